This is an optimization exercise on Yosys and OpenROAD, whose aim is small area, a short achievable clock period and few clock cycles per item, not a production implementation. Where RTL was checked, it was by simulation tests only, not by an equivalence proof against the original. The runs stand in the order in which they began. Some may have run side by side, so a run need not build on the results above it, and the first need not be the original design. Not every run is shown, and edits may drop behaviour that the tests do not exercise. Function not checked in runs 2 and 3: the RTL went through the layout flow alone. Power and IR drop assume default switching activity.

==> design/flow/design.v <==
module qrc_fxp (
    input  wire        clk,
    input  wire        rst,
    input  wire        in_valid,
    output wire        in_ready,
    input  wire [2:0]  in_op,
    input  wire [7:0]  in_fb,
    input  wire [15:0] in_raw,
    input  wire [63:0] in_val,
    input  wire [31:0] in_meas,
    input  wire [4:0]  in_capdac,
    output reg         out_valid,
    input  wire        out_ready,
    output reg  [1:0]  out_status,
    output reg  [15:0] out_rdata,
    output reg  [63:0] out_rval
);
    localparam [2:0] OP_DEC_S = 3'd0;
    localparam [2:0] OP_ENC_S = 3'd1;
    localparam [2:0] OP_DEC_U = 3'd2;
    localparam [2:0] OP_ENC_U = 3'd3;
    localparam [2:0] OP_MEAS  = 3'd4;
    reg        cv_sign;
    reg [26:0] cv_mag;
    reg [7:0]  cv_scale;
    always @* begin
        cv_sign  = 1'b0;
        cv_mag   = 27'd0;
        cv_scale = in_fb;
        case (in_op)
            OP_DEC_S: begin
                cv_sign = in_raw[15];
                cv_mag  = in_raw[15] ? {11'd0, -in_raw} : {11'd0, in_raw};
            end
            OP_DEC_U: begin
                cv_mag = {11'd0, in_raw};
            end
            OP_MEAS: begin
                cv_scale = 8'd19;
            end
            default: ;
        endcase
    end
    wire signed [27:0] meas_sum = $signed({{4{in_meas[31]}}, in_meas[31:8]})
                                + $signed({1'b0, in_capdac * 27'd1638400});
    reg        mv_sign;
    reg [26:0] mv_mag;
    always @* begin
        mv_sign = meas_sum[27];
        mv_mag  = meas_sum[27] ? -meas_sum[26:0] : meas_sum[26:0];
    end
    wire        n_sign = (in_op == OP_MEAS) ? mv_sign : cv_sign;
    wire [26:0] n_mag  = (in_op == OP_MEAS) ? mv_mag  : cv_mag;
    reg [4:0] lead;
    integer i;
    always @* begin
        lead = 5'd0;
        for (i = 0; i < 27; i = i + 1)
            if (n_mag[i]) lead = i[4:0];
    end
    wire [26:0] n_norm = n_mag << (5'd26 - lead);
    wire [10:0] n_exp  = 11'd1023 + {6'd0, lead} - {3'd0, cv_scale};
    wire [63:0] dec_result = (n_mag == 27'd0) ? 64'd0
                           : {n_sign, n_exp, n_norm[25:0], 26'd0};
    wire        e_sign = in_val[63];
    wire [10:0] e_exp  = in_val[62:52];
    wire [52:0] e_mant = {1'b1, in_val[51:0]};
    wire signed [12:0] e_k = $signed({2'b00, e_exp}) - 13'sd1023
                           + $signed({5'd0, in_fb});
    wire [119:0] e_wide = {67'd0, e_mant} << e_k[6:0];
    reg  [15:0]  e_int;
    always @* begin
        if (e_exp == 11'h7FF || e_exp == 11'd0 || e_k < 0 || e_k > 13'sd67)
            e_int = 16'd0;
        else
            e_int = e_wide[67:52];
    end
    wire [15:0] enc_result = e_sign ? -e_int : e_int;
    assign in_ready = !out_valid || out_ready;
    always @(posedge clk) begin
        if (rst) begin
            out_valid <= 1'b0;
        end else if (in_ready) begin
            out_valid <= in_valid;
            if (in_valid) begin
                out_status <= 2'd0;
                out_rdata  <= 16'd0;
                out_rval   <= 64'd0;
                case (in_op)
                    OP_DEC_S, OP_DEC_U, OP_MEAS: out_rval  <= dec_result;
                    OP_ENC_S, OP_ENC_U:          out_rdata <= enc_result;
                    default:                     out_status <= 2'd2;
                endcase
            end
        end
    end
endmodule
==> design/flow/run.sh <==
#!/bin/bash
# synth_recipe.tcl (not shown) runs the flow's synth.tcl, then flattens the netlist and writes it again
# the make line also repeats each setting of config.mk as NAME=value (left out here)
make -C /OpenROAD-flow-scripts/flow DESIGN_CONFIG=/design/flow/config.mk WORK_HOME=/design/flow/orfs CLKGATE_MAP_FILE= SYNTH_SCRIPT=/design/flow/synth_recipe.tcl finish
==> design/flow/config.mk <==
export PLATFORM = sky130hd
export DESIGN_NAME = qrc_fxp
export DESIGN_NICKNAME = qrc_fxp
export VERILOG_FILES = /design/flow/design.v
export SDC_FILE = /design/flow/constraint.sdc
export NUM_CORES = 4
export LEC_CHECK = 0
export CAP_MARGIN = 20
export CORE_MARGIN = 2
export CORE_UTILIZATION = 40
export SLEW_MARGIN = 20
==> design/flow/constraint.sdc <==
create_clock -name core_clock -period 9.0 [get_ports {clk}]
set_input_delay 1.8000 -clock core_clock [delete_from_list [all_inputs] [get_ports {clk}]]
set_output_delay 1.8000 -clock core_clock [all_outputs]
set_load 0.01 [all_outputs]
==> flow_metrics.py, run 1 <==
metrics = {
    "grt": {
        "grt_pass1_vias": 10916,
        "grt_pass1_wl_microns": 58300,
        "grt-ovfl-total": 0,
        "grt_max_degree": 57,
        "grt_util_all_layers_pct": 25.5,
        "antenna_found_initial": 0,
    },
    "power": {
        "powerDensity_nw_per_um2": 221,
        "clock_power_share_pct": 7.8,
        "peakVddDrop_v": 0.000145,
        "cellLeakagePower_nw": 5.27,
        "internal_power_w": 0.00152,
        "switching_share_pct": 48.8,
        "switching_power_w": 0.00145,
        "combPwrFrac_pct": 79.0,
        "power_frac_seq_pct": 13.2,
    },
    "sta": {
        "fin_crit_ps": 8620,
        "finalMaxSlewViolations": 0,
        "max_slew_margin_pct": 31.8,
        "fmax_mhz": 116,
        "hold_viol": 0,
        "rsz0062_at_grt": "no",
        "fin_worst_skew_ps": 12.9,
        "max_slew.worst_pin.slew_ps": 1020,
        "fin_crit_sh_pct": 95.8,
        "setup_viol_count_final": 0,
    },
    "floorplan": {
        "die_h_microns": 168,
        "start_util_pct": 40.9,
        "num_rows": 59,
        "chipWidth_microns": 168,
        "boundaryPins": 216,
        "dieArea_sq_um": 28100,
        "coreArea_sq_um": 26200,
    },
    "layout": {
        "layout_common_cells": "clkdlybuf4s50_1 (179), nand2_1 (143), nor2_1 (140), a21oi_1 (96), mux2i_1 (95)",
        "fillers": 2557,
        "fin_util_pct": 51.4,
        "nets": 1766,
        "regArea_sq_um": 1670,
        "layout_commonest_cell": "clkdlybuf4s50_1",
        "diodes": 0,
        "syn2layout_area_growth_pct": 25.7,
        "drive_gt1_share_pct": 13.1,
        "fin_area_sq_um": 13500,
        "multi_input_area_sq_um": 8570,
    },
    "clock_tree": {
        "cts.sinks": 56,
        "cts_buffers": 5,
        "htreeDepth": 2,
        "path_clk_slew_ps": 70,
        "cts_tree": "built",
        "clockBufferDepth": 2,
        "cts_root_buf": "clkbuf_16",
        "clk_latency_ps": 310,
        "postCtsHoldBufs": 0,
    },
    "synthesis": {
        "synthArstFlopShare_pct": 0,
        "synth_edf_count": 55,
        "syn-cell-area_sq_um": 10700,
        "synth_seq_cells": 56,
        "syn_area_per_cell_sq_um": 7.67,
        "synth_area_leader_cell": "edfxtp_1",
        "yosys_warnings": 1,
        "syn-instance-count": 1399,
        "ys_types": 82,
        "ys.flop_type": "edfxtp_1",
        "seq_area_frac_synth_pct": 15.6,
        "synthTopCellsByArea": "edfxtp_1 (15%), mux2i_1 (9.1%), mux4_2 (6.5%), ha_1 (5.5%), nor2_1 (5.1%)",
        "synth_top_area_share_pct": 15.4,
    },
    "setup_path": {
        "critPathKind": "primary input to register",
        "rrSetupSlack_ps": 7370,
        "end_kind": "register",
        "worst-path-max-fanout": 10,
        "worst-endpoint-arrival_ps": 8650,
        "worstPathRequired_ps": 9030,
        "slowest_delay_ps": 480,
        "cp_common_cell": "ha_1",
        "start_kind": "primary input",
        "cp_slowest_cell": "clkdlybuf4s50_1",
    },
    "placement": {
        "place_area_sq_um": 13200,
        "port_buffers": 180,
        "gp_congestion": 0.952,
        "dpl.hpwl_microns": 29500,
    },
    "route": {
        "ant_nets": 0,
        "drc": 0,
        "drtPass1Iterations": 6,
        "avgRoutedWirePerCell_microns": 19.1,
        "drtIter0Drc": 910,
        "vias": 11566,
        "viasPerCell": 6.03,
        "wl_microns": 36600,
    },
    "min_path": {
        "hp-class": "register to register",
    },
    "flow_run": {
        "maxCapViolCount": 0,
    },
    "outcome": {
        "outcome": "timing/DRC/antenna clean",
    },
}
-- worst paths after layout --
kind / startpoint / cells past startpoint / end
worst max-delay path: in_capdac[3] / 33 / out_rval[50]
worst min-delay path: out_valid / 3 / out_valid
worst max register to register: out_valid / 3 / out_rval[30]
worst min register to register: out_valid / 3 / out_valid
-- cell type report --
class	instances	share of cell area, %
clock inverter	2	0.288
inverter	47	1.31
sequential	56	12.4
multi-input combinational	1204	63.6
tap	335	3.11
timing repair buffer	269	18.3
clock buffer	6	0.956
-- timing repair --
item,4_1_cts,5_1_grt
gates resized for setup,0,21
setup buffers,0,3
endpoints found under the setup margin,0,28
-- per-layer routing --
layer	part of all wire (%)	track usage [%]
met1	45	35.3
met3	6.9	3.26
met2	46	42.3
met4	2.4	6.65
met5	0	0
-- sequential cells by signal, summed over array words and instances (netlist names) --
register	flops
out_status	1
out_rval	38
out_valid	1
out_rdata	16
-- cells by family after synthesis --
logic type,synth area share (%)
simple gates,24.0
compound gates,24.0
buf+inv,6.86
mux,18.6
flops,15.6
xor+xnor,4.57
fa+ha+maj,6.23
other cells,0.0350
-- metrics by stage --
stage          hold slack, ps  setup TNS, ps  setup WS (ps)  instances  total power, W
3_5_place_dp              627          -3550           -293       1908         0.00269
2_1_floorplan             625              0           54.8       1425         0.00200
4_1_cts                   641              0           3.95       1916         0.00293
3_3_place_gp              620          -2830           -222       1908         0.00267
6_report                  635              0            378       1919         0.00297
5_1_grt                   680              0           6.69       1919         0.00320
-- synth_stat cells (16+ instances only) --
| cell | count |
|---|---|
| o21ai_0 | 75 |
| o211ai_1 | 26 |
| inv_1 | 46 |
| nand3_1 | 50 |
| buf_1 | 17 |
| buf_4 | 27 |
| nor2_1 | 146 |
| xnor2_1 | 33 |
| edfxtp_1 | 55 |
| mux2_2 | 27 |
| nor3_1 | 37 |
| and2_1 | 17 |
| ha_1 | 47 |
| a21o_1 | 19 |
| mux4_2 | 31 |
| mux2i_1 | 98 |
| xor2_1 | 18 |
| nand2_1 | 144 |
| a211oi_1 | 22 |
| nand4_1 | 16 |
| clkbuf_1 | 67 |
| nor2b_1 | 17 |
| nor4_1 | 19 |
| a31oi_1 | 24 |
| a21oi_1 | 98 |
-- power groups by stage --
stage | combinational, W | clock [W] | sequential (W)
global route | 0.00255 | 0.000244 | 0.000397
global placement | 0.00227 | 0 | 0.000399
floorplan | 0.00158 | 0 | 0.000423
finish | 0.00235 | 0.000232 | 0.000392
CTS | 0.00230 | 0.000237 | 0.000393
detailed placement | 0.00229 | 0 | 0.000399
-- worst max-delay path: cells and delay by family --
family / cells / cell delay, ps
fa+ha+maj: 6 / 1630
simple gates: 7 / 1140
xor+xnor: 1 / 160
buf+inv: 9 / 1440
compound gates: 8 / 1820
mux: 2 / 660
Testbench counts, summed over its fixed seeds: cycles 12,008, items 12,000.
==> inputs of run 2 (changes only) <==
==> design/flow/design.v (replaced) <==
module qrc_fxp (
    input  wire        clk,
    input  wire        rst,
    input  wire        in_valid,
    output wire        in_ready,
    input  wire [2:0]  in_op,
    input  wire [7:0]  in_fb,
    input  wire [15:0] in_raw,
    input  wire [63:0] in_val,
    input  wire [31:0] in_meas,
    input  wire [4:0]  in_capdac,
    output reg         out_valid,
    input  wire        out_ready,
    output wire [1:0]  out_status,
    output wire [15:0] out_rdata,
    output wire [63:0] out_rval
);
    wire op_dec_s = (in_op == 3'd0);
    wire op_dec_u = (in_op == 3'd2);
    wire op_meas  = (in_op == 3'd4);
    wire op_enc   = (in_op == 3'd1) || (in_op == 3'd3);
    wire op_rsv   = in_op[2] && (in_op[1:0] != 2'd0);
    wire [10:0] meas_hi = {{3{in_meas[31]}}, in_meas[31:24]}
                        + {1'b0, in_capdac, 4'd0} + {2'b0, in_capdac, 3'd0}
                        + {6'd0, in_capdac};
    reg [26:0] dw;
    always @* begin
        dw = 27'd0;
        if (op_meas)  dw = {meas_hi, in_meas[23:8]};
        if (op_dec_s) dw = {{11{in_raw[15]}}, in_raw};
        if (op_dec_u) dw = {11'd0, in_raw};
    end
    wire        dw_sign = dw[26];
    wire [25:0] dw_mag  = dw_sign ? -dw[25:0] : dw[25:0];
    wire [7:0]  dw_scale = op_meas ? 8'd19 : in_fb;
    wire [10:0] ev_exp = in_val[62:52];
    wire [12:0] ev_t   = 13'd1090 - {2'd0, ev_exp} - {5'd0, in_fb};
    wire        ev_ok  = op_enc && (ev_exp != 11'd0) && (ev_exp != 11'h7FF)
                       && (ev_t <= 13'd67);
    wire [67:0] ev_x   = {1'b1, in_val[51:0], 15'd0};
    reg  [30:0] ev_win;
    always @* begin
        case (ev_t[6:4])
            3'd0:    ev_win = ev_x[30:0];
            3'd1:    ev_win = ev_x[46:16];
            3'd2:    ev_win = ev_x[62:32];
            3'd3:    ev_win = {12'd0, ev_x[67:48]};
            default: ev_win = {27'd0, ev_x[67:64]};
        endcase
    end
    reg        r_rsv;
    reg        d_sign;
    reg [25:0] d_mag;
    reg [7:0]  d_scale;
    reg        e_sign;
    reg [3:0]  e_t;
    reg [30:0] e_win;
    assign in_ready = out_ready;
    always @(posedge clk) begin
        if (rst)
            out_valid <= 1'b0;
        else if (out_ready)
            out_valid <= in_valid;
    end
    always @(posedge clk) begin
        if (out_ready) begin
            r_rsv   <= op_rsv;
            d_sign  <= dw_sign;
            d_mag   <= dw_mag;
            d_scale <= dw_scale;
            e_sign  <= in_val[63] && ev_ok;
            e_t     <= ev_t[3:0];
            e_win   <= ev_ok ? ev_win : 31'd0;
        end
    end
    reg [4:0] lead;
    integer i;
    always @* begin
        lead = 5'd0;
        for (i = 0; i < 26; i = i + 1)
            if (d_mag[i]) lead = i[4:0];
    end
    wire        d_nz   = |d_mag;
    wire [25:0] d_norm = d_mag << (5'd25 - lead);
    wire [10:0] d_exp  = 11'd1023 + {6'd0, lead} - {3'd0, d_scale};
    assign out_rval = {d_sign, d_nz ? d_exp : 11'd0, d_norm[24:0], 27'd0};
    wire [30:0] e_sh = e_win >> e_t;
    assign out_rdata  = e_sign ? -e_sh[15:0] : e_sh[15:0];
    assign out_status = {r_rsv, 1'b0};
endmodule
--- a/design/flow/config.mk
+++ b/design/flow/config.mk
@@ -6,6 +6,8 @@
 export NUM_CORES = 4
 export LEC_CHECK = 0
+export ABC_AREA = 1
 export CAP_MARGIN = 20
 export CORE_MARGIN = 2
 export CORE_UTILIZATION = 40
+export SETUP_SLACK_MARGIN = 4.5
 export SLEW_MARGIN = 20
==> flow_metrics.py, run 2 <==
metrics = {
    "grt": {
        "grt_max_degree": 74,
        "grt_pass1_vias": 8883,
        "grt-ovfl-total": 0,
        "antenna_found_initial": 0,
        "grt_pass1_wl_microns": 45000,
        "grt_util_all_layers_pct": 24.7,
    },
    "layout": {
        "fillers": 1842,
        "nets": 1766,
        "fin_util_pct": 62.6,
        "drive_gt1_share_pct": 29.0,
        "layout_common_cells": "nand2_1 (303), inv_1 (147), clkdlybuf4s50_1 (112), nand3_1 (111), nor2_1 (100)",
        "layout_commonest_cell": "nand2_1",
        "diodes": 0,
        "reg_top3": "e_win x31, d_mag x26, d_scale x8",
        "syn2layout_area_growth_pct": 52.9,
        "largest_reg_flops": 31,
        "top_register": "e_win",
    },
    "power": {
        "peakVddDrop_v": 0.0000992,
        "power.total_w": 0.00220,
        "cellLeakagePower_nw": 5.85,
        "powerDensity_nw_per_um2": 167,
    },
    "clock_tree": {
        "cts.sinks": 73,
        "path_clk_slew_ps": 60,
        "clockBufferDepth": 2,
        "postCtsHoldBufs": 0,
        "cts_buffers": 9,
        "htreeDepth": 3,
        "cts_root_buf": "clkbuf_16",
        "clk_latency_ps": 340,
        "cts_tree": "built",
    },
    "synthesis": {
        "syn_area_per_cell_sq_um": 6.57,
        "syn-instance-count": 1314,
        "synthTopCellsByArea": "edfxtp_1 (25%), nand2_1 (15%), nand3_1 (8.3%), inv_1 (6.8%), nor2_1 (5.6%)",
        "yosys_warnings": 1,
        "seq_area_frac_synth_pct": 25.3,
        "ys_types": 61,
        "ys.flop_type": "edfxtp_1",
        "synthArstFlopShare_pct": 0,
        "synth_top_area_share_pct": 25.0,
        "synth_commonest_cells": "nand2_1 (335), inv_1 (157), nand3_1 (143)",
        "synth_area_leader_cell": "edfxtp_1",
        "post-synth-top-count-cell": "nand2_1",
        "synth_edf_count": 72,
        "syn-cell-area_sq_um": 8640,
        "synth_seq_cells": 73,
    },
    "setup_path": {
        "crit_family": "simple AND/OR/NAND/NOR gates",
        "cp_common_cell": "nand2_1",
        "cp_slowest_cell": "edfxtp_1",
        "worst-endpoint-arrival_ps": 3670,
        "critPathKind": "register to output port",
        "start_kind": "register",
        "worst-path-max-fanout": 3,
        "worstPathRequired_ps": 7200,
        "path_buf_inv": 3,
        "slowest_delay_ps": 440,
        "end_kind": "output port",
        "rrSetupSlack_ps": 8420,
    },
    "route": {
        "vias": 9696,
        "viasPerCell": 5.20,
        "wl_microns": 29700,
        "avgRoutedWirePerCell_microns": 15.9,
        "drc": 0,
        "drtIter0Drc": 735,
        "ant_nets": 0,
        "drtPass1Iterations": 8,
    },
    "placement": {
        "gp_congestion": 0.891,
        "pre_cts_slack_ps": 2140,
        "port_buffers": 179,
        "dpl.hpwl_microns": 19800,
    },
    "floorplan": {
        "dieArea_sq_um": 22800,
        "die_h_microns": 151,
        "chipWidth_microns": 151,
        "coreArea_sq_um": 21100,
        "num_rows": 53,
        "boundaryPins": 216,
        "start_util_pct": 41.0,
    },
    "sta": {
        "tns_ps": 0,
        "hold_viol": 0,
        "fin_worst_skew_ps": 0,
        "max_slew_margin_pct": 30.6,
        "fin_crit_ps": 5470,
        "final.setup.worst_slack_ps": 3530,
        "fin_crit_sh_pct": 60.8,
        "rsz0062_at_grt": "yes",
        "finalMaxSlewViolations": 0,
        "max_slew.worst_pin.slew_ps": 1040,
        "setup_viol_count_final": 0,
        "fmax_mhz": 183,
        "fin_hold_ws_ps": 494,
    },
    "min_path": {
        "hp-class": "register to register",
    },
    "outcome": {
        "outcome": "timing/DRC/antenna clean",
    },
    "flow_run": {
        "maxCapViolCount": 0,
    },
}
-- run 2: cell count changes in the layout (fill, tap and decap cells not counted), sizes merged, moves of 31 or more --
cell           previous run  this run
nand2                   144       343
inv                      48       173
mux2i                    98         2
nand3                    50       144
buf                      89       170
clkdlybuf4s50           179       112
a21oi                    98        35
mux4                     31         0
-- run 2: power breakdown --
part / internal, W / total, W / switching [W]
Sequential: 0.000411 / 0.000442 / 0.0000311
Clock: 0.000187 / 0.000324 / 0.000137
Combinational: 0.000619 / 0.00144 / 0.000817
-- run 2: through the flow --
| stage | cell area (sq um) | cells |
|---|---|---|
| CTS | 12300 | 1839 |
| detailed placement | 10500 | 1716 |
| finish | 13200 | 1866 |
| global placement | 10500 | 1716 |
| floorplan | 8830 | 1341 |
| global route | 13200 | 1866 |
-- run 2: layer usage --
metal	wire, microns	vias up	GRT usage, %
li1	-	4882	-
met4	501	0	6.54
met2	13700	348	39.3
met5	0	-	0
met3	1830	38	3.70
met1	13700	4428	35.1
-- run 2: cell families after synthesis --
group / after synthesis / synth area share [%]
multiplexers: 2 / 0.232
XOR/XNOR: 45 / 4.56
adder cells (fa/ha/maj): 48 / 7.82
flip-flops: 73 / 25.3
AO/OA/AOI/OAI: 216 / 15.1
buffers and inverters: 260 / 13.3
AND/OR/NAND/NOR: 669 / 33.6
other: 1 / 0.0434
-- run 2: layout make-up --
type | count | area [sq um] | area share (%)
Clock buffer | 10 | 229 | 1.73
Clock inverter | 6 | 42.5 | 0.322
Inverter | 174 | 736 | 5.57
Multi-Input combinational cell | 1011 | 6780 | 51.3
Sequential cell | 73 | 2180 | 16.5
Tap cell | 275 | 344 | 2.61
Timing Repair Buffer | 312 | 2850 | 21.6
Timing Repair inverter | 5 | 45.0 | 0.341
-- run 2: final timing paths --
check                 start  cells after the start      endpoint
setup / recovery   d_mag[3]                     34  out_rval[58]
hold / removal    out_valid                      2     out_valid
setup reg to reg  out_valid                      2     out_valid
hold reg to reg   out_valid                      2     out_valid
-- run 2: timing repair --
item | in CTS | in global routing
endpoints found under the setup margin | 110 | 109
gates resized for setup | 368 | 221
cloned | 12 | 3
pin swaps | 79 | 81
endpoints found under the hold margin | 0 | 0
setup buffers | 95 | 24
-- run 2: worst min-delay path, cell delays in order (launching register included) --
cell and delay, ps:
dfxtp_1 320, mux2i_1 60, nor2_1 70
==> inputs of run 3 (changes only) <==
--- a/design/flow/config.mk
+++ b/design/flow/config.mk
@@ -6,8 +6,8 @@
 export NUM_CORES = 4
 export LEC_CHECK = 0
-export ABC_AREA = 1
+export ABC_CLOCK_PERIOD_IN_PS = 4000
 export CAP_MARGIN = 20
 export CORE_MARGIN = 2
 export CORE_UTILIZATION = 40
-export SETUP_SLACK_MARGIN = 4.5
+export SETUP_SLACK_MARGIN = 5
 export SLEW_MARGIN = 20
==> flow_metrics.py, run 3 <==
metrics = {
    "outcome": {
        "outcome": "timing/DRC/antenna clean",
    },
    "floorplan": {
        "dieArea_sq_um": 23300,
        "chipWidth_microns": 153,
        "coreArea_sq_um": 21800,
        "start_util_pct": 40.6,
        "num_rows": 54,
        "boundaryPins": 216,
        "die_h_microns": 153,
    },
    "route": {
        "avgRoutedWirePerCell_microns": 19.0,
        "top_layer": "met4",
        "dr_wl_met3_microns": 1560,
        "drtPass1Iterations": 5,
        "wl_met1_microns": 13500,
        "drc": 0,
        "viasPerCell": 5.61,
        "met2RoutedLength_microns": 14700,
        "wl_microns": 30500,
        "drtIter0Drc": 604,
        "ant_nets": 0,
        "vias": 9037,
    },
    "clock_tree": {
        "cts.sinks": 73,
        "cts_root_buf": "clkbuf_16",
        "clockBufferDepth": 2,
        "clk_latency_ps": 340,
        "cts_tree": "built",
        "cts_buffers": 9,
        "htreeDepth": 3,
        "postCtsHoldBufs": 0,
        "path_clk_slew_ps": 60,
    },
    "setup_path": {
        "worst-path-max-fanout": 4,
        "rrSetupSlack_ps": 8410,
        "worst-endpoint-arrival_ps": 3420,
        "critPathKind": "register to output port",
        "start_kind": "register",
        "end_kind": "output port",
        "worstReg2RegEnd": "out_valid",
        "worstPathRequired_ps": 7200,
        "reg2reg_depth": 2,
        "r2r_start": "out_valid",
    },
    "flow_run": {
        "maxCapViolCount": 0,
    },
    "sta": {
        "fin_worst_skew_ps": 0,
        "rsz0062_at_grt": "yes",
        "final.setup.worst_slack_ps": 3780,
        "fin_crit_ps": 5220,
        "max_slew.worst_pin.slew_ps": 846,
        "fin_crit_sh_pct": 58.0,
        "finalMaxSlewViolations": 0,
        "max_slew_margin_pct": 43.6,
        "fmax_mhz": 191,
        "tns_ps": 0,
        "setup_viol_count_final": 0,
        "hold_viol": 0,
    },
    "min_path": {
        "min_path_cells": 2,
        "worstHoldEndpoint": "out_valid",
        "hp-class": "register to register",
        "worstHoldStart": "out_valid",
    },
    "placement": {
        "dpl.hpwl_microns": 19700,
        "pre_cts_slack_ps": 3030,
        "placed_cells": 1420,
        "gp_congestion": 0.857,
        "port_buffers": 179,
    },
    "layout": {
        "top_register": "e_win",
        "syn2layout_area_growth_pct": 65.8,
        "layout_common_cells": "buf_4 (120), clkdlybuf4s50_1 (106), nand2_1 (73), edfxtp_1 (72), nor2_1 (56)",
        "drive_gt1_share_pct": 45.9,
        "layout_commonest_cell": "buf_4",
        "fin_cells": 1612,
        "largest_reg_flops": 31,
        "fin_util_pct": 67.3,
        "nets": 1505,
        "reg_top3": "e_win x31, d_mag x26, d_scale x8",
    },
    "synthesis": {
        "synthArstFlopShare_pct": 0,
        "synth_commonest_cells": "nor2_1 (102), nand2_1 (90), edfxtp_1 (72)",
        "syn_area_per_cell_sq_um": 8.78,
        "post-synth-top-count-cell": "nor2_1",
        "synth_edf_count": 72,
        "synth_top_area_share_pct": 24.5,
        "synth_seq_cells": 73,
        "seq_area_frac_synth_pct": 24.7,
        "syn-cell-area_sq_um": 8830,
        "synthTopCellsByArea": "edfxtp_1 (24%), mux2i_1 (6.5%), mux4_2 (6.4%), ha_1 (5.4%), nor2_1 (4.3%)",
        "ys_types": 85,
        "ys.flop_type": "edfxtp_1",
        "syn-instance-count": 1006,
        "yosys_warnings": 1,
        "synth_area_leader_cell": "edfxtp_1",
    },
    "power": {
        "peakVddDrop_v": 0.0000900,
        "power.total_w": 0.00274,
        "cellLeakagePower_nw": 5.73,
        "powerDensity_nw_per_um2": 187,
    },
    "grt": {
        "grt_pass1_wl_microns": 46500,
        "grt_util_all_layers_pct": 24.4,
        "grt_max_degree": 57,
        "grt_pass1_vias": 8810,
        "grt-ovfl-total": 0,
        "antenna_found_initial": 2,
    },
}
run 3: cell count changes after synthesis, moves of 22 or more:
| cell | delta |
|---|---|
| nand2_1 | -245 |
| a21oi_1 | +22 |
| mux2_2 | +30 |
| inv_1 | -109 |
| mux2i_1 | +55 |
| o21ai_0 | -33 |
| mux4_2 | +25 |
| nand2b_1 | +26 |
| nor2_1 | -26 |
| nand3_1 | -133 |
run 3: critical path, stage by stage (launching register included):
cell      delay, ps
edfxtp_1        440
or2_1           250
or4_4           430
o31a_1          380
buf_12          160
ha_4            150
fa_2            330
a21o_1          180
a21oi_2         150
inv_1            70
a21oi_2         130
nor2_2           60
xor2_1          140
nor2_1           90
buf_4           140
run 3: worst max-delay path by stage:
stage | startpoint | to | slack, ps | cells past startpoint
2_1_floorplan | d_mag[23] | out_rval[58] | 4160 | 15
3_3_place_gp | in_capdac[1] | d_mag[20] | 3020 | 13
3_5_place_dp | in_capdac[1] | d_mag[20] | 3030 | 13
4_1_cts | d_mag[25] | out_rval[58] | 3790 | 14
5_1_grt | d_mag[25] | out_rval[58] | 3670 | 14
6_report | d_mag[25] | out_rval[58] | 3780 | 14
run 3: cell families after synthesis:
group	after synthesis	synth area share (%)
muxes	115	17.1
and+or+nand+nor	326	17.8
DFF	73	24.7
AOI/OAI and AO/OA	252	19.5
other	1	0.0425
adders and majority gates	48	7.65
xor gates and xnor gates	55	5.45
buffers and inverters	136	7.75
run 3: per-stage QoR:
step,cell area [sq um],hold slack (ps)
floorplan,9650,528
global placement,11200,479
detailed placement,11200,496
CTS,13500,510
global route,14600,566
finish,14600,518
run 3: power by group:
| part | switching (W) | leakage [nW] | internal [W] |
|---|---|---|---|
| Clock | 0.000137 | 0.138 | 0.000214 |
| Sequential | 0.0000414 | 0.700 | 0.000413 |
| Combinational | 0.000942 | 4.89 | 0.000995 |
| Total | 0.00112 | 5.73 | 0.00162 |
run 3: what timing repair did:
action,4_1_cts,5_1_grt
pin swaps,95,91
setup endpoints to repair,111,110
gates resized for setup,496,177
cloned,15,0
setup buffers,105,54
run 3: final cells by class:
type	count	area, sq um
fillers	1687	7110
repair buffers	361	3480
flip-flops and latches	73	2180
well taps	280	350
clock inverters	5	55.1
multi-input cells	827	8110
diodes	2	5.00
inverters	52	231
clock buffers	11	233
repair inverters	1	7.51
run 3: layer usage:
metal,vias to the layer above,global-route usage [%]
met1,4361,34.4
met2,311,40.0
met5,-,0
met4,0,6.88
li1,4305,-
met3,60,2.73
==> inputs of run 4 (changes only) <==
==> design/flow/design.v (replaced) <==
module qrc_fxp (
    input  wire        clk,
    input  wire        rst,
    input  wire        in_valid,
    output wire        in_ready,
    input  wire [2:0]  in_op,
    input  wire [7:0]  in_fb,
    input  wire [15:0] in_raw,
    input  wire [63:0] in_val,
    input  wire [31:0] in_meas,
    input  wire [4:0]  in_capdac,
    output reg         out_valid,
    input  wire        out_ready,
    output wire [1:0]  out_status,
    output wire [15:0] out_rdata,
    output wire [63:0] out_rval
);
    wire op_dec_s = (in_op == 3'd0);
    wire op_dec_u = (in_op == 3'd2);
    wire op_meas  = (in_op == 3'd4);
    wire op_dec   = op_dec_s || op_dec_u || op_meas;
    wire op_enc   = (in_op == 3'd1) || (in_op == 3'd3);
    reg [9:0] cap25;
    always @* begin
        case (in_capdac)
            5'd0:  cap25 = 10'd0;    5'd1:  cap25 = 10'd25;
            5'd2:  cap25 = 10'd50;   5'd3:  cap25 = 10'd75;
            5'd4:  cap25 = 10'd100;  5'd5:  cap25 = 10'd125;
            5'd6:  cap25 = 10'd150;  5'd7:  cap25 = 10'd175;
            5'd8:  cap25 = 10'd200;  5'd9:  cap25 = 10'd225;
            5'd10: cap25 = 10'd250;  5'd11: cap25 = 10'd275;
            5'd12: cap25 = 10'd300;  5'd13: cap25 = 10'd325;
            5'd14: cap25 = 10'd350;  5'd15: cap25 = 10'd375;
            5'd16: cap25 = 10'd400;  5'd17: cap25 = 10'd425;
            5'd18: cap25 = 10'd450;  5'd19: cap25 = 10'd475;
            5'd20: cap25 = 10'd500;  5'd21: cap25 = 10'd525;
            5'd22: cap25 = 10'd550;  5'd23: cap25 = 10'd575;
            5'd24: cap25 = 10'd600;  5'd25: cap25 = 10'd625;
            5'd26: cap25 = 10'd650;  5'd27: cap25 = 10'd675;
            5'd28: cap25 = 10'd700;  5'd29: cap25 = 10'd725;
            5'd30: cap25 = 10'd750;  default: cap25 = 10'd775;
        endcase
    end
    wire [10:0] meas_hi = {{3{in_meas[31]}}, in_meas[31:24]} + {1'b0, cap25};
    reg [26:0] dw;
    always @* begin
        dw = {meas_hi, in_meas[23:8]};
        if (op_dec_s) dw = {{11{in_raw[15]}}, in_raw};
        if (op_dec_u) dw = {11'd0, in_raw};
    end
    wire [7:0] dw_scale = op_meas ? 8'd19 : in_fb;
    wire [11:0] ev_s  = {1'b0, in_val[62:52]} + {4'd0, in_fb} + 12'd1;
    wire [6:0]  ev_k  = ev_s[6:0];
    wire        ev_ok = (in_val[62:52] != 11'd0) && (in_val[62:52] != 11'h7FF)
                      && (ev_s[11:7] == 5'b01000) && (ev_k <= 7'd67);
    wire [94:0] ev_f  = {15'd0, 1'b1, in_val[51:0], 27'd0};
    reg  [30:0] ev_win;
    always @* begin
        case (ev_k[6:4])
            3'd0:    ev_win = ev_f[94:64];
            3'd1:    ev_win = ev_f[78:48];
            3'd2:    ev_win = ev_f[62:32];
            3'd3:    ev_win = ev_f[46:16];
            3'd4:    ev_win = ev_f[30:0];
            default: ev_win = 31'd0;
        endcase
    end
    reg  v1;
    wire en2 = !out_valid || out_ready;
    wire en1 = !v1 || en2;
    assign in_ready = out_ready;
    always @(posedge clk) begin
        if (rst) begin
            v1        <= 1'b0;
            out_valid <= 1'b0;
        end else begin
            if (en1) v1 <= in_valid && out_ready;
            if (en2) out_valid <= v1;
        end
    end
    reg        s_dec, s_enc;
    reg [30:0] s_data;    
    reg [7:0]  s_aux;     
    always @(posedge clk) begin
        if (en1) begin
            s_dec  <= op_dec;
            s_enc  <= op_enc;
            s_data <= op_enc ? ev_win : {4'd0, dw};
            s_aux  <= op_enc ? {2'd0, ev_ok, in_val[63], ev_k[3:0]} : dw_scale;
        end
    end
    wire        d_sign = s_data[26];
    wire [25:0] d_mag  = d_sign ? -s_data[25:0] : s_data[25:0];
    reg [4:0] lead;
    integer i;
    always @* begin
        lead = 5'd0;
        for (i = 0; i < 26; i = i + 1)
            if (d_mag[i]) lead = i[4:0];
    end
    wire        d_nz   = |s_data[26:0];
    wire [25:0] d_norm = d_mag << (5'd25 - lead);
    wire [10:0] d_exp  = {3'b011, ~s_aux} + {6'd0, lead};
    wire [30:0] e_sh = s_data << s_aux[3:0];
    wire [15:0] e_q  = s_aux[4] ? -e_sh[30:15] : e_sh[30:15];
    reg        o_rsv, o_dec, o_enc;
    reg        o_sign;
    reg [10:0] o_exp;
    reg [8:0]  o_mhi;
    reg [15:0] o_low;     
    always @(posedge clk) begin
        if (en2) begin
            o_rsv  <= !s_dec && !s_enc;
            o_dec  <= s_dec;
            o_enc  <= s_enc && s_aux[5];
            o_sign <= s_dec && d_sign;
            o_exp  <= (s_dec && d_nz) ? d_exp : 11'd0;
            o_mhi  <= s_dec ? d_norm[24:16] : 9'd0;
            o_low  <= s_dec ? d_norm[15:0] : e_q;
        end
    end
    assign out_rval   = {o_sign, o_exp, o_mhi, o_dec ? o_low : 16'd0, 27'd0};
    assign out_rdata  = o_enc ? o_low : 16'd0;
    assign out_status = {o_rsv, 1'b0};
endmodule
==> design/flow/flow/run.sh (new file) <==
#!/bin/bash
# Standard layout, with plain buf_1 cells as the port buffers (ORFS picks a
# delay cell by default). Every ORFS step still writes its own log under
# orfs/logs; make's own output goes to flow_make.log.
set -euo pipefail
export BUFFER_PORTS_ARGS="-buffer_cell sky130_fd_sc_hd__buf_1"
bash standard.sh finish > flow_make.log 2>&1
==> design/flow/standard.sh (new file) <==
#!/bin/bash
# synth_recipe.tcl (not shown) runs the flow's synth.tcl, then flattens the netlist and writes it again
# the make line also repeats each setting of config.mk as NAME=value (left out here)
make -C /OpenROAD-flow-scripts/flow DESIGN_CONFIG=/design/flow/config.mk WORK_HOME=/design/flow/orfs CLKGATE_MAP_FILE= SYNTH_SCRIPT=/design/flow/synth_recipe.tcl "${@:-finish}"
--- a/design/flow/config.mk
+++ b/design/flow/config.mk
@@ -6,5 +6,5 @@
 export NUM_CORES = 4
 export LEC_CHECK = 0
-export ABC_CLOCK_PERIOD_IN_PS = 4000
+export ABC_AREA = 1
 export CAP_MARGIN = 20
 export CORE_MARGIN = 2
removed: design/flow/run.sh
==> flow_metrics.py, run 4 <==
metrics = {
    "floorplan": {
        "start_util_pct": 40.8,
        "num_rows": 55,
        "coreArea_sq_um": 22600,
        "chipWidth_microns": 156,
        "boundaryPins": 216,
        "die_h_microns": 156,
        "dieArea_sq_um": 24300,
    },
    "sta": {
        "rsz0062_at_grt": "yes",
        "fmax_mhz": 243,
        "max_slew.worst_pin.slew_ps": 930,
        "max_slew_margin_pct": 37.8,
        "fin_crit_ps": 4110,
        "final.setup.worst_slack_ps": 4890,
        "fin_worst_skew_ps": 13.6,
        "setup_viol_count_final": 0,
        "hold_viol": 0,
        "finalMaxSlewViolations": 0,
        "fin_crit_sh_pct": 45.7,
        "tns_ps": 0,
    },
    "layout": {
        "diodes": 0,
        "layout_common_cells": "nand2_1 (379), buf_1 (173), inv_1 (157), nand3_1 (124), o21ai_0 (95)",
        "syn2layout_area_growth_pct": 33.6,
        "top_register": "s_data",
        "largest_reg_flops": 31,
        "reg_top3": "s_data x31, o_low x16, o_exp x11",
        "drive_gt1_share_pct": 21.7,
        "fin_cells": 1957,
        "fillers": 2173,
        "multi_input_area_sq_um": 6620,
        "fin_util_pct": 54.5,
        "layout_commonest_cell": "nand2_1",
        "nets": 1834,
        "regArea_sq_um": 2470,
    },
    "route": {
        "vias": 10455,
        "drtPass1Iterations": 5,
        "viasPerCell": 5.34,
        "ant_nets": 0,
        "wl_microns": 30900,
        "avgRoutedWirePerCell_microns": 15.8,
        "drc": 0,
        "drtIter0Drc": 825,
    },
    "min_path": {
        "hp-class": "register to register",
    },
    "synthesis": {
        "syn_area_per_cell_sq_um": 6.50,
        "synth_commonest_cells": "nand2_1 (409), inv_1 (174), nand3_1 (136)",
        "synth_edf_count": 81,
        "post-synth-top-count-cell": "nand2_1",
        "synth_area_leader_cell": "edfxtp_1",
        "synth_seq_cells": 83,
        "synth_top_area_share_pct": 26.3,
        "seq_area_frac_synth_pct": 26.7,
        "synthArstFlopShare_pct": 0,
        "synthTopCellsByArea": "edfxtp_1 (26%), nand2_1 (17%), nand3_1 (7.4%), inv_1 (7.1%), o21ai_0 (6.2%)",
        "yosys_warnings": 1,
        "ys.flop_type": "edfxtp_1",
        "syn-instance-count": 1423,
        "ys_types": 58,
        "syn-cell-area_sq_um": 9250,
    },
    "power": {
        "power_frac_seq_pct": 20.2,
        "power.total_w": 0.00302,
        "clock_power_share_pct": 12.6,
        "switching_power_w": 0.00148,
        "cellLeakagePower_nw": 5.67,
        "internal_power_w": 0.00154,
        "switching_share_pct": 48.9,
        "powerDensity_nw_per_um2": 244,
        "peakVddDrop_v": 0.000115,
        "combPwrFrac_pct": 67.2,
    },
    "setup_path": {
        "worstPathRequired_ps": 9060,
        "worst-path-max-fanout": 8,
        "worst-endpoint-arrival_ps": 4170,
        "start_kind": "primary input",
        "critPathKind": "primary input to register",
        "end_kind": "register",
    },
    "grt": {
        "grt_pass1_vias": 9222,
        "antenna_found_initial": 0,
        "grt_max_degree": 53,
        "grt_util_all_layers_pct": 24.2,
        "grt-ovfl-total": 0,
        "grt_pass1_wl_microns": 46500,
    },
    "clock_tree": {
        "htreeDepth": 3,
        "cts_tree": "built",
        "cts_root_buf": "clkbuf_16",
        "postCtsHoldBufs": 0,
        "clockBufferDepth": 2,
        "cts.sinks": 83,
        "cts_buffers": 9,
        "clk_latency_ps": 360,
        "path_clk_slew_ps": 70,
    },
    "placement": {
        "pre_cts_slack_ps": 3790,
        "placed_cells": 1825,
        "dpl.hpwl_microns": 21900,
        "gp_congestion": 0.887,
        "port_buffers": 179,
    },
    "outcome": {
        "outcome": "timing/DRC/antenna clean",
    },
    "flow_run": {
        "maxCapViolCount": 0,
    },
}
## run 4: cell types whose count changed in the layout (fill, tap and decap cells not counted), sizes merged, moves of 30 or more
cell and change:
nand2 +326, inv +135, nand3 +128, clkdlybuf4s50 -106, o21ai +81, mux2i -56, buf +47, mux2 -30
## run 4: power by group through the flow
stage,registers (W),clock network (W),logic (W)
after floorplan,0.000602,0,0.00112
after global placement,0.000624,0,0.00143
after detailed placement,0.000625,0,0.00143
after CTS,0.000611,0.000387,0.00169
after global routing,0.000625,0.000400,0.00221
final,0.000610,0.000381,0.00203
## run 4: cells by family after synthesis
group / share of synthesized area [%]
DFF: 26.7
adders and majority gates: 4.98
muxes: 0.433
AOI/OAI and AO/OA: 19.3
and+or+nand+nor: 31.4
buffers and inverters: 13.6
xor gates and xnor gates: 3.57
other: 0.0406
## run 4: path summary, 6_finish.rpt
path	endpoint	from	depth (start not counted)	slack, ps
max	s_data[20]	in_val[52]	17	4890
min reg2reg	out_valid	v1	2	470
max reg2reg	o_low[15]	s_data[1]	30	4930
min	out_valid	v1	2	470
## run 4: what timing repair did
action                                  CTS  global route
endpoints found under the hold margin     0             0
gates cloned                              7             6
setup buffers                            65            37
pin swaps                                26            59
gates resized for setup                  90           171
endpoints found under the setup margin   66            63
## run 4: metrics by stage
stage          hold slack (ps)  area [sq um]
6_report                   465         12300
4_1_cts                    469         11300
5_1_grt                    493         12300
3_3_place_gp               455         10000
3_5_place_dp               459         10000
2_1_floorplan              425          9530
## run 4: final cells by class
type	instances	share of cell area, %
flip-flops and latches	83	20.0
repair buffers	290	14.1
well taps	285	2.89
multi-input cells	1085	53.6
clock buffers	9	1.82
repair inverters	7	0.405
inverters	191	6.48
clock inverters	7	0.618
## run 4: worst max-delay path, cell delays in order
cell and delay (ps):
buf_8 90, inv_12 30, ha_4 160, fa_2 330
nand3b_1 160, and2_4 160, nor2_4 110, o21ai_2 80
nand2_2 130, xor2_4 280, nor2_4 80, inv_4 110
nor2_4 70, buf_12 150, a22o_1 190, a21oi_2 150
o22ai_2 90
## run 4: routing by layer
metal / part of all wire [%] / vias to the layer above / global-route usage, % / wire (microns)
met5: 0 / - / 0 / 0
met4: 4.4 / 0 / 12.1 / 1370
met3: 6.8 / 90 / 3.81 / 2100
met2: 47 / 454 / 39.3 / 14500
met1: 42 / 4737 / 31.4 / 13000
li1: - / 5174 / - / -
Testbench counts for the RTL of run 4, summed over its fixed seeds: cycles 12,016, items 12,000.
==> inputs of run 5 (changes only) <==
==> design/flow/run.sh (new file) <==
#!/bin/bash
# synth_recipe.tcl (not shown) runs the flow's synth.tcl, then flattens the netlist and writes it again
# the make line also repeats each setting of config.mk as NAME=value (left out here)
make -C /OpenROAD-flow-scripts/flow DESIGN_CONFIG=/design/flow/config.mk WORK_HOME=/design/flow/orfs CLKGATE_MAP_FILE= SYNTH_SCRIPT=/design/flow/synth_recipe.tcl finish
removed: design/flow/flow/run.sh
removed: design/flow/standard.sh
==> flow_metrics.py, run 5 <==
metrics = {
    "outcome": {
        "outcome": "timing/DRC/antenna clean",
    },
    "synthesis": {
        "syn-instance-count": 1423,
        "syn_area_per_cell_sq_um": 6.50,
        "synth_seq_cells": 83,
        "synthTopCellsByArea": "edfxtp_1 (26%), nand2_1 (17%), nand3_1 (7.4%), inv_1 (7.1%), o21ai_0 (6.2%)",
        "post-synth-top-count-cell": "nand2_1",
        "syn-cell-area_sq_um": 9250,
        "ys_types": 58,
        "synth_edf_count": 81,
        "synthArstFlopShare_pct": 0,
        "synth_area_leader_cell": "edfxtp_1",
        "synth_top_area_share_pct": 26.3,
        "seq_area_frac_synth_pct": 26.7,
        "ys.flop_type": "edfxtp_1",
        "yosys_warnings": 1,
        "synth_commonest_cells": "nand2_1 (409), inv_1 (174), nand3_1 (136)",
    },
    "setup_path": {
        "cp_slowest_cell": "edfxtp_1",
        "reg2reg_depth": 30,
        "worstPathRequired_ps": 9110,
        "start_kind": "register",
        "slowest_delay_ps": 440,
        "worst-path-max-fanout": 8,
        "rrSetupSlack_ps": 4830,
        "worst-endpoint-arrival_ps": 4280,
        "end_kind": "register",
        "r2r_start": "s_data[3]",
        "worstReg2RegEnd": "o_mhi[0]",
        "cp_common_cell": "nand2_1",
        "critPathKind": "register to register",
    },
    "sta": {
        "max_slew_margin_pct": 35.6,
        "fin_crit_sh_pct": 46.3,
        "hold_viol": 0,
        "fin_worst_skew_ps": 18.5,
        "setup_viol_count_final": 0,
        "tns_ps": 0,
        "fin_crit_ps": 4170,
        "rsz0062_at_grt": "yes",
        "max_slew.worst_pin.slew_ps": 965,
        "finalMaxSlewViolations": 0,
        "fmax_mhz": 240,
    },
    "layout": {
        "largest_reg_flops": 31,
        "top_register": "s_data",
        "fillers": 1968,
        "nets": 1871,
        "multi_input_area_sq_um": 7120,
        "syn2layout_area_growth_pct": 55.1,
        "layout_common_cells": "nand2_1 (355), clkdlybuf4s50_1 (160), inv_1 (151), buf_4 (108), nand3_1 (96)",
        "regArea_sq_um": 2470,
        "layout_commonest_cell": "nand2_1",
        "drive_gt1_share_pct": 29.0,
        "diodes": 0,
        "reg_top3": "s_data x31, o_low x16, o_exp x11",
    },
    "placement": {
        "gp_congestion": 0.909,
        "port_buffers": 179,
        "dpl.hpwl_microns": 23600,
    },
    "clock_tree": {
        "cts_root_buf": "clkbuf_16",
        "clockBufferDepth": 2,
        "cts_buffers": 9,
        "path_clk_slew_ps": 70,
        "cts.sinks": 83,
        "clk_latency_ps": 360,
        "htreeDepth": 3,
        "cts_tree": "built",
        "postCtsHoldBufs": 0,
    },
    "floorplan": {
        "coreArea_sq_um": 22600,
        "dieArea_sq_um": 24300,
        "chipWidth_microns": 156,
        "num_rows": 55,
        "boundaryPins": 216,
        "start_util_pct": 40.8,
        "die_h_microns": 156,
    },
    "grt": {
        "grt-ovfl-total": 0,
        "grt_pass1_vias": 9928,
        "antenna_found_initial": 1,
        "grt_max_degree": 53,
        "grt_util_all_layers_pct": 26.2,
        "grt_pass1_wl_microns": 50500,
    },
    "route": {
        "wl_microns": 34500,
        "viasPerCell": 5.40,
        "ant_nets": 0,
        "drc": 0,
        "drtIter0Drc": 849,
        "drtPass1Iterations": 6,
        "avgRoutedWirePerCell_microns": 17.3,
        "vias": 10764,
    },
    "min_path": {
        "hp-class": "register to register",
        "worstHoldStart": "v1",
        "min_path_cells": 2,
        "worstHoldEndpoint": "out_valid",
    },
    "power": {
        "powerDensity_nw_per_um2": 245,
        "power.total_w": 0.00351,
        "peakVddDrop_v": 0.000146,
        "cellLeakagePower_nw": 6.54,
    },
    "flow_run": {
        "maxCapViolCount": 0,
    },
}
[run 5: cell counts after synthesis]
Identical to the previous run, type by type.
[run 5: worst max-delay path by stage]
stage | from | end | cells after the start
3_5_place_dp | in_fb[2] | s_data[3] | 13
4_1_cts | in_val[52] | s_data[20] | 16
5_1_grt | s_data[3] | o_mhi[0] | 30
3_3_place_gp | in_fb[2] | s_data[3] | 13
6_report | s_data[3] | o_mhi[0] | 30
2_1_floorplan | in_fb[2] | s_data[15] | 15
[run 5: metal layers]
metal	GRT usage (%)	part of all wire [%]	up-vias
met5	0	0	-
met4	12.1	4.0	0
met3	4.81	6.9	92
met2	43.1	47	451
met1	33.4	42	4962
li1	-	-	5259
[run 5: logic make-up after synthesis]
kind of cell / synth area share, %
compound gates: 19.3
buf+inv: 13.6
simple gates: 31.4
fa+ha+maj: 4.98
mux: 0.433
xor+xnor: 3.57
flops: 26.7
other cells: 0.0406
[run 5: area by class of cell]
type | instances | share of cell area (%)
Inverter | 191 | 5.77
Sequential cell | 83 | 17.2
Timing Repair Buffer | 331 | 22.4
Multi-Input combinational cell | 1084 | 49.7
Tap cell | 285 | 2.49
Clock inverter | 6 | 0.489
Clock buffer | 10 | 1.67
Timing Repair inverter | 4 | 0.227
[run 5: critical path: cells and delay by family (launching register included)]
| kind | cells | cell delay [ps] |
|---|---|---|
| flops | 1 | 440 |
| buf+inv | 10 | 1190 |
| compound gates | 3 | 410 |
| simple gates | 16 | 1520 |
| fa+ha+maj | 1 | 360 |
[run 5: power by group]
part	total, W	switching, W	internal [W]
clock network	0.000388	0.000163	0.000225
logic	0.00252	0.00145	0.00106
registers	0.000606	0.0000631	0.000543
total	0.00351	0.00168	0.00183
[run 5: what timing repair did]
action | in CTS | in global routing
cloned | 5 | 5
gates resized for setup | 143 | 313
setup buffers | 80 | 61
setup endpoints to repair | 68 | 65
pin swaps | 43 | 113
[run 5: per-stage QoR]
step                      area [sq um]  hold slack (ps)  instances  util [%]  setup WS, ps
after floorplan                   9530              425       1450         -          4900
after global placement           11200              450       1826      49.3          3370
after detailed placement         11200              451       1826      49.3          3320
after CTS                        12500              463       1927      55.4          4980
after global routing             14300              494       1994      63.3          4610
final                            14300              463       1994      63.3          4830
==> inputs of run 6 (changes only) <==
==> design/flow/flow/run.sh (new file) <==
#!/bin/bash
# Standard layout, with plain buf_1 cells as the port buffers (ORFS picks a
# delay cell by default). Every ORFS step still writes its own log under
# orfs/logs; make's own output goes to flow_make.log.
set -euo pipefail
export BUFFER_PORTS_ARGS="-buffer_cell sky130_fd_sc_hd__buf_1"
bash standard.sh finish > flow_make.log 2>&1
==> design/flow/standard.sh (new file) <==
#!/bin/bash
# synth_recipe.tcl (not shown) runs the flow's synth.tcl, then flattens the netlist and writes it again
# the make line also repeats each setting of config.mk as NAME=value (left out here)
make -C /OpenROAD-flow-scripts/flow DESIGN_CONFIG=/design/flow/config.mk WORK_HOME=/design/flow/orfs CLKGATE_MAP_FILE= SYNTH_SCRIPT=/design/flow/synth_recipe.tcl "${@:-finish}"
--- a/design/flow/config.mk
+++ b/design/flow/config.mk
@@ -12,2 +12,3 @@
 export SETUP_SLACK_MARGIN = 5
 export SLEW_MARGIN = 20
+export TNS_END_PERCENT = 0
removed: design/flow/run.sh
==> flow_metrics.py, run 6 <==
metrics = {
    "min_path": {
        "worstHoldEndpoint": "out_valid",
        "worstHoldStart": "v1",
        "hp-class": "register to register",
        "min_path_cells": 2,
    },
    "layout": {
        "nets": 1817,
        "reg_top3": "s_data x31, o_low x16, o_exp x11",
        "drive_gt1_share_pct": 15.4,
        "fillers": 2300,
        "diodes": 0,
        "layout_commonest_cell": "nand2_1",
        "fin_area_sq_um": 11600,
        "top_register": "s_data",
        "syn2layout_area_growth_pct": 25.6,
        "layout_common_cells": "nand2_1 (398), buf_1 (175), inv_1 (162), nand3_1 (133), o21ai_0 (102)",
        "largest_reg_flops": 31,
    },
    "grt": {
        "antenna_found_initial": 0,
        "grtUsageMet3_pct": 3.08,
        "grt-ovfl-total": 0,
        "grt_pass1_vias": 9478,
        "grt_busiest_layer": "met2",
        "use_met1_pct": 31.8,
        "grt_util_all_layers_pct": 24.6,
        "grt_pass1_wl_microns": 47300,
        "grt_use_met2_pct": 41.6,
        "grt_max_degree": 53,
    },
    "route": {
        "vias": 10332,
        "drtIter0Drc": 691,
        "drc": 0,
        "viasPerCell": 5.33,
        "avgRoutedWirePerCell_microns": 15.6,
        "drtPass1Iterations": 7,
        "ant_nets": 0,
        "wl_microns": 30300,
    },
    "setup_path": {
        "start_kind": "register",
        "critPathKind": "register to register",
        "worst-endpoint-arrival_ps": 4330,
        "r2r_start": "s_data[1]",
        "worstPathRequired_ps": 9120,
        "reg2reg_depth": 27,
        "worstReg2RegEnd": "o_exp[9]",
        "end_kind": "register",
        "rrSetupSlack_ps": 4790,
        "worst-path-max-fanout": 3,
    },
    "sta": {
        "final.setup.worst_slack_ps": 4790,
        "fin_worst_skew_ps": 10.0,
        "finalMaxSlewViolations": 0,
        "tns_ps": 0,
        "fin_crit_ps": 4210,
        "max_slew_margin_pct": 37.4,
        "max_slew.worst_pin.slew_ps": 935,
        "setup_viol_count_final": 0,
        "fin_crit_sh_pct": 46.7,
        "rsz0062_at_grt": "yes",
        "hold_viol": 0,
        "fmax_mhz": 238,
        "fin_hold_ws_ps": 462,
    },
    "clock_tree": {
        "clk_latency_ps": 360,
        "cts.sinks": 83,
        "htreeDepth": 3,
        "postCtsHoldBufs": 0,
        "cts_buffers": 9,
        "clockBufferDepth": 2,
        "path_clk_slew_ps": 70,
        "cts_tree": "built",
        "cts_root_buf": "clkbuf_16",
    },
    "power": {
        "power.total_w": 0.00280,
        "cellLeakagePower_nw": 5.46,
        "peakVddDrop_v": 0.000105,
        "powerDensity_nw_per_um2": 241,
    },
    "synthesis": {
        "syn-cell-area_sq_um": 9250,
        "seq_area_frac_synth_pct": 26.7,
        "syn-instance-count": 1423,
        "yosys_warnings": 1,
        "synth_seq_cells": 83,
        "syn_area_per_cell_sq_um": 6.50,
        "ys_types": 58,
        "synth_area_leader_cell": "edfxtp_1",
        "post-synth-top-count-cell": "nand2_1",
        "synthArstFlopShare_pct": 0,
        "synth_commonest_cells": "nand2_1 (409), inv_1 (174), nand3_1 (136)",
        "synth_top_area_share_pct": 26.3,
        "ys.flop_type": "edfxtp_1",
        "synthTopCellsByArea": "edfxtp_1 (26%), nand2_1 (17%), nand3_1 (7.4%), inv_1 (7.1%), o21ai_0 (6.2%)",
        "synth_edf_count": 81,
    },
    "placement": {
        "port_buffers": 179,
        "place_area_sq_um": 10000,
        "pre_cts_slack_ps": 3710,
        "gp_congestion": 0.903,
        "dpl.hpwl_microns": 22100,
    },
    "floorplan": {
        "dieArea_sq_um": 24300,
        "chipWidth_microns": 156,
        "coreArea_sq_um": 22600,
        "die_h_microns": 156,
        "boundaryPins": 216,
        "start_util_pct": 40.8,
        "num_rows": 55,
    },
    "flow_run": {
        "maxCapViolCount": 0,
    },
    "outcome": {
        "outcome": "timing/DRC/antenna clean",
    },
}
run 6: cell count changes in the layout (fill, tap and decap cells not counted), sizes merged:
cell	previous run	this run
clkinvlp	9	8
dlymetal6s2s	5	0
clkinv	7	4
clkbuf	14	10
nor2	87	88
bufinv	2	1
inv	183	187
buf	157	276
dlygate4sd2	3	0
clkdlybuf4s50	160	0
clkdlybuf4s15	1	0
run 6: layer usage:
layer / wire [microns] / up-vias
met2: 14300 / 426
li1: - / 5142
met3: 1800 / 80
met1: 13000 / 4684
met4: 1230 / 0
met5: 0 / -
run 6: cell families after synthesis:
| kind of cell | count (synthesis) | share of synthesized area (%) |
|---|---|---|
| and+or+nand+nor | 678 | 31.4 |
| AOI/OAI and AO/OA | 303 | 19.3 |
| buffers and inverters | 286 | 13.6 |
| DFF | 83 | 26.7 |
| adders and majority gates | 35 | 4.98 |
| xor gates and xnor gates | 33 | 3.57 |
| muxes | 4 | 0.433 |
| other | 1 | 0.0406 |
run 6: where the power goes:
part | total [W] | switching (W) | internal (W)
clock network | 0.000386 | 0.000161 | 0.000225
registers | 0.000609 | 0.0000658 | 0.000543
logic | 0.00180 | 0.00114 | 0.000661
run 6: final cells by class:
class	count	area, sq um	area share (%)
Clock buffer	10	239	2.06
Timing Repair Buffer	277	1510	13.0
Sequential cell	83	2470	21.3
Inverter	191	764	6.59
Tap cell	285	357	3.07
Clock inverter	6	72.6	0.625
Timing Repair inverter	3	26.3	0.226
Multi-Input combinational cell	1085	6160	53.1
run 6: worst max-delay path, cell delays in order, from the launching register on:
cell,delay [ps]
edfxtp_1,450
inv_2,120
ha_4,150
inv_2,40
nor2_1,90
nand3_1,120
inv_2,90
nand4_1,140
o31ai_2,230
xor2_1,290
inv_1,120
nor2_2,140
inv_2,50
o31ai_1,360
nand2_1,110
nand2_2,120
inv_1,90
ha_1,280
inv_1,80
nor2_1,100
nor2_1,50
inv_1,60
nand2_1,60
inv_2,60
o21ai_2,60
a211oi_2,250
a21oi_1,110
buf_4,140
run 6: what timing repair did:
| action | CTS | global route |
|---|---|---|
| cloned | 8 | 1 |
| setup buffers | 74 | 15 |
| pin swaps | 40 | 31 |
| setup endpoints to repair | 66 | 67 |
| resized for setup | 84 | 27 |
run 6: worst max path at each step:
| stage | cells after the start | to | startpoint | slack, ps |
|---|---|---|---|---|
| finish | 27 | o_exp[9] | s_data[1] | 4790 |
| global route | 31 | o_exp[7] | s_data[1] | 4590 |
| CTS | 31 | o_exp[7] | s_data[0] | 4950 |
| detailed placement | 16 | o_low[8] | s_data[26] | 3710 |
| global placement | 16 | o_low[8] | s_data[26] | 3710 |
| floorplan | 15 | s_data[15] | in_fb[2] | 4900 |
run 6: through the flow:
stage	util, %	cells
2_1_floorplan	-	1450
3_3_place_gp	44.2	1825
3_5_place_dp	44.2	1825
4_1_cts	50.1	1923
5_1_grt	51.3	1940
6_report	51.3	1940
==> inputs of run 7 (changes only) <==
--- a/design/flow/design.v
+++ b/design/flow/design.v
@@ -51,19 +51,23 @@
     wire [7:0] dw_scale = op_meas ? 8'd19 : in_fb;
     wire [11:0] ev_s  = {1'b0, in_val[62:52]} + {4'd0, in_fb} + 12'd1;
-    wire [6:0]  ev_k  = ev_s[6:0];
     wire        ev_ok = (in_val[62:52] != 11'd0) && (in_val[62:52] != 11'h7FF)
-                      && (ev_s[11:7] == 5'b01000) && (ev_k <= 7'd67);
-    wire [94:0] ev_f  = {15'd0, 1'b1, in_val[51:0], 27'd0};
-    reg  [30:0] ev_win;
+                      && (ev_s[11:7] == 5'b01000) && (ev_s[6:0] <= 7'd67);
+    wire [4:0]  ev_lo = {1'b0, in_val[55:52]} + {1'b0, in_fb[3:0]} + 5'd1;
+    wire [3:0]  ev_kl = ev_lo[3:0];
+    wire [2:0]  ev_kh0 = in_val[58:56] + in_fb[6:4];
+    wire [110:0] ev_f = {15'd0, 1'b1, in_val[51:0], 43'd0};
+    reg  [46:0] ev_wx;
     always @* begin
-        case (ev_k[6:4])
-            3'd0:    ev_win = ev_f[94:64];
-            3'd1:    ev_win = ev_f[78:48];
-            3'd2:    ev_win = ev_f[62:32];
-            3'd3:    ev_win = ev_f[46:16];
-            3'd4:    ev_win = ev_f[30:0];
-            default: ev_win = 31'd0;
+        case (ev_kh0)
+            3'd0:    ev_wx = ev_f[110:64];
+            3'd1:    ev_wx = ev_f[94:48];
+            3'd2:    ev_wx = ev_f[78:32];
+            3'd3:    ev_wx = ev_f[62:16];
+            3'd4:    ev_wx = ev_f[46:0];
+            3'd7:    ev_wx = {16'd0, ev_f[110:80]};    
+            default: ev_wx = 47'd0;
         endcase
     end
+    wire [30:0] ev_win = ev_lo[4] ? ev_wx[30:0] : ev_wx[46:16];
     reg  v1;
     wire en2 = !out_valid || out_ready;
@@ -87,19 +91,30 @@
             s_enc  <= op_enc;
             s_data <= op_enc ? ev_win : {4'd0, dw};
-            s_aux  <= op_enc ? {2'd0, ev_ok, in_val[63], ev_k[3:0]} : dw_scale;
+            s_aux  <= op_enc ? {2'd0, ev_ok, in_val[63], ev_kl} : dw_scale;
         end
     end
     wire        d_sign = s_data[26];
-    wire [25:0] d_mag  = d_sign ? -s_data[25:0] : s_data[25:0];
-    reg [4:0] lead;
+    wire [25:0] d_low;    
+    assign d_low[0] = 1'b0;
+    genvar g;
+    generate
+        for (g = 1; g < 26; g = g + 1) begin : g_low
+            assign d_low[g] = |s_data[g-1:0];
+        end
+    endgenerate
+    wire [25:0] d_mag = s_data[25:0] ^ ({26{d_sign}} & d_low);
+    wire [25:0] z = s_data[25:0] ^ {26{d_sign}};
+    reg [4:0] lsd;
     integer i;
     always @* begin
-        lead = 5'd0;
+        lsd = 5'd0;
         for (i = 0; i < 26; i = i + 1)
-            if (d_mag[i]) lead = i[4:0];
+            if (z[i]) lsd = i[4:0];
     end
+    wire        z_run = &(~z[25:1] | z[24:0]);
+    wire        corr  = d_sign && z[0] && z_run;
     wire        d_nz   = |s_data[26:0];
-    wire [25:0] d_norm = d_mag << (5'd25 - lead);
-    wire [10:0] d_exp  = {3'b011, ~s_aux} + {6'd0, lead};
+    wire [31:0] d_norm = {6'd0, d_mag} << ~lsd;
+    wire [10:0] d_exp  = {3'b011, ~s_aux} + {6'd0, lsd} + {10'd0, corr};
     wire [30:0] e_sh = s_data << s_aux[3:0];
     wire [15:0] e_q  = s_aux[4] ? -e_sh[30:15] : e_sh[30:15];
@@ -116,6 +131,6 @@
             o_sign <= s_dec && d_sign;
             o_exp  <= (s_dec && d_nz) ? d_exp : 11'd0;
-            o_mhi  <= s_dec ? d_norm[24:16] : 9'd0;
-            o_low  <= s_dec ? d_norm[15:0] : e_q;
+            o_mhi  <= s_dec ? d_norm[30:22] : 9'd0;
+            o_low  <= s_dec ? d_norm[21:6] : e_q;
         end
     end
--- a/design/flow/config.mk
+++ b/design/flow/config.mk
@@ -10,5 +10,5 @@
 export CORE_MARGIN = 2
 export CORE_UTILIZATION = 40
-export SETUP_SLACK_MARGIN = 5
+export SETUP_SLACK_MARGIN = 4.85
 export SLEW_MARGIN = 20
 export TNS_END_PERCENT = 0
==> flow_metrics.py, run 7 <==
metrics = {
    "route": {
        "wl_met1_microns": 15100,
        "drtPass1Iterations": 7,
        "dr_wl_met3_microns": 2570,
        "wl_microns": 34200,
        "drc": 0,
        "vias": 11423,
        "avgRoutedWirePerCell_microns": 16.1,
        "met2RoutedLength_microns": 15700,
        "viasPerCell": 5.38,
        "ant_nets": 0,
        "drtIter0Drc": 927,
        "top_layer": "met4",
    },
    "layout": {
        "top_register": "s_data",
        "reg_top3": "s_data x31, o_low x16, o_exp x11",
        "largest_reg_flops": 31,
        "diodes": 0,
        "syn2layout_area_growth_pct": 14.2,
        "layout_commonest_cell": "nand2_1",
        "layout_common_cells": "nand2_1 (439), inv_1 (226), nand3_1 (201), buf_1 (176), o21ai_0 (128)",
        "nets": 1955,
        "drive_gt1_share_pct": 7.65,
    },
    "sta": {
        "fin_crit_ps": 4120,
        "max_slew.worst_pin.slew_ps": 913,
        "finalMaxSlewViolations": 0,
        "tns_ps": 0,
        "setup_viol_count_final": 0,
        "fin_worst_skew_ps": 13.5,
        "fin_crit_sh_pct": 45.8,
        "max_slew_margin_pct": 38.9,
        "hold_viol": 0,
        "rsz0062_at_grt": "yes",
        "fmax_mhz": 242,
    },
    "synthesis": {
        "syn-cell-area_sq_um": 10300,
        "synth_edf_count": 81,
        "synth_area_leader_cell": "edfxtp_1",
        "synth_seq_cells": 83,
        "ys_types": 62,
        "post-synth-top-count-cell": "nand2_1",
        "syn_area_per_cell_sq_um": 6.29,
        "syn-instance-count": 1641,
        "synthTopCellsByArea": "edfxtp_1 (24%), nand2_1 (16%), nand3_1 (9.8%), inv_1 (8.5%), o21ai_0 (6.5%)",
        "synth_commonest_cells": "nand2_1 (443), inv_1 (233), nand3_1 (202)",
        "seq_area_frac_synth_pct": 23.9,
        "yosys_warnings": 1,
        "synth_top_area_share_pct": 23.5,
        "synthArstFlopShare_pct": 0,
        "ys.flop_type": "edfxtp_1",
    },
    "min_path": {
        "hp-class": "register to register",
    },
    "setup_path": {
        "critPathKind": "primary input to register",
        "worst-path-max-fanout": 11,
        "crit_chain": "buf_1, ha_1, fa_1, nand2_1, nor2_2, inv_1, o22ai_1, o21ai_0, a21oi_1, a221o_1",
        "worst-endpoint-arrival_ps": 4330,
        "cp_slowest_cell": "fa_1",
        "end_kind": "register",
        "slowest_delay_ps": 550,
        "start_kind": "primary input",
        "worstPathRequired_ps": 9210,
    },
    "grt": {
        "grt_max_degree": 52,
        "antenna_found_initial": 0,
        "grt_util_all_layers_pct": 24.7,
        "grt_pass1_wl_microns": 52500,
        "grt-ovfl-total": 0,
        "grt_pass1_vias": 10084,
    },
    "clock_tree": {
        "htreeDepth": 3,
        "cts.sinks": 83,
        "postCtsHoldBufs": 0,
        "cts_tree": "built",
        "clockBufferDepth": 2,
        "clk_latency_ps": 360,
        "cts_root_buf": "clkbuf_16",
        "path_clk_slew_ps": 70,
        "cts_buffers": 9,
    },
    "flow_run": {
        "maxCapViolCount": 0,
    },
    "placement": {
        "port_buffers": 179,
        "dpl.hpwl_microns": 26300,
        "gp_congestion": 0.960,
    },
    "power": {
        "peakVddDrop_v": 0.000132,
        "switching_power_w": 0.00115,
        "power.total_w": 0.00235,
        "powerDensity_nw_per_um2": 200,
        "switching_share_pct": 48.7,
        "internal_power_w": 0.00121,
        "clock_power_share_pct": 16.4,
        "cellLeakagePower_nw": 5.58,
        "combPwrFrac_pct": 57.5,
        "power_frac_seq_pct": 26.1,
    },
    "floorplan": {
        "boundaryPins": 216,
        "dieArea_sq_um": 27100,
        "num_rows": 58,
        "chipWidth_microns": 165,
        "start_util_pct": 40.9,
        "coreArea_sq_um": 25300,
        "die_h_microns": 165,
    },
    "outcome": {
        "outcome": "timing/DRC/antenna clean",
    },
}
-- run 7: cell types whose count changed in the layout (fill, tap and decap cells not counted), sizes merged, moves of 15 or more --
cell,delta
buf,-67
inv,+52
nand2,+41
a22oi,-27
a221o,+15
o22ai,+16
o221ai,+18
nand3,+65
-- run 7: kinds of logic (layout without fill, tap and decap cells) --
family | after synthesis | in the layout | share of synthesized area (%)
AO/OA/AOI/OAI | 331 | 331 | 19.4
XOR/XNOR | 30 | 30 | 2.62
buffers and inverters | 354 | 476 | 14.7
multiplexers | 6 | 6 | 0.581
other | 1 | 28 | 0.0363
adder cells (fa/ha/maj) | 36 | 36 | 4.72
flip-flops | 83 | 83 | 23.9
AND/OR/NAND/NOR | 800 | 802 | 33.9
-- run 7: layout make-up --
cell class / instances / area, sq um
Timing Repair Buffer: 214 / 1030
Multi-Input combinational cell: 1233 / 6610
Timing Repair inverter: 1 / 5.00
Inverter: 245 / 957
Clock buffer: 10 / 239
Sequential cell: 83 / 2470
Fill cell: 2709 / 13500
Clock inverter: 6 / 68.8
Tap cell: 330 / 413
-- run 7: critical path, delay by kind of cell --
kind                       cells  cell delay [ps]
and+or+nand+nor                2              670
AOI/OAI and AO/OA              4              680
adders and majority gates      2              780
buffers and inverters          2              410
-- run 7: routing by layer --
layer	vias up	track usage [%]
met1	5169	34.2
met5	-	0
met3	53	3.39
met4	0	7.55
met2	469	40.1
li1	5732	-
-- run 7: path summary, 6_finish.rpt --
check / from / to / slack, ps / cells past startpoint
worst max-delay path: in_fb[4] / s_data[14] / 4880 / 10
worst min-delay path: v1 / out_valid / 470 / 2
worst max register to register: s_data[26] / o_exp[6] / 4950 / 17
worst min register to register: v1 / out_valid / 470 / 2
-- run 7: timing repair --
item                                    CTS  global route
pin swaps                                 1            12
endpoints found under the hold margin     0             0
endpoints found under the setup margin   30            43
setup buffers                             1            17
gates cloned                              2             4
gates resized for setup                  15            49
-- run 7: power by group through the flow --
stage / Combinational [W] / Sequential, W / Clock, W
3_3_place_gp: 0.00123 / 0.000621 / 0
4_1_cts: 0.00128 / 0.000615 / 0.000395
5_1_grt: 0.00152 / 0.000628 / 0.000408
6_report: 0.00135 / 0.000615 / 0.000386
3_5_place_dp: 0.00124 / 0.000622 / 0
2_1_floorplan: 0.000930 / 0.000608 / 0
-- run 7: stage by stage --
stage | instances | cell area, sq um | setup slack, ps | utilization, % | hold WS [ps]
6_report | 2122 | 11800 | 4880 | 46.7 | 470
4_1_cts | 2100 | 11400 | 4690 | 45.2 | 469
3_5_place_dp | 2081 | 11000 | 3990 | 43.6 | 452
2_1_floorplan | 1668 | 10400 | 4880 | - | 424
3_3_place_gp | 2081 | 11000 | 4020 | 43.6 | 448
5_1_grt | 2122 | 11800 | 4690 | 46.7 | 502
Testbench counts for the RTL of run 7, summed over its fixed seeds: cycles 12,016, items 12,000.

[afterwards: timing with drivers on the ports]
Ports are ideal in the flow. The routed layouts listed here were re-timed in OpenROAD.
Step 1 (the two cells are an assumption about what drives the block):
set clk [get_ports {clk}]
set_driving_cell -lib_cell sky130_fd_sc_hd__clkbuf_16 $clk
set_driving_cell -lib_cell sky130_fd_sc_hd__buf_2 [delete_from_list [all_inputs] $clk]
Step 2, shift: input delay + t, output delay - t, t = (earliest + latest rising clock arrival at the registers) / 2. This alone moves slack from input paths to output paths.
Three values: ideal, step 1, step 2; two values: the first two.
run | shift t [ns] | slack for setup (ns) | worst setup path at the end | cell pins on the clock port's net
run 1 | 0.346 | 0.378 / 0.395 / 0.049 | input to register | 1
run 2 | 0.377 | 3.526 / 3.482 / 3.466 | input to register | 1
run 3 | 0.372 | 3.778 / 3.736 / 3.858 | input to register | 1
run 4 | 0.402 | 4.891 / 4.873 / 4.471 | input to register | 1
run 5 | 0.397 | 4.831 / 4.831 / 4.475 | input to register | 1
run 6 | 0.398 | 4.794 / 4.794 / 4.524 | input to register | 1
run 7 | 0.400 | 4.876 / 4.901 / 4.502 | input to register | 1
After both steps every run listed still meets setup and hold. The setup slack of run 4, which loses most, moves by -0.018 ns with the drivers and by -0.420 ns with both steps.
